Context: an optimization exercise on an open-source flow, tuned for small area, a short achievable clock period and few clock cycles per item. The choices shown serve that exercise and are no tape-out recipe. RTL that was checked went through simulation tests only; none was proved equivalent to the original. Runs are listed by start time; runs that overlapped did not see each other's results, and the first one shown may already differ from the original design. Not every run is shown, and edits may drop behaviour that the tests do not exercise. The RTL of run 5 was laid out without a check of its function.

[design/flow/run.sh]
#!/bin/bash
# synth_recipe.tcl (not shown) runs the flow's synth.tcl, then flattens the netlist and writes it again
# the make line also repeats each setting of config.mk as NAME=value (left out here)
make -C /OpenROAD-flow-scripts/flow DESIGN_CONFIG=/design/flow/config.mk WORK_HOME=/design/flow/orfs CLKGATE_MAP_FILE= SYNTH_SCRIPT=/design/flow/synth_recipe.tcl finish
[design/flow/config.mk]
export PLATFORM = sky130hd
export DESIGN_NAME = poseidon_rc_gen
export DESIGN_NICKNAME = poseidon_rc_gen
export VERILOG_FILES = /design/flow/design.v
export SDC_FILE = /design/flow/constraint.sdc
export NUM_CORES = 4
export LEC_CHECK = 0
export CAP_MARGIN = 20
export CORE_MARGIN = 2
export CORE_UTILIZATION = 40
export SLEW_MARGIN = 20
[design/flow/constraint.sdc]
create_clock -name core_clock -period 10.0 [get_ports {clk}]
set_input_delay 2.0000 -clock core_clock [delete_from_list [all_inputs] [get_ports {clk}]]
set_output_delay 2.0000 -clock core_clock [all_outputs]
set_load 0.01 [all_outputs]
[design/flow/design.v]
module poseidon_rc_gen #(
    parameter NMAX       = 256,
    parameter RC_DEPTH   = 65535,
    parameter FIELD_TYPE = 2'b01,
    parameter SBOX_TYPE  = 4'b0000
) (
    input  wire            clk,
    input  wire            rst,
    input  wire            cmd_valid,
    output wire            cmd_ready,
    input  wire [2:0]      cmd_op,
    input  wire [11:0]     n,
    input  wire [11:0]     t,
    input  wire [9:0]      rf,
    input  wire [9:0]      rp,
    input  wire [NMAX-1:0] p,
    output reg             out_valid,
    input  wire            out_ready,
    output reg  [NMAX-1:0] out_data,
    output reg  [15:0]     out_idx,
    output wire [79:0]     lfsr,
    output wire [15:0]     idx,
    output reg             rcv,
    output reg             fault,
    output reg  [3:0]      fault_cause
);
    localparam OP_LINIT = 3'd0;
    localparam OP_ADVR  = 3'd1;
    localparam OP_ADVF  = 3'd2;
    localparam OP_GENC  = 3'd3;
    localparam OP_GENT  = 3'd4;
    localparam CAUSE_ILLEGAL_CMD = 4'd1;
    localparam CAUSE_GEN_PARAM   = 4'd4;
    localparam ST_IDLE  = 3'd0;
    localparam ST_INIT  = 3'd1;    
    localparam ST_RAW   = 3'd2;    
    localparam ST_FILT  = 3'd3;    
    localparam ST_CHECK = 3'd4;    
    localparam ST_EMIT  = 3'd5;    
    reg [2:0]      state;
    reg [2:0]      op;
    reg [79:0]     s;
    reg [15:0]     idx_r;
    reg [11:0]     n_r;
    reg [NMAX-1:0] p_r;
    reg [15:0]     remaining;      
    reg [7:0]      init_cnt;
    reg [11:0]     bit_cnt;
    reg            found;          
    reg [NMAX-1:0] cand;
    assign cmd_ready = (state == ST_IDLE);
    assign lfsr      = s;
    assign idx       = idx_r;
    function [79:0] advance_raw;
        input [79:0] v;
        begin
            advance_raw = {v[78:0], v[79] ^ v[66] ^ v[56] ^ v[41] ^ v[28] ^ v[17]};
        end
    endfunction
    wire [79:0] s_next = advance_raw(s);
    wire [79:0] seed   = {FIELD_TYPE[1:0], SBOX_TYPE[3:0], n, t, rf, rp, {30{1'b1}}};
    wire [22:0] table_size = ({13'd0, rf} + {13'd0, rp}) * {11'd0, t};
    wire        n_ok       = (n != 12'd0) && (n <= NMAX);
    wire        p_ok       = (p != {NMAX{1'b0}});
    wire        out_free   = !out_valid || out_ready;
    wire [NMAX-1:0] cand_next = {cand[NMAX-2:0], s_next[79]};
    always @(posedge clk) begin
        if (rst) begin
            state       <= ST_IDLE;
            op          <= OP_LINIT;
            s           <= 80'd0;
            idx_r       <= 16'd0;
            rcv         <= 1'b0;
            fault       <= 1'b0;
            fault_cause <= 4'd0;
            out_valid   <= 1'b0;
            found       <= 1'b0;
            remaining   <= 16'd0;
            init_cnt    <= 8'd0;
            bit_cnt     <= 12'd0;
            cand        <= {NMAX{1'b0}};
            n_r         <= 12'd0;
            p_r         <= {NMAX{1'b0}};
        end else begin
            if (out_valid && out_ready)
                out_valid <= 1'b0;
            case (state)
            ST_IDLE: begin
                if (cmd_valid) begin
                    case (cmd_op)
                    OP_LINIT: begin
                        op       <= OP_LINIT;
                        s        <= seed;
                        init_cnt <= 8'd160;
                        rcv      <= 1'b0;
                        state    <= ST_INIT;
                    end
                    OP_ADVR: begin
                        op    <= OP_ADVR;
                        state <= ST_RAW;
                    end
                    OP_ADVF: begin
                        op    <= OP_ADVF;
                        found <= 1'b0;
                        state <= ST_FILT;
                    end
                    OP_GENC: begin
                        if (!n_ok || !p_ok || idx_r >= RC_DEPTH) begin
                            fault <= 1'b1;
                            if (!fault) fault_cause <= CAUSE_GEN_PARAM;
                        end else begin
                            op        <= OP_GENC;
                            n_r       <= n;
                            p_r       <= p;
                            remaining <= 16'd1;
                            rcv       <= 1'b0;
                            found     <= 1'b0;
                            bit_cnt   <= 12'd0;
                            cand      <= {NMAX{1'b0}};
                            state     <= ST_FILT;
                        end
                    end
                    OP_GENT: begin
                        if (!n_ok || !p_ok || table_size > RC_DEPTH) begin
                            fault <= 1'b1;
                            if (!fault) fault_cause <= CAUSE_GEN_PARAM;
                        end else begin
                            op        <= OP_GENT;
                            n_r       <= n;
                            p_r       <= p;
                            remaining <= table_size[15:0];
                            s         <= seed;
                            init_cnt  <= 8'd160;
                            rcv       <= 1'b0;
                            state     <= ST_INIT;
                        end
                    end
                    default: begin
                        fault <= 1'b1;
                        if (!fault) fault_cause <= CAUSE_ILLEGAL_CMD;
                    end
                    endcase
                end
            end
            ST_INIT: begin
                s        <= s_next;
                init_cnt <= init_cnt - 8'd1;
                if (init_cnt == 8'd1) begin
                    idx_r <= 16'd0;
                    if (op == OP_GENT && remaining != 16'd0) begin
                        found   <= 1'b0;
                        bit_cnt <= 12'd0;
                        cand    <= {NMAX{1'b0}};
                        state   <= ST_FILT;
                    end else begin
                        if (op == OP_GENT)
                            rcv <= 1'b1;
                        state <= ST_IDLE;
                    end
                end
            end
            ST_RAW: begin
                s     <= s_next;
                state <= ST_IDLE;
            end
            ST_FILT: begin
                s <= s_next;
                if (!found) begin
                    if (s_next[79])
                        found <= 1'b1;
                end else begin
                    found <= 1'b0;
                    if (op == OP_ADVF) begin
                        state <= ST_IDLE;
                    end else begin
                        cand    <= cand_next;
                        bit_cnt <= bit_cnt + 12'd1;
                        if (bit_cnt + 12'd1 == n_r)
                            state <= ST_CHECK;
                    end
                end
            end
            ST_CHECK: begin
                if (cand < p_r) begin
                    state <= ST_EMIT;
                end else begin
                    cand    <= {NMAX{1'b0}};
                    bit_cnt <= 12'd0;
                    state   <= ST_FILT;
                end
            end
            ST_EMIT: begin
                if (out_free) begin
                    out_valid <= 1'b1;
                    out_data  <= cand;
                    out_idx   <= idx_r;
                    idx_r     <= idx_r + 16'd1;
                    remaining <= remaining - 16'd1;
                    if (remaining == 16'd1) begin
                        if (op == OP_GENT)
                            rcv <= 1'b1;
                        state <= ST_IDLE;
                    end else begin
                        cand    <= {NMAX{1'b0}};
                        bit_cnt <= 12'd0;
                        state   <= ST_FILT;
                    end
                end
            end
            default: state <= ST_IDLE;
            endcase
        end
    end
endmodule
==> results of run 1 <==
Yosys cell counts (21+ instances only):
library cell	number	area, um2
nand3_1	306	1530
dfxtp_1	668	13400
inv_1	392	1470
buf_6	30	338
nand2_1	851	3190
clkbuf_1	167	627
o221a_2	23	259
nor2_1	144	541
fa_1	90	1800
nand2_2	200	1250
nor3_1	36	180
a311oi_1	51	447
a21oi_1	474	2370
a211oi_1	25	188
ha_1	332	4150
nor4_1	91	569
a21o_1	38	285
and2_1	73	457
buf_12	22	440
a21oi_2	200	1750
edfxtp_1	272	8170
o21ai_0	94	470
xor2_1	21	184
nand4_1	84	526
buf_2	64	320
xnor2_1	31	272
registers in the layout (all words and copies together), names as in the netlist, 12 cells and up:
register / flops
out_data: 256
cand: 256
out_idx: 16
remaining: 16
p_r: 256
n_r: 12
bit_cnt: 12
idx_r: 16
s: 80
tightest hold or removal path: cells and delay by family (launching register included):
family,cells,cell delay [ns]
flip-flops,1,0.31
AO/OA/AOI/OAI,1,0.05
AND/OR/NAND/NOR,1,0.05
final timing paths:
check	end	depth (start not counted)
hold / removal	p_r[244]$_SDFFE_PP0P_	2
setup / recovery	s[32]$_SDFFE_PP0P_	36
setup reg to reg	cand[193]$_SDFFE_PP0P_	13
hold reg to reg	p_r[244]$_SDFFE_PP0P_	2
through the flow:
stage / setup TNS (ns) / utilization / area (um2) / hold WS (ns) / cells
5_1_grt: -0.0414 / 0.506 / 59600 / 0.469 / 7320
3_3_place_gp: -123.88 / 0.474 / 55700 / 0.440 / 7111
6_report: 0 / 0.507 / 59600 / 0.449 / 7324
2_1_floorplan: 0 / - / 47200 / 0.432 / 5042
4_1_cts: 0 / 0.505 / 59400 / 0.453 / 7304
3_5_place_dp: -156.38 / 0.474 / 55700 / 0.445 / 7112
timing repair:
item	CTS	global route
setup buffers	0	8
resized for setup	0	18
endpoints found under the setup margin	0	372
per-layer routing:
layer,global-route usage,wire length [um]
met1,0.322,66100
met2,0.393,70400
met3,0.0452,9510
met4,0.0771,4230
met5,0,71
layout make-up:
cell class | count | area, um2 | area share
clock inverters | 45 | 536 | 0.00899
inverters | 394 | 1480 | 0.0248
diodes | 11 | 27.5 | 0.000462
flip-flops and latches | 940 | 21500 | 0.362
multi-input cells | 3411 | 22500 | 0.378
repair buffers | 840 | 8410 | 0.141
clock buffers | 147 | 3130 | 0.0525
well taps | 1536 | 1920 | 0.0323
kinds of logic (layout without fill, tap and decap cells):
group | Yosys count | in the layout | synth area share
flops | 940 | 940 | 0.456
fa+ha+maj | 422 | 422 | 0.126
mux | 4 | 4 | 0.000848
compound gates | 1043 | 1043 | 0.147
simple gates | 1888 | 1888 | 0.190
other cells | 1 | 13 | 0.0000794
xor+xnor | 52 | 52 | 0.00965
buf+inv | 691 | 1426 | 0.0695
==> results.yml, run 1 <==
outcome:
  status: "finished clean"
clock_tree:
  insertion_delay_ns: 0.68
  tritoncts: "built"
  ctsHtreeMaxLevel: 3
  hold_buffers: 0
  clkSlewWorstSetupHoldPaths_ns: 0.06
  cts_buffers: 103
  clock-sinks: 940
  ctsLongestPathBuffers: 3
  cts.root.buffer_cell: "clkbuf_16"
synth:
  synthCells: 5041
  synth_ff_type: "dfxtp_1"
  synth-seq-area-share: 0.456
  synth.distinct_cells: 83
  avgSynthCellArea_um2: 9.37
  syn_area_um2: 47200
  synth-seq-cells: 940
  asyncSetResetFlopFracSynth: 0
  yosysWarnings: 1
  synth_edf_count: 272
final_layout:
  layout-drive-gt1-share: 0.137
  mostFrequentLayoutCells: "nand2_1 (851), clkdlybuf4s50_1 (679), dfxtp_1 (668), a21oi_1 (468), inv_1 (392)"
  syn_to_final_growth_pct: 26.2
  fillerInstances: 10900
  final_nets: 6419
  layout_commonest_cell: "nand2_1"
place:
  place_ws_ns: -0.537
  dp_hpwl_um: 110000
  port_buffers: 680
  gp_congestion: 0.863
sta:
  slew_headroom: 0.0482
  min_period_ns: 9.60
  slew_viol_final: 0
  hold_violations: 0
  max_freq_mhz: 104
  period_share: 0.960
  setup_slack_ns: 0.403
  final-setup-viol-count: 0
  worstMarginPinSlew_ns: 1.43
  skew_ns: 0.0257
worst_setup_path:
  critPathBufInv: 10
  rrSetupSlack_ns: 4.18
  crit_slowest_cell: "fa_1"
  arrival_ns: 10.17
  critPathRequiredTime_ns: 10.57
  max_stage_delay_ns: 0.55
  setup.worst_path.end_class: "register"
  path_delay_family: "adder cells"
  crit_top_cell: "fa_1"
  cp-startpoint: "rf[0]"
  cp-start-kind: "primary input"
  timing.rr.start: "p_r[158]$_SDFFE_PP0P_"
  path_class: "primary input to register"
  cp_max_fo: 17
route:
  detail-route-antenna-nets: 0
  first_pass_iters: 5
  first_iter_violations: 2863
  vias_per_cell: 5.30
  routed_wl_um: 150000
  vias: 38800
  drc_errors: 0
  route.detailed.wl_per_inst_um: 20.5
global_route:
  globalRoute.totalOverflow: 0
  grt_max_degree: 197
  grt_antenna_before_repair: 15
  first_global_vias: 37300
  grt_pass1_wl_um: 227000
  track_usage: 0.241
die:
  die_w_um: 348
  coreArea_um2: 118000
  die_height_um: 348
  ios: 683
  die-area_um2: 121000
  rows: 126
  initial_core_util: 0.401
min_path:
  hp-start: "p_r[244]$_SDFFE_PP0P_"
  min_path_type: "register to register"
flow_run:
  drv_cap: 0
Testbench counts, summed over its fixed seeds: cycles 1,253,626, items 1,075.
Power of run 1 is not shown: the default activity estimate is doubtful for this run.
==> run 2, diff against run 1 <==
==> design/flow/design.v (replaced) <==
module poseidon_rc_gen #(
    parameter NMAX       = 256,
    parameter RC_DEPTH   = 65535,
    parameter FIELD_TYPE = 2'b01,
    parameter SBOX_TYPE  = 4'b0000
) (
    input  wire            clk,
    input  wire            rst,
    input  wire            cmd_valid,
    output wire            cmd_ready,
    input  wire [2:0]      cmd_op,
    input  wire [11:0]     n,
    input  wire [11:0]     t,
    input  wire [9:0]      rf,
    input  wire [9:0]      rp,
    input  wire [NMAX-1:0] p,
    output reg             out_valid,
    input  wire            out_ready,
    output reg  [NMAX-1:0] out_data,
    output reg  [15:0]     out_idx,
    output wire [79:0]     lfsr,
    output wire [15:0]     idx,
    output reg             rcv,
    output reg             fault,
    output reg  [3:0]      fault_cause
);
    localparam OP_LINIT = 3'd0;
    localparam OP_ADVR  = 3'd1;
    localparam OP_ADVF  = 3'd2;
    localparam OP_GENC  = 3'd3;
    localparam OP_GENT  = 3'd4;
    localparam CAUSE_ILLEGAL_CMD = 4'd1;
    localparam CAUSE_GEN_PARAM   = 4'd4;
    localparam ST_IDLE = 3'd0;
    localparam ST_DEC  = 3'd1;    
    localparam ST_MUL  = 3'd2;    
    localparam ST_INIT = 3'd3;    
    localparam ST_FILT = 3'd4;    
    localparam ST_GEN  = 3'd5;    
    localparam ST_RW   = 3'd6;    
    localparam K   = 40;          
    localparam NS  = K / 2;       
    localparam GS  = 4;           
    localparam NG  = NS / GS;
    localparam M   = 16;          
    localparam LM  = 4;           
    localparam NCH = NMAX / M;    
    localparam LC  = 4;           
    localparam BW  = M + NS;      
    localparam YW  = 2 * M + NS;
    localparam LW  = 7;           
    localparam CMP_EQ = 2'd0;
    localparam CMP_LT = 2'd1;
    localparam CMP_GT = 2'd2;
    reg [2:0]      state;
    reg            rdy_r;
    reg [79:0]     s;
    reg [15:0]     idx_r;
    reg [2:0]      op_s;
    reg [11:0]     n_s;
    reg [11:0]     t_s;
    reg [9:0]      rf_s;
    reg [9:0]      rp_s;
    reg [NMAX-1:0] p_s;
    reg [15:0]     remaining;     
    reg            ovf;
    reg [3:0]      mcnt;
    reg [7:0]      init_cnt;
    reg            then_gen;
    reg            found;
    reg [5:0]      woff;          
    reg            fc;            
    reg [8:0]      need;          
    reg            at_bnd;        
    reg [1:0]      gpend;         
    reg [6:0]      rwc;           
    reg [BW-1:0]   bld;           
    reg [LW-1:0]   lvl;
    reg [LC-1:0]   cc;            
    reg [1:0]      cmpst;
    assign cmd_ready = rdy_r;
    assign lfsr      = s;
    assign idx       = idx_r;
    reg [K+79:0] ext;
    reg [79:0]   s_advk, s_adv1;
    integer ei;
    always @* begin
        for (ei = 0; ei < 80; ei = ei + 1)
            ext[ei] = s[79-ei];
        for (ei = 80; ei < K + 80; ei = ei + 1)
            ext[ei] = ext[ei-80] ^ ext[ei-67] ^ ext[ei-57] ^ ext[ei-42] ^ ext[ei-29] ^ ext[ei-18];
        for (ei = 0; ei < 80; ei = ei + 1)
            s_advk[79-ei] = ext[K+ei];
        s_adv1  = {s[78:0], s[79] ^ s[66] ^ s[56] ^ s[41] ^ s[28] ^ s[17]};
    end
    wire [79:0] seed = {FIELD_TYPE[1:0], SBOX_TYPE[3:0], n_s, t_s, rf_s, rp_s, {30{1'b1}}};
    reg [K-1:0] wb;
    reg [K-1:0] pc, pv, nc, nv;
    reg [K-1:0] fm;               
    reg         f_end;
    integer pi, pl;
    always @* begin
        for (pi = 0; pi < K; pi = pi + 1)
            wb[pi] = s[78-pi];
        pc = ~wb;
        pv = wb;
        for (pl = 0; pl < 6; pl = pl + 1) begin
            nc = pc;
            nv = pv;
            for (pi = 0; pi < K; pi = pi + 1)
                if (pi >= (1 << pl)) begin
                    nc[pi] = pc[pi] | pc[pi-(1<<pl)];
                    nv[pi] = pc[pi] ? pv[pi] : (pv[pi] ^ pv[pi-(1<<pl)]);
                end
            pc = nc;
            pv = nv;
        end
        fm[0] = fc;
        for (pi = 1; pi < K; pi = pi + 1)
            fm[pi] = pc[pi-1] ? pv[pi-1] : (fc ^ pv[pi-1]);
        f_end = pc[K-1] ? pv[K-1] : (fc ^ pv[K-1]);
    end
    reg [NS-1:0] av, sd, slo;
    reg [5:0]    gofs;
    reg [5:0]    ctot;
    reg [5:0]    need_c;
    reg          bnd;
    reg [5:0]    ctake;
    reg [NS-1:0] comp;
    reg [NS-1:0] comp_m;
    reg [NS-1:0] bsel;
    reg [5:0]    bslot;
    reg          blo;
    reg [6:0]    rem_g;
    reg [2:0]    lc;
    reg [GS-1:0] glv;
    integer sj, gg, gs;
    always @* begin
        for (sj = 0; sj < NS; sj = sj + 1) begin
            av[sj]  = (fm[2*sj] | fm[2*sj+1]) && (sj >= woff);
            sd[sj]  = fm[2*sj] ? wb[2*sj] : wb[2*sj+1];
            slo[sj] = fm[2*sj];
        end
        need_c = (need > 9'd63) ? 6'd63 : need[5:0];
        comp = {NS{1'b0}};
        bsel = {NS{1'b0}};
        ctot = 6'd0;
        for (gg = 0; gg < NG; gg = gg + 1) begin
            lc  = 3'd0;
            glv = {GS{1'b0}};
            gofs = ctot;
            rem_g = {1'b0, need_c} - {1'b0, gofs};
            for (gs = 0; gs < GS; gs = gs + 1)
                if (av[gg*GS+gs]) begin
                    glv[lc] = sd[gg*GS+gs];
                    if (rem_g == {4'd0, lc} + 7'd1)
                        bsel[gg*GS+gs] = 1'b1;
                    lc = lc + 3'd1;
                end
            ctot = ctot + {3'd0, lc};
            comp = comp | ({{(NS-GS){1'b0}}, glv} << gofs);
        end
        bnd   = (ctot >= need_c);
        ctake = bnd ? need_c : ctot;
        for (sj = 0; sj < NS; sj = sj + 1)
            comp_m[sj] = comp[sj] && (sj < need_c);
        bslot = 6'd0;
        blo   = 1'b0;
        for (sj = 0; sj < NS; sj = sj + 1)
            if (bsel[sj]) begin
                bslot = sj;
                blo   = slo[sj];
            end
    end
    wire        n_ok    = (n_s != 12'd0) && (n_s <= NMAX);
    wire        p_ok    = (p_s != {NMAX{1'b0}});
    wire [11:0] n_up    = n_s + (M - 1);
    wire [LC:0] nchunks = n_up[LM+LC:LM];
    wire [LC:0] zch     = NCH - nchunks;
    wire [LM-1:0] pad   = (~n_s[LM-1:0]) + 1'b1;
    wire        in_gen   = (state == ST_GEN);
    wire        out_free = !out_valid || out_ready;
    wire        zc       = ({1'b0, cc} < zch);
    wire        have     = zc || (lvl >= M);
    wire        xfer     = in_gen && have && out_free;
    wire        bdrain   = xfer && !zc;
    wire        go_on  = ((gpend == 2'd0) && (remaining != 16'd0)) ||
                           ((gpend == 2'd1) && (remaining >= 16'd2));
    wire        gen_done = in_gen && at_bnd && (gpend == 2'd0) && (remaining == 16'd0);
    wire        room     = (lvl < M) || (bdrain && (lvl < 2 * M));
    wire        proceed  = in_gen && (!at_bnd || go_on) && room;
    reg [M-1:0] ch;
    integer ci;
    always @* begin
        for (ci = 0; ci < M; ci = ci + 1)
            ch[M-1-ci] = zc ? 1'b0 : bld[ci];
    end
    wire [M-1:0] pch   = p_s[(NCH - 1 - cc) * M +: M];
    wire         c_lt  = ch < pch;
    wire         c_gt  = ch > pch;
    wire [1:0]   cmp_n = (cmpst != CMP_EQ) ? cmpst : c_lt ? CMP_LT : c_gt ? CMP_GT : CMP_EQ;
    wire         last  = (cc == NCH - 1);
    wire         verdict = xfer && last;
    wire         accept  = verdict && (cmp_n == CMP_LT);
    wire [YW-1:0] ins = proceed ? ({{(YW-NS){1'b0}}, comp_m} << lvl[LM:0]) : {YW{1'b0}};
    wire [YW-1:0] y   = {{(YW-BW){1'b0}}, bld} | ins;
    wire [LW-1:0] lvl_n = lvl - (bdrain ? M : 0)
                        + (proceed ? ({1'b0, ctake} + (bnd ? {{(LW-LM){1'b0}}, pad} : {LW{1'b0}})) : {LW{1'b0}});
    wire [22:0] mul_add = {remaining, 1'b0} + (t_s[mcnt] ? ({1'b0, rf_s} + {1'b0, rp_s}) : 11'd0);
    wire        mul_ovf = ovf || (mul_add[22:16] != 7'd0);
    reg [2:0] nstate;
    always @(posedge clk) begin
        if (rdy_r) begin
            op_s <= cmd_op;
            n_s  <= n;
            t_s  <= t;
            rf_s <= rf;
            rp_s <= rp;
            p_s  <= p;
        end
    end
    always @(posedge clk) begin
        if (rst) begin
            state       <= ST_IDLE;
            rdy_r       <= 1'b1;
            s           <= 80'd0;
            idx_r       <= 16'd0;
            rcv         <= 1'b0;
            fault       <= 1'b0;
            fault_cause <= 4'd0;
            out_valid   <= 1'b0;
            bld         <= {BW{1'b0}};
        end else begin
            nstate = state;
            if (out_valid && out_ready)
                out_valid <= 1'b0;
            case (state)
            ST_IDLE: begin
                if (cmd_valid)
                    nstate = ST_DEC;
            end
            ST_DEC: begin
                nstate = ST_IDLE;
                case (op_s)
                OP_LINIT: begin
                    s        <= seed;
                    init_cnt <= 8'd160;
                    idx_r    <= 16'd0;
                    rcv      <= 1'b0;
                    then_gen <= 1'b0;
                    nstate    = ST_INIT;
                end
                OP_ADVR: begin
                    s <= s_adv1;
                end
                OP_ADVF: begin
                    found  <= 1'b0;
                    nstate  = ST_FILT;
                end
                OP_GENC: begin
                    if (!n_ok || !p_ok || idx_r >= RC_DEPTH) begin
                        fault <= 1'b1;
                        if (!fault) fault_cause <= CAUSE_GEN_PARAM;
                    end else begin
                        remaining <= 16'd1;
                        rcv       <= 1'b0;
                        woff      <= 6'd0;
                        fc        <= 1'b0;
                        need      <= n_s[8:0];
                        at_bnd    <= 1'b0;
                        gpend     <= 2'd0;
                        bld       <= {BW{1'b0}};
                        lvl       <= {{(LW-LM){1'b0}}, pad};
                        cc        <= {LC{1'b0}};
                        cmpst     <= CMP_EQ;
                        nstate     = ST_GEN;
                    end
                end
                OP_GENT: begin
                    if (!n_ok || !p_ok) begin
                        fault <= 1'b1;
                        if (!fault) fault_cause <= CAUSE_GEN_PARAM;
                    end else begin
                        remaining <= 16'd0;
                        ovf       <= 1'b0;
                        mcnt      <= 4'd11;
                        nstate     = ST_MUL;
                    end
                end
                default: begin
                    fault <= 1'b1;
                    if (!fault) fault_cause <= CAUSE_ILLEGAL_CMD;
                end
                endcase
            end
            ST_MUL: begin
                remaining <= mul_add[15:0];
                ovf       <= mul_ovf;
                mcnt      <= mcnt - 4'd1;
                if (mcnt == 4'd0) begin
                    if (mul_ovf) begin
                        fault <= 1'b1;
                        if (!fault) fault_cause <= CAUSE_GEN_PARAM;
                        nstate = ST_IDLE;
                    end else begin
                        s        <= seed;
                        init_cnt <= 8'd160;
                        idx_r    <= 16'd0;
                        rcv      <= 1'b0;
                        then_gen <= 1'b1;
                        nstate    = ST_INIT;
                    end
                end
            end
            ST_INIT: begin
                if (init_cnt >= K) begin
                    s        <= s_advk;
                    init_cnt <= init_cnt - K;
                end else begin
                    s        <= s_adv1;
                    init_cnt <= init_cnt - 8'd1;
                end
                if (init_cnt == K || init_cnt == 8'd1) begin
                    if (!then_gen) begin
                        nstate = ST_IDLE;
                    end else if (remaining == 16'd0) begin
                        rcv    <= 1'b1;
                        nstate  = ST_IDLE;
                    end else begin
                        woff   <= 6'd0;
                        fc     <= 1'b0;
                        need   <= n_s[8:0];
                        at_bnd <= 1'b0;
                        gpend  <= 2'd0;
                        bld    <= {BW{1'b0}};
                        lvl    <= {{(LW-LM){1'b0}}, pad};
                        cc     <= {LC{1'b0}};
                        cmpst  <= CMP_EQ;
                        nstate  = ST_GEN;
                    end
                end
            end
            ST_FILT: begin
                s <= s_adv1;
                if (!found) begin
                    if (s_adv1[79])
                        found <= 1'b1;
                end else begin
                    found  <= 1'b0;
                    nstate  = ST_IDLE;
                end
            end
            ST_GEN: begin
                if (xfer) begin
                    out_data <= {out_data[NMAX-M-1:0], ch};
                    if (last) begin
                        cc    <= {LC{1'b0}};
                        cmpst <= CMP_EQ;
                    end else begin
                        cc    <= cc + 1'b1;
                        cmpst <= cmp_n;
                    end
                end
                if (accept) begin
                    out_valid <= 1'b1;
                    out_idx   <= idx_r;
                    idx_r     <= idx_r + 16'd1;
                    remaining <= remaining - 16'd1;
                end
                gpend <= gpend + ((proceed && bnd) ? 2'd1 : 2'd0) - (verdict ? 2'd1 : 2'd0);
                bld   <= bdrain ? y[M +: BW] : y[0 +: BW];
                lvl   <= lvl_n;
                if (proceed) begin
                    if (bnd) begin
                        woff   <= bslot + 6'd1;
                        need   <= n_s[8:0];
                        at_bnd <= 1'b1;
                        rwc    <= {bslot, 1'b0} + (blo ? 7'd1 : 7'd2);
                    end else begin
                        s      <= s_advk;
                        woff   <= 6'd0;
                        fc     <= f_end;
                        need   <= need - {3'd0, ctot};
                        at_bnd <= 1'b0;
                    end
                end
                if (gen_done) begin
                    if (op_s == OP_GENT)
                        rcv <= 1'b1;
                    nstate = ST_RW;
                end
            end
            ST_RW: begin
                s   <= s_adv1;
                rwc <= rwc - 7'd1;
                if (rwc == 7'd1)
                    nstate = ST_IDLE;
            end
            default: nstate = ST_IDLE;
            endcase
            state <= nstate;
            rdy_r <= (nstate == ST_IDLE);
        end
    end
endmodule
==> results.yml, run 2 <==
outcome:
  status: "finished clean"
die:
  die_w_um: 342
  coreArea_um2: 113000
  ios: 683
  die-area_um2: 117000
  rows: 123
  initial_core_util: 0.404
  die_height_um: 342
worst_setup_path:
  reg2reg_depth: 36
  max_stage_delay_ns: 0.61
  arrival_ns: 9.93
  cp-endpoint: "lvl[6]$_SDFFCE_PN0P_"
  worstReg2RegEnd: "lvl[6]$_SDFFCE_PN0P_"
  path_class: "register to register"
  crit_slowest_cell: "fa_2"
  critPathBufInv: 4
  timing.rr.start: "woff[5]$_SDFFCE_PN0P_"
  crit_top_cell: "ha_1"
  cp_max_fo: 6
  rrSetupSlack_ns: 0.47
  path_depth: 36
  cp-startpoint: "woff[5]$_SDFFCE_PN0P_"
  path_delay_family: "adder cells"
  critPathRequiredTime_ns: 10.40
  cp-start-kind: "register"
  setup.worst_path.end_class: "register"
final_layout:
  fin_util: 0.513
  mostFrequentLayoutCells: "clkdlybuf4s50_1 (681), edfxtp_1 (645), nor2_1 (382), nand2_1 (356), a21oi_1 (242)"
  syn_to_final_growth_pct: 26.8
  top_regs: "out_data x256, p_s x256, s x80"
  final_cells: 6589
  layout-drive-gt1-share: 0.103
  final_nets: 5481
  layout_commonest_cell: "clkdlybuf4s50_1"
sta:
  tns_ns: 0
  max_freq_mhz: 105
  slew_viol_final: 0
  slew_headroom: 0.254
  worstMarginPinSlew_ns: 1.12
  min_period_ns: 9.53
  skew_ns: 0.0424
  final-setup-viol-count: 0
  hold_violations: 0
  period_share: 0.953
place:
  gp_congestion: 0.961
  dp_cells: 6415
  port_buffers: 682
  dp_hpwl_um: 143000
synth:
  yosysWarnings: 1
  synth_common_cells: "edfxtp_1 (645), nor2_1 (383), nand2_1 (357), a21oi_1 (248), xnor2_1 (240)"
  yosysTopAreaCell: "edfxtp_1"
  synth.distinct_cells: 120
  avgSynthCellArea_um2: 10.6
  synth_top_area_share: 0.425
  synthTopCellsByArea: "edfxtp_1 (42%), dfxtp_1 (6.3%), xnor2_1 (4.6%)"
  synth-seq-cells: 788
  syn_area_um2: 45600
  synth_edf_count: 645
  asyncSetResetFlopFracSynth: 0
  synth-seq-area-share: 0.488
  synthCells: 4291
  synth_ff_type: "edfxtp_1"
  synth_most_common_cell: "edfxtp_1"
global_route:
  met3_usage: 0.0587
  first_global_vias: 37800
  use_met1: 0.398
  globalRoute.totalOverflow: 0
  grt_antenna_before_repair: 16
  grt_max_degree: 196
  grt_util_met2: 0.496
  grt_pass1_wl_um: 262000
  grt-busiest-layer: "met2"
  track_usage: 0.303
clock_tree:
  insertion_delay_ns: 0.70
  clock-sinks: 788
  cts_buffers: 87
  ctsHtreeMaxLevel: 3
  hold_buffers: 0
  clkSlewWorstSetupHoldPaths_ns: 0.06
  ctsLongestPathBuffers: 3
  cts.root.buffer_cell: "clkbuf_16"
  tritoncts: "built"
route:
  vias_per_cell: 6.00
  vias: 39500
  first_iter_violations: 4779
  routed_wl_um: 184000
  drc_errors: 0
  route.detailed.wl_per_inst_um: 27.9
  detail-route-antenna-nets: 0
  first_pass_iters: 6
flow_run:
  drv_cap: 0
min_path:
  whs_path_depth: 0
  min_path_type: "register to register"
==> run 2: cell count changes in the layout (fill, tap and decap cells not counted), moves of 199 or more <==
cell      before  now
dfxtp_1      668  139
nand2_2      200    1
xnor2_1       29  238
nand2_1      851  356
nand3_1      306  105
a21oi_1      468  242
nor2_1       141  382
inv_1        392  160
a21oi_2      206    7
edfxtp_1     272  645
==> run 2: worst min-delay path by stage <==
stage | to | startpoint
2_1_floorplan | bld[1]$_SDFFE_PP0P_ | bld[1]$_SDFFE_PP0P_
3_3_place_gp | fault_cause[1]$_SDFFE_PP0P_ | fault_cause[1]$_SDFFE_PP0P_
3_5_place_dp | fault_cause[3]$_SDFFE_PP0P_ | fault_cause[3]$_SDFFE_PP0P_
4_1_cts | out_data[144]$_DFFE_PP_ | out_data[128]$_DFFE_PP_
5_1_grt | out_data[159]$_DFFE_PP_ | out_data[143]$_DFFE_PP_
6_report | out_data[144]$_DFFE_PP_ | out_data[128]$_DFFE_PP_
==> run 2: through the flow <==
step / setup WS, ns / hold slack (ns) / instance area [um2]
CTS: 0.140 / 0.415 / 57700
finish: 0.467 / 0.429 / 57800
detailed placement: 0.189 / 0.425 / 54800
global placement: 0.262 / 0.422 / 54800
global route: -0.0191 / 0.431 / 57800
floorplan: 0.0109 / 0.417 / 45700
==> run 2: area by class of cell <==
type	instances	area (um2)
Clock buffer	128	2420
Clock inverter	31	417
Fill cell	10200	55000
Sequential cell	788	22200
Timing Repair Buffer	866	8250
Inverter	169	634
Antenna cell	6	15.0
Tap cell	1500	1880
Multi-Input combinational cell	3101	22000
==> run 2: logic make-up (layout without fill, tap and decap cells) <==
family / after synthesis / count (layout) / share of synthesized area
AOI/OAI and AO/OA: 1063 / 1064 / 0.164
xor gates and xnor gates: 323 / 323 / 0.0620
adders and majority gates: 163 / 163 / 0.0476
buffers and inverters: 403 / 1194 / 0.0346
DFF: 788 / 788 / 0.488
muxes: 128 / 128 / 0.0524
other: 1 / 7 / 0.0000822
and+or+nand+nor: 1422 / 1422 / 0.152
==> run 2: routing by layer <==
layer  vias to the layer above  part of all wire
met4                        20             0.041
li1                      17800                 -
met3                       368             0.087
met2                      2135              0.47
met1                     19200              0.40
met5                         -           0.00067
==> run 2: what timing repair did <==
action	CTS	global route
gates resized for setup	0	19
setup buffers	0	7
endpoints found under the setup margin	0	3
Testbench counts for the RTL of run 2, summed over its fixed seeds: cycles 33,243, items 1,075.
Power of run 2 is not shown: the default activity estimate is doubtful for this run.
==> run 3, diff against run 2 <==
--- a/design/flow/design.v
+++ b/design/flow/design.v
@@ -43,10 +43,10 @@
     localparam GS  = 4;           
     localparam NG  = NS / GS;
+    localparam CW  = 6;           
     localparam M   = 16;          
     localparam LM  = 4;           
     localparam NCH = NMAX / M;    
     localparam LC  = 4;           
-    localparam BW  = M + NS;      
-    localparam YW  = 2 * M + NS;
+    localparam BW  = 2 * M + NS;  
     localparam LW  = 7;           
     localparam CMP_EQ = 2'd0;
@@ -69,19 +69,29 @@
     reg            then_gen;
     reg            found;
-    reg [5:0]      woff;          
     reg            fc;            
+    reg            r1v;
+    reg [NS-1:0]   r1_v, r1_d, r1_lo;
+    reg            r2v;
+    reg [NS-1:0]   r2_comp;       
+    reg [CW-1:0]   r2_av;         
+    reg [CW-1:0]   tk;            
     reg [8:0]      need;          
     reg            at_bnd;        
     reg [1:0]      gpend;         
-    reg [6:0]      rwc;           
+    reg [CW-1:0]   aft;           
+    reg [6:0]      wpos;          
     reg [BW-1:0]   bld;           
     reg [LW-1:0]   lvl;
     reg [LC-1:0]   cc;            
     reg [1:0]      cmpst;
+    reg [LC:0]     zch_r;         
+    reg [LM-1:0]   pad_r;         
+    reg [M-1:0]    pch_r;         
+    reg            zc_r;          
     assign cmd_ready = rdy_r;
     assign lfsr      = s;
     assign idx       = idx_r;
     reg [K+79:0] ext;
-    reg [79:0]   s_advk, s_adv1;
+    reg [79:0]   s_advk, s_adv1, s_back1;
     integer ei;
     always @* begin
@@ -93,10 +103,12 @@
             s_advk[79-ei] = ext[K+ei];
         s_adv1  = {s[78:0], s[79] ^ s[66] ^ s[56] ^ s[41] ^ s[28] ^ s[17]};
+        s_back1 = {s[0] ^ s[67] ^ s[57] ^ s[42] ^ s[29] ^ s[18], s[79:1]};
     end
     wire [79:0] seed = {FIELD_TYPE[1:0], SBOX_TYPE[3:0], n_s, t_s, rf_s, rp_s, {30{1'b1}}};
-    reg [K-1:0] wb;
-    reg [K-1:0] pc, pv, nc, nv;
-    reg [K-1:0] fm;               
-    reg         f_end;
+    reg [K-1:0]  wb;
+    reg [K-1:0]  pc, pv, nc, nv;
+    reg [K-1:0]  fm;              
+    reg          f_end;
+    reg [NS-1:0] sv, sd, slo;
     integer pi, pl;
     always @* begin
@@ -120,56 +132,47 @@
             fm[pi] = pc[pi-1] ? pv[pi-1] : (fc ^ pv[pi-1]);
         f_end = pc[K-1] ? pv[K-1] : (fc ^ pv[K-1]);
+        for (pi = 0; pi < NS; pi = pi + 1) begin
+            sv[pi]  = fm[2*pi] | fm[2*pi+1];
+            sd[pi]  = fm[2*pi] ? wb[2*pi] : wb[2*pi+1];
+            slo[pi] = fm[2*pi];
+        end
     end
-    reg [NS-1:0] av, sd, slo;
-    reg [5:0]    gofs;
-    reg [5:0]    ctot;
-    reg [5:0]    need_c;
-    reg          bnd;
-    reg [5:0]    ctake;
+    localparam NGP = 8;           
+    localparam EW  = GS * NGP;
+    reg [NGP*EW-1:0] tv, tv2;
+    reg [NGP*CW-1:0] tcn, tcn2;
     reg [NS-1:0] comp;
-    reg [NS-1:0] comp_m;
-    reg [NS-1:0] bsel;
-    reg [5:0]    bslot;
-    reg          blo;
-    reg [6:0]    rem_g;
+    reg [CW-1:0] gofs;            
     reg [2:0]    lc;
     reg [GS-1:0] glv;
-    integer sj, gg, gs;
+    reg [CW-1:0] sh;
+    integer gg, gs, lv;
     always @* begin
-        for (sj = 0; sj < NS; sj = sj + 1) begin
-            av[sj]  = (fm[2*sj] | fm[2*sj+1]) && (sj >= woff);
-            sd[sj]  = fm[2*sj] ? wb[2*sj] : wb[2*sj+1];
-            slo[sj] = fm[2*sj];
-        end
-        need_c = (need > 9'd63) ? 6'd63 : need[5:0];
-        comp = {NS{1'b0}};
-        bsel = {NS{1'b0}};
-        ctot = 6'd0;
+        tv  = {(NGP*EW){1'b0}};
+        tcn = {(NGP*CW){1'b0}};
         for (gg = 0; gg < NG; gg = gg + 1) begin
             lc  = 3'd0;
             glv = {GS{1'b0}};
-            gofs = ctot;
-            rem_g = {1'b0, need_c} - {1'b0, gofs};
             for (gs = 0; gs < GS; gs = gs + 1)
-                if (av[gg*GS+gs]) begin
-                    glv[lc] = sd[gg*GS+gs];
-                    if (rem_g == {4'd0, lc} + 7'd1)
-                        bsel[gg*GS+gs] = 1'b1;
+                if (r1_v[gg*GS+gs]) begin
+                    glv[lc] = r1_d[gg*GS+gs];
                     lc = lc + 3'd1;
                 end
-            ctot = ctot + {3'd0, lc};
-            comp = comp | ({{(NS-GS){1'b0}}, glv} << gofs);
+            tv[gg*EW +: EW]  = {{(EW-GS){1'b0}}, glv};
+            tcn[gg*CW +: CW] = {{(CW-3){1'b0}}, lc};
         end
-        bnd   = (ctot >= need_c);
-        ctake = bnd ? need_c : ctot;
-        for (sj = 0; sj < NS; sj = sj + 1)
-            comp_m[sj] = comp[sj] && (sj < need_c);
-        bslot = 6'd0;
-        blo   = 1'b0;
-        for (sj = 0; sj < NS; sj = sj + 1)
-            if (bsel[sj]) begin
-                bslot = sj;
-                blo   = slo[sj];
+        for (lv = 0; lv < 3; lv = lv + 1) begin
+            tv2  = {(NGP*EW){1'b0}};
+            tcn2 = {(NGP*CW){1'b0}};
+            for (gg = 0; gg < (NGP >> (lv + 1)); gg = gg + 1) begin
+                sh = tcn[(2*gg)*CW +: CW] & ((1 << (3 + lv)) - 1);
+                tv2[gg*EW +: EW]  = tv[(2*gg)*EW +: EW] | (tv[(2*gg+1)*EW +: EW] << sh);
+                tcn2[gg*CW +: CW] = tcn[(2*gg)*CW +: CW] + tcn[(2*gg+1)*CW +: CW];
             end
+            tv  = tv2;
+            tcn = tcn2;
+        end
+        comp = tv[NS-1:0];
+        gofs = tcn[CW-1:0];
     end
     wire        n_ok    = (n_s != 12'd0) && (n_s <= NMAX);
@@ -180,14 +183,34 @@
     wire [LM-1:0] pad   = (~n_s[LM-1:0]) + 1'b1;
     wire        in_gen   = (state == ST_GEN);
-    wire        out_free = !out_valid || out_ready;
-    wire        zc       = ({1'b0, cc} < zch);
-    wire        have     = zc || (lvl >= M);
-    wire        xfer     = in_gen && have && out_free;
+    wire        n_small  = (n_s <= 2 * NS);
+    wire        zc       = zc_r;
+    wire        xfer     = in_gen && !out_valid && (zc || (lvl >= M));
     wire        bdrain   = xfer && !zc;
-    wire        go_on  = ((gpend == 2'd0) && (remaining != 16'd0)) ||
+    wire        go_on    = ((gpend == 2'd0) && (remaining != 16'd0)) ||
                            ((gpend == 2'd1) && (remaining >= 16'd2));
+    wire        hold     = at_bnd && !go_on;
     wire        gen_done = in_gen && at_bnd && (gpend == 2'd0) && (remaining == 16'd0);
-    wire        room     = (lvl < M) || (bdrain && (lvl < 2 * M));
-    wire        proceed  = in_gen && (!at_bnd || go_on) && room;
+    wire        bnd      = ({3'd0, r2_av} >= need);
+    wire        s3_en    = in_gen && r2v && (lvl < 2 * M) && !hold;
+    wire        r2_take  = s3_en && !bnd;
+    wire        r1_take  = r1v && (!r2v || r2_take);
+    wire        last_c   = (remaining[15:2] == 14'd0) && (remaining[1:0] <= {1'b0, gpend} + 3'd1);
+    wire        careful  = last_c ? (need <= 2 * NS) : n_small;
+    wire        s1_en    = in_gen && !hold && (careful ? (!r1v && !r2v) : (!r1v || r1_take));
+    reg [NS-1:0] sel;
+    integer sj;
+    always @* begin
+        sel = r2_comp >> tk;
+        for (sj = 0; sj < NS; sj = sj + 1)
+            if (need <= sj) sel[sj] = 1'b0;
+    end
+    reg [K-1:0] mk;
+    always @* begin
+        for (sj = 0; sj < NS; sj = sj + 1) begin
+            mk[2*sj]   = r1_lo[sj];
+            mk[2*sj+1] = r1_v[sj] && !r1_lo[sj];
+        end
+    end
+    wire mk_here = mk[wpos - 7'd1];
     reg [M-1:0] ch;
     integer ci;
@@ -196,15 +219,17 @@
             ch[M-1-ci] = zc ? 1'b0 : bld[ci];
     end
-    wire [M-1:0] pch   = p_s[(NCH - 1 - cc) * M +: M];
-    wire         c_lt  = ch < pch;
-    wire         c_gt  = ch > pch;
-    wire [1:0]   cmp_n = (cmpst != CMP_EQ) ? cmpst : c_lt ? CMP_LT : c_gt ? CMP_GT : CMP_EQ;
-    wire         last  = (cc == NCH - 1);
+    wire [M-1:0] pch     = pch_r;
+    wire         c_lt    = ch < pch;
+    wire         c_gt    = ch > pch;
+    wire [1:0]   cmp_n   = (cmpst != CMP_EQ) ? cmpst : c_lt ? CMP_LT : c_gt ? CMP_GT : CMP_EQ;
+    wire         last    = (cc == NCH - 1);
+    wire [M-1:0] pch_nx  = last ? p_s[(NCH-1)*M +: M] : p_s[(NCH - 2 - cc) * M +: M];
     wire         verdict = xfer && last;
     wire         accept  = verdict && (cmp_n == CMP_LT);
-    wire [YW-1:0] ins = proceed ? ({{(YW-NS){1'b0}}, comp_m} << lvl[LM:0]) : {YW{1'b0}};
-    wire [YW-1:0] y   = {{(YW-BW){1'b0}}, bld} | ins;
-    wire [LW-1:0] lvl_n = lvl - (bdrain ? M : 0)
-                        + (proceed ? ({1'b0, ctake} + (bnd ? {{(LW-LM){1'b0}}, pad} : {LW{1'b0}})) : {LW{1'b0}});
+    wire [BW-1:0] ins   = s3_en ? ({{(BW-NS){1'b0}}, sel} << lvl[LM:0]) : {BW{1'b0}};
+    wire [BW-1:0] y     = bld | ins;
+    wire [LW-1:0] need_pad = {1'b0, need[CW-1:0]} + {{(LW-LM){1'b0}}, pad_r};
+    wire [LW-1:0] lvl_add  = !s3_en ? {LW{1'b0}} : bnd ? need_pad : {1'b0, r2_av};
+    wire [LW-1:0] lvl_n    = lvl - (bdrain ? M : 0) + lvl_add;
     wire [22:0] mul_add = {remaining, 1'b0} + (t_s[mcnt] ? ({1'b0, rf_s} + {1'b0, rp_s}) : 11'd0);
     wire        mul_ovf = ovf || (mul_add[22:16] != 7'd0);
@@ -221,4 +246,17 @@
     end
     always @(posedge clk) begin
+        if (s1_en) begin
+            r1_v  <= sv;
+            r1_d  <= sd;
+            r1_lo <= slo;
+        end
+        if (r1_take)
+            r2_comp <= comp;
+        if (xfer)
+            out_data <= {out_data[NMAX-M-1:0], ch};
+        if (accept)
+            out_idx <= idx_r;
+    end
+    always @(posedge clk) begin
         if (rst) begin
             state       <= ST_IDLE;
@@ -265,13 +303,4 @@
                         remaining <= 16'd1;
                         rcv       <= 1'b0;
-                        woff      <= 6'd0;
-                        fc        <= 1'b0;
-                        need      <= n_s[8:0];
-                        at_bnd    <= 1'b0;
-                        gpend     <= 2'd0;
-                        bld       <= {BW{1'b0}};
-                        lvl       <= {{(LW-LM){1'b0}}, pad};
-                        cc        <= {LC{1'b0}};
-                        cmpst     <= CMP_EQ;
                         nstate     = ST_GEN;
                     end
@@ -328,13 +357,4 @@
                         nstate  = ST_IDLE;
                     end else begin
-                        woff   <= 6'd0;
-                        fc     <= 1'b0;
-                        need   <= n_s[8:0];
-                        at_bnd <= 1'b0;
-                        gpend  <= 2'd0;
-                        bld    <= {BW{1'b0}};
-                        lvl    <= {{(LW-LM){1'b0}}, pad};
-                        cc     <= {LC{1'b0}};
-                        cmpst  <= CMP_EQ;
                         nstate  = ST_GEN;
                     end
@@ -352,51 +372,85 @@
             end
             ST_GEN: begin
+                if (s1_en) begin
+                    s   <= s_advk;
+                    fc  <= f_end;
+                    r1v <= 1'b1;
+                end else if (r1_take) begin
+                    r1v <= 1'b0;
+                end
+                if (r1_take) begin
+                    r2v   <= 1'b1;
+                    r2_av <= gofs;
+                    tk    <= {CW{1'b0}};
+                end else if (r2_take) begin
+                    r2v <= 1'b0;
+                end
+                if (s3_en) begin
+                    if (bnd) begin
+                        tk     <= tk + need[CW-1:0];
+                        r2_av  <= r2_av - need[CW-1:0];
+                        aft    <= r2_av - need[CW-1:0];
+                        need   <= n_s[8:0];
+                        at_bnd <= 1'b1;
+                    end else begin
+                        need   <= need - {3'd0, r2_av};
+                        at_bnd <= 1'b0;
+                    end
+                end
+                gpend <= gpend + ((s3_en && bnd) ? 2'd1 : 2'd0) - (verdict ? 2'd1 : 2'd0);
+                bld <= bdrain ? {{M{1'b0}}, y[BW-1:M]} : y;
+                lvl <= lvl_n;
                 if (xfer) begin
-                    out_data <= {out_data[NMAX-M-1:0], ch};
+                    pch_r <= pch_nx;
                     if (last) begin
                         cc    <= {LC{1'b0}};
                         cmpst <= CMP_EQ;
+                        zc_r  <= (zch_r != 0);
                     end else begin
                         cc    <= cc + 1'b1;
                         cmpst <= cmp_n;
+                        zc_r  <= ({1'b0, cc} + 1'b1 < zch_r);
                     end
                 end
                 if (accept) begin
                     out_valid <= 1'b1;
-                    out_idx   <= idx_r;
                     idx_r     <= idx_r + 16'd1;
                     remaining <= remaining - 16'd1;
                 end
-                gpend <= gpend + ((proceed && bnd) ? 2'd1 : 2'd0) - (verdict ? 2'd1 : 2'd0);
-                bld   <= bdrain ? y[M +: BW] : y[0 +: BW];
-                lvl   <= lvl_n;
-                if (proceed) begin
-                    if (bnd) begin
-                        woff   <= bslot + 6'd1;
-                        need   <= n_s[8:0];
-                        at_bnd <= 1'b1;
-                        rwc    <= {bslot, 1'b0} + (blo ? 7'd1 : 7'd2);
-                    end else begin
-                        s      <= s_advk;
-                        woff   <= 6'd0;
-                        fc     <= f_end;
-                        need   <= need - {3'd0, ctot};
-                        at_bnd <= 1'b0;
-                    end
-                end
                 if (gen_done) begin
                     if (op_s == OP_GENT)
                         rcv <= 1'b1;
-                    nstate = ST_RW;
+                    wpos   <= K;
+                    nstate  = ST_RW;
                 end
             end
             ST_RW: begin
-                s   <= s_adv1;
-                rwc <= rwc - 7'd1;
-                if (rwc == 7'd1)
+                if (mk_here && aft == {CW{1'b0}}) begin
                     nstate = ST_IDLE;
+                end else begin
+                    s    <= s_back1;
+                    wpos <= wpos - 7'd1;
+                    if (mk_here)
+                        aft <= aft - 1'b1;
+                end
             end
             default: nstate = ST_IDLE;
             endcase
+            if (nstate == ST_GEN && state != ST_GEN) begin
+                fc     <= 1'b0;
+                r1v    <= 1'b0;
+                r2v    <= 1'b0;
+                need   <= n_s[8:0];
+                at_bnd <= 1'b0;
+                gpend  <= 2'd0;
+                bld    <= {BW{1'b0}};
+                lvl    <= {{(LW-LM){1'b0}}, pad};
+                cc     <= {LC{1'b0}};
+                cmpst  <= CMP_EQ;
+                zch_r  <= zch;
+                pad_r  <= pad;
+                pch_r  <= p_s[(NCH-1)*M +: M];
+                zc_r   <= (zch != 0);
+            end
             state <= nstate;
             rdy_r <= (nstate == ST_IDLE);
==> results.yml, run 3 <==
outcome:
  status: "finished clean"
sta:
  skew_ns: 0.0491
  max_freq_mhz: 159
  min_period_ns: 6.30
  hold_violations: 0
  rsz0062_at_grt: "false"
  slew_viol_final: 0
  final-setup-viol-count: 0
  slew_headroom: 0.233
  tns_ns: 0
  period_share: 0.630
  worstMarginPinSlew_ns: 1.15
route:
  drc_errors: 0
  detail-route-antenna-nets: 0
  vias_per_cell: 5.88
  first_pass_iters: 15
  first_iter_violations: 4106
  routed_wl_um: 159000
  route.detailed.wl_per_inst_um: 25.4
  vias: 37000
final_layout:
  mostFrequentLayoutCells: "edfxtp_1 (764), clkdlybuf4s50_1 (681), nand2_1 (332), nor2_1 (314), xnor2_1 (206)"
  top_regs: "out_data x256, p_s x256, s x80"
  layout_commonest_cell: "edfxtp_1"
  syn_to_final_growth_pct: 24.5
  final_area_um2: 59500
  final_nets: 5111
  layout-drive-gt1-share: 0.0891
synth:
  synth_top_area_share: 0.480
  synth_common_cells: "edfxtp_1 (764), nand2_1 (333), nor2_1 (316), clkbuf_1 (211), xnor2_1 (206)"
  avgSynthCellArea_um2: 11.7
  synth.distinct_cells: 105
  synth-seq-cells: 922
  yosysTopAreaCell: "edfxtp_1"
  synth_most_common_cell: "edfxtp_1"
  synthTopCellsByArea: "edfxtp_1 (48%), dfxtp_1 (6.6%), mux4_2 (4.4%)"
  syn_area_um2: 47800
  synth_edf_count: 764
  synth_ff_type: "edfxtp_1"
  yosysWarnings: 1
  synth-seq-area-share: 0.546
  synthCells: 4085
  asyncSetResetFlopFracSynth: 0
worst_setup_path:
  path_class: "register to register"
  cp_max_fo: 17
  reg2reg_depth: 20
  rrSetupSlack_ns: 3.70
  cp-start-kind: "register"
  timing.rr.start: "r1_v[0]$_DFFE_PP_"
  arrival_ns: 6.80
  setup.worst_path.end_class: "register"
  worstReg2RegEnd: "r2_comp[10]$_DFFE_PP_"
  critPathRequiredTime_ns: 10.50
die:
  die-area_um2: 122000
  coreArea_um2: 118000
  ios: 683
  initial_core_util: 0.404
  die_height_um: 350
  rows: 126
  die_w_um: 350
clock_tree:
  ctsLongestPathBuffers: 3
  cts_buffers: 102
  clock-sinks: 922
  tritoncts: "built"
  cts.root.buffer_cell: "clkbuf_16"
  cts_setup_buffers: 0
  insertion_delay_ns: 0.70
  cts_resized: 0
  ctsHtreeMaxLevel: 3
  clkSlewWorstSetupHoldPaths_ns: 0.06
  hold_buffers: 0
place:
  port_buffers: 682
  gp_congestion: 0.932
  placed_area_um2: 56000
  dp_hpwl_um: 118000
global_route:
  grt_antenna_before_repair: 17
  globalRoute.totalOverflow: 0
  grt_max_degree: 188
  track_usage: 0.251
  grt_pass1_wl_um: 232000
  first_global_vias: 35300
flow_run:
  drv_cap: 0
min_path:
  min_path_type: "register to register"
  hp-start: "out_data[128]$_DFFE_PP_"
  hold-path-endpoint: "out_data[144]$_DFFE_PP_"
  whs_path_depth: 0
==> run 3: cell count changes in the layout (fill, tap and decap cells not counted), sizes merged, moves of 37 or more <==
| cell | before | now |
|---|---|---|
| mux2 | 11 | 51 |
| o221ai | 50 | 7 |
| nor3 | 127 | 75 |
| buf | 184 | 58 |
| nor2 | 383 | 319 |
| mux2i | 32 | 70 |
| a21oi | 251 | 191 |
| a222oi | 10 | 49 |
| edfxtp | 645 | 764 |
| nand3 | 106 | 69 |
| a311oi | 6 | 58 |
==> run 3: worst max path at each step <==
| stage | from | to | depth (start not counted) |
|---|---|---|---|
| after floorplan | rdy_r$_SDFF_PP1_ | cmd_ready | 0 |
| after global placement | r1_v[0]$_DFFE_PP_ | r2_av[4]$_DFFE_PP_ | 15 |
| after detailed placement | r1_v[0]$_DFFE_PP_ | r2_av[4]$_DFFE_PP_ | 15 |
| after CTS | r1_v[0]$_DFFE_PP_ | r2_av[4]$_DFFE_PP_ | 15 |
| after global routing | r1_v[0]$_DFFE_PP_ | r2_comp[10]$_DFFE_PP_ | 17 |
| final | r1_v[0]$_DFFE_PP_ | r2_comp[10]$_DFFE_PP_ | 20 |
==> run 3: worst max-delay path, stage by stage, from the launching register on <==
cell	delay, ns
edfxtp_1	0.50
fa_1	0.74
ha_1	0.21
nand2_1	0.07
xnor2_1	0.51
inv_1	0.28
ha_1	0.39
xor2_1	0.15
buf_4	0.20
inv_1	0.41
fa_1	0.50
inv_1	0.11
ha_1	0.24
a21o_1	0.18
a21oi_1	0.56
and2_1	0.44
nand3_1	0.13
o211ai_1	0.12
a31oi_1	0.08
o211a_1	0.17
a31oi_1	0.13
==> run 3: cells by family (layout without fill, tap and decap cells) <==
kind of cell | after synthesis | count (layout) | share of synthesized area
adder cells (fa/ha/maj) | 146 | 146 | 0.0410
flip-flops | 922 | 922 | 0.546
AND/OR/NAND/NOR | 1158 | 1158 | 0.117
buffers and inverters | 449 | 1111 | 0.0373
AO/OA/AOI/OAI | 903 | 903 | 0.135
other | 0 | 4 | 0
multiplexers | 215 | 215 | 0.0710
XOR/XNOR | 292 | 292 | 0.0536
==> run 3: routing by layer <==
metal  track usage  vias up  routed length (um)
met5             0        -                 164
met1         0.342    18300               65800
met4        0.0751       26                4480
met2         0.412     1701               76700
li1              -    16700                   -
met3        0.0424      262               12300
==> run 3: area by class of cell <==
| class | count | area [um2] |
|---|---|---|
| Antenna cell | 4 | 10.0 |
| Clock buffer | 122 | 2700 |
| Clock inverter | 71 | 810 |
| Fill cell | 10500 | 58700 |
| Inverter | 179 | 679 |
| Multi-Input combinational cell | 2714 | 20000 |
| Sequential cell | 922 | 26100 |
| Tap cell | 1536 | 1920 |
| Timing Repair Buffer | 739 | 7260 |
==> run 3: metrics by stage <==
stage	hold slack, ns	instances	setup slack, ns	util
after floorplan	0.420	4085	1.02	-
after global placement	0.428	6090	3.68	0.473
after detailed placement	0.430	6090	3.64	0.473
after CTS	0.445	6283	3.61	0.503
after global routing	0.456	6287	3.30	0.503
final	0.442	6287	3.70	0.503
Testbench counts for the RTL of run 3, summed over its fixed seeds: cycles 33,385, items 1,075.
Power of run 3 is not shown: the default activity estimate is doubtful for this run.
==> run 4, diff against run 3 <==
--- a/design/flow/design.v
+++ b/design/flow/design.v
@@ -38,4 +38,5 @@
     localparam ST_FILT = 3'd4;    
     localparam ST_GEN  = 3'd5;    
+    localparam ST_CHK  = 3'd7;    
     localparam ST_RW   = 3'd6;    
     localparam K   = 40;          
@@ -43,4 +44,6 @@
     localparam GS  = 4;           
     localparam NG  = NS / GS;
+    localparam LNG = 3;           
+    localparam LK  = 6;           
     localparam CW  = 6;           
     localparam M   = 16;          
@@ -64,7 +67,8 @@
     reg [NMAX-1:0] p_s;
     reg [15:0]     remaining;     
+    reg [10:0]     sum_r;         
     reg            ovf;
     reg [3:0]      mcnt;
-    reg [7:0]      init_cnt;
+    reg [2:0]      init_cnt;      
     reg            then_gen;
     reg            found;
@@ -92,4 +96,67 @@
     assign lfsr      = s;
     assign idx       = idx_r;
+    function [24:0] padd;
+        input [23:0] a;
+        input [23:0] b;
+        input        ci;
+        reg   [23:0] p, g, gp, pp, ng, np;
+        integer i, d;
+        begin
+            p = a ^ b;
+            g = a & b;
+            gp = g;
+            pp = p;
+            gp[0] = g[0] | (p[0] & ci);
+            for (d = 0; d < 5; d = d + 1) begin
+                ng = gp;
+                np = pp;
+                for (i = 0; i < 24; i = i + 1)
+                    if (i >= (1 << d)) begin
+                        ng[i] = gp[i] | (pp[i] & gp[i-(1<<d)]);
+                        np[i] = pp[i] & pp[i-(1<<d)];
+                    end
+                gp = ng;
+                pp = np;
+            end
+            padd[0] = p[0] ^ ci;
+            for (i = 1; i < 24; i = i + 1)
+                padd[i] = p[i] ^ gp[i-1];
+            padd[24] = gp[23];
+        end
+    endfunction
+    function plt;
+        input [15:0] a;
+        input [15:0] b;
+        reg   [24:0] r;
+        begin
+            r   = padd({8'd0, a}, {8'hff, ~b}, 1'b1);
+            plt = !r[24];
+        end
+    endfunction
+    function [8:0] comp4;
+        input [3:0] v;
+        input [3:0] d;
+        begin
+            case (v)
+            4'd0: comp4 = {5'b00001, 1'b0, 1'b0, 1'b0, 1'b0};
+            4'd1: comp4 = {5'b00010, 1'b0, 1'b0, 1'b0, d[0]};
+            4'd2: comp4 = {5'b00010, 1'b0, 1'b0, 1'b0, d[1]};
+            4'd3: comp4 = {5'b00100, 1'b0, 1'b0, d[1], d[0]};
+            4'd4: comp4 = {5'b00010, 1'b0, 1'b0, 1'b0, d[2]};
+            4'd5: comp4 = {5'b00100, 1'b0, 1'b0, d[2], d[0]};
+            4'd6: comp4 = {5'b00100, 1'b0, 1'b0, d[2], d[1]};
+            4'd7: comp4 = {5'b01000, 1'b0, d[2], d[1], d[0]};
+            4'd8: comp4 = {5'b00010, 1'b0, 1'b0, 1'b0, d[3]};
+            4'd9: comp4 = {5'b00100, 1'b0, 1'b0, d[3], d[0]};
+            4'd10: comp4 = {5'b00100, 1'b0, 1'b0, d[3], d[1]};
+            4'd11: comp4 = {5'b01000, 1'b0, d[3], d[1], d[0]};
+            4'd12: comp4 = {5'b00100, 1'b0, 1'b0, d[3], d[2]};
+            4'd13: comp4 = {5'b01000, 1'b0, d[3], d[2], d[0]};
+            4'd14: comp4 = {5'b01000, 1'b0, d[3], d[2], d[1]};
+            4'd15: comp4 = {5'b10000, d[3], d[2], d[1], d[0]};
+            default: comp4 = 9'd0;
+            endcase
+        end
+    endfunction
     reg [K+79:0] ext;
     reg [79:0]   s_advk, s_adv1, s_back1;
@@ -114,8 +181,8 @@
     always @* begin
         for (pi = 0; pi < K; pi = pi + 1)
-            wb[pi] = s[78-pi];
+            wb[pi] = ext[pi+1];
         pc = ~wb;
         pv = wb;
-        for (pl = 0; pl < 6; pl = pl + 1) begin
+        for (pl = 0; pl < LK; pl = pl + 1) begin
             nc = pc;
             nv = pv;
@@ -138,59 +205,72 @@
         end
     end
-    localparam NGP = 8;           
+    localparam NGP = 1 << LNG;    
     localparam EW  = GS * NGP;
-    reg [NGP*EW-1:0] tv, tv2;
-    reg [NGP*CW-1:0] tcn, tcn2;
+    reg [NGP*EW-1:0]     tv, tv2;
+    reg [NGP*(EW+1)-1:0] toh, toh2;
     reg [NS-1:0] comp;
     reg [CW-1:0] gofs;            
-    reg [2:0]    lc;
-    reg [GS-1:0] glv;
-    reg [CW-1:0] sh;
-    integer gg, gs, lv;
+    reg [8:0]    c4;
+    reg [EW:0]   oa, ob, oo;
+    reg [EW-1:0] va, vb, vo;
+    integer gg, lv, ka, kb, bi;
     always @* begin
         tv  = {(NGP*EW){1'b0}};
-        tcn = {(NGP*CW){1'b0}};
-        for (gg = 0; gg < NG; gg = gg + 1) begin
-            lc  = 3'd0;
-            glv = {GS{1'b0}};
-            for (gs = 0; gs < GS; gs = gs + 1)
-                if (r1_v[gg*GS+gs]) begin
-                    glv[lc] = r1_d[gg*GS+gs];
-                    lc = lc + 3'd1;
-                end
-            tv[gg*EW +: EW]  = {{(EW-GS){1'b0}}, glv};
-            tcn[gg*CW +: CW] = {{(CW-3){1'b0}}, lc};
+        toh = {(NGP*(EW+1)){1'b0}};
+        for (gg = 0; gg < NGP; gg = gg + 1) begin
+            if (gg < NG)
+                c4 = comp4(r1_v[gg*GS +: GS], r1_d[gg*GS +: GS]);
+            else
+                c4 = 9'b000010000;
+            tv[gg*EW +: EW]          = {{(EW-GS){1'b0}}, c4[3:0]};
+            toh[gg*(EW+1) +: (EW+1)] = {{(EW-4){1'b0}}, c4[8:4]};
         end
-        for (lv = 0; lv < 3; lv = lv + 1) begin
+        for (lv = 0; lv < LNG; lv = lv + 1) begin
             tv2  = {(NGP*EW){1'b0}};
-            tcn2 = {(NGP*CW){1'b0}};
+            toh2 = {(NGP*(EW+1)){1'b0}};
             for (gg = 0; gg < (NGP >> (lv + 1)); gg = gg + 1) begin
-                sh = tcn[(2*gg)*CW +: CW] & ((1 << (3 + lv)) - 1);
-                tv2[gg*EW +: EW]  = tv[(2*gg)*EW +: EW] | (tv[(2*gg+1)*EW +: EW] << sh);
-                tcn2[gg*CW +: CW] = tcn[(2*gg)*CW +: CW] + tcn[(2*gg+1)*CW +: CW];
+                va = tv[(2*gg)*EW +: EW];
+                vb = tv[(2*gg+1)*EW +: EW];
+                oa = toh[(2*gg)*(EW+1) +: (EW+1)];
+                ob = toh[(2*gg+1)*(EW+1) +: (EW+1)];
+                vo = va;
+                oo = {(EW+1){1'b0}};
+                for (ka = 0; ka <= (GS << lv); ka = ka + 1) begin
+                    for (bi = 0; bi < (GS << lv); bi = bi + 1)
+                        vo[ka+bi] = vo[ka+bi] | (oa[ka] & vb[bi]);
+                    for (kb = 0; kb <= (GS << lv); kb = kb + 1)
+                        oo[ka+kb] = oo[ka+kb] | (oa[ka] & ob[kb]);
+                end
+                tv2[gg*EW +: EW]           = vo;
+                toh2[gg*(EW+1) +: (EW+1)]  = oo;
             end
             tv  = tv2;
-            tcn = tcn2;
+            toh = toh2;
         end
         comp = tv[NS-1:0];
-        gofs = tcn[CW-1:0];
+        gofs = {CW{1'b0}};
+        for (ka = 0; ka <= NS; ka = ka + 1)
+            for (bi = 0; bi < CW; bi = bi + 1)
+                if ((ka >> bi) & 1)
+                    gofs[bi] = gofs[bi] | toh[ka];
     end
     wire        n_ok    = (n_s != 12'd0) && (n_s <= NMAX);
     wire        p_ok    = (p_s != {NMAX{1'b0}});
-    wire [11:0] n_up    = n_s + (M - 1);
-    wire [LC:0] nchunks = n_up[LM+LC:LM];
-    wire [LC:0] zch     = NCH - nchunks;
-    wire [LM-1:0] pad   = (~n_s[LM-1:0]) + 1'b1;
+    wire [24:0] nch_a   = padd({{(23-LC){1'b0}}, n_s[LM+LC:LM]}, 24'd0, n_s[LM-1:0] != 0);
+    wire [24:0] zch_a   = padd({{(23-LC){1'b0}}, NCH[LC:0]}, ~{{(23-LC){1'b0}}, nch_a[LC:0]}, 1'b1);
+    wire [LC:0] zch     = zch_a[LC:0];
+    wire [24:0] pad_a   = padd({{(24-LM){1'b0}}, ~n_s[LM-1:0]}, 24'd0, 1'b1);
+    wire [LM-1:0] pad   = pad_a[LM-1:0];
     wire        in_gen   = (state == ST_GEN);
     wire        n_small  = (n_s <= 2 * NS);
     wire        zc       = zc_r;
-    wire        xfer     = in_gen && !out_valid && (zc || (lvl >= M));
+    wire        xfer     = in_gen && !out_valid && (zc || (lvl[LW-1:LM] != 0));
     wire        bdrain   = xfer && !zc;
     wire        go_on    = ((gpend == 2'd0) && (remaining != 16'd0)) ||
-                           ((gpend == 2'd1) && (remaining >= 16'd2));
+                           ((gpend == 2'd1) && (remaining[15:1] != 15'd0));
     wire        hold     = at_bnd && !go_on;
     wire        gen_done = in_gen && at_bnd && (gpend == 2'd0) && (remaining == 16'd0);
-    wire        bnd      = ({3'd0, r2_av} >= need);
-    wire        s3_en    = in_gen && r2v && (lvl < 2 * M) && !hold;
+    wire        bnd      = (need[8:CW] == 0) && !plt({{(16-CW){1'b0}}, r2_av}, {{(16-CW){1'b0}}, need[CW-1:0]});
+    wire        s3_en    = in_gen && r2v && (lvl[LW-1:LM+1] == 0) && !hold;
     wire        r2_take  = s3_en && !bnd;
     wire        r1_take  = r1v && (!r2v || r2_take);
@@ -212,5 +292,5 @@
         end
     end
-    wire mk_here = mk[wpos - 7'd1];
+    wire mk_here = mk[wpos];
     reg [M-1:0] ch;
     integer ci;
@@ -220,19 +300,41 @@
     end
     wire [M-1:0] pch     = pch_r;
-    wire         c_lt    = ch < pch;
-    wire         c_gt    = ch > pch;
+    wire         c_lt    = plt(ch, pch);
+    wire         c_gt    = plt(pch, ch);
     wire [1:0]   cmp_n   = (cmpst != CMP_EQ) ? cmpst : c_lt ? CMP_LT : c_gt ? CMP_GT : CMP_EQ;
     wire         last    = (cc == NCH - 1);
-    wire [M-1:0] pch_nx  = last ? p_s[(NCH-1)*M +: M] : p_s[(NCH - 2 - cc) * M +: M];
+    wire [24:0]  cc_a    = padd({{(24-LC){1'b0}}, cc}, 24'd0, 1'b1);
+    wire [LC-1:0] ccn    = cc_a[LC-1:0];
+    reg  [M-1:0] pch_nx;
+    integer pk;
+    always @* begin
+        pch_nx = {M{1'b0}};
+        for (pk = 0; pk < NCH; pk = pk + 1)
+            if (ccn == pk)
+                pch_nx = p_s[(NCH-1-pk)*M +: M];
+    end
     wire         verdict = xfer && last;
     wire         accept  = verdict && (cmp_n == CMP_LT);
     wire [BW-1:0] ins   = s3_en ? ({{(BW-NS){1'b0}}, sel} << lvl[LM:0]) : {BW{1'b0}};
     wire [BW-1:0] y     = bld | ins;
-    wire [LW-1:0] need_pad = {1'b0, need[CW-1:0]} + {{(LW-LM){1'b0}}, pad_r};
-    wire [LW-1:0] lvl_add  = !s3_en ? {LW{1'b0}} : bnd ? need_pad : {1'b0, r2_av};
-    wire [LW-1:0] lvl_n    = lvl - (bdrain ? M : 0) + lvl_add;
-    wire [22:0] mul_add = {remaining, 1'b0} + (t_s[mcnt] ? ({1'b0, rf_s} + {1'b0, rp_s}) : 11'd0);
+    wire [24:0]   need_pad = padd({{(24-CW){1'b0}}, need[CW-1:0]}, {{(24-LM){1'b0}}, pad_r}, 1'b0);
+    wire [LW-1:0] lvl_add  = !s3_en ? {LW{1'b0}} : bnd ? need_pad[LW-1:0] : {{(LW-CW){1'b0}}, r2_av};
+    wire [24:0]   lvl_s    = padd({{(24-LW){1'b0}}, lvl}, {{(24-LW){1'b0}}, lvl_add}, 1'b0);
+    wire [24:0]   lvl_sd   = padd({{(24-LW+LM){1'b0}}, lvl_s[LW-1:LM]}, 24'hffffff, 1'b0);
+    wire [LW-1:0] lvl_n    = bdrain ? {lvl_sd[LW-LM-1:0], lvl_s[LM-1:0]} : lvl_s[LW-1:0];
+    wire [24:0]   tk_a     = padd({{(24-CW){1'b0}}, tk}, {{(24-CW){1'b0}}, need[CW-1:0]}, 1'b0);
+    wire [24:0]   av_a     = padd({{(24-CW){1'b0}}, r2_av}, ~{{(24-CW){1'b0}}, need[CW-1:0]}, 1'b1);
+    wire [24:0]   need_a   = padd({15'd0, need}, ~{{(24-CW){1'b0}}, r2_av}, 1'b1);
+    wire [24:0]   idx_a    = padd({8'd0, idx_r}, 24'd0, 1'b1);
+    wire [24:0]   rem_a    = padd({8'd0, remaining}, 24'hffffff, 1'b0);
+    wire [24:0]   wpos_a   = padd({17'd0, wpos}, 24'hffffff, 1'b0);
+    wire [24:0]   aft_a    = padd({{(24-CW){1'b0}}, aft}, 24'hffffff, 1'b0);
+    wire          zc_nx    = plt({{(16-LC){1'b0}}, ccn}, {{(15-LC){1'b0}}, zch_r});
+    wire [24:0] sum_a   = padd({14'd0, rf_s}, {14'd0, rp_s}, 1'b0);
+    wire [24:0] mul_a   = padd({7'd0, remaining, 1'b0}, t_s[mcnt] ? {13'd0, sum_r} : 24'd0, 1'b0);
+    wire [22:0] mul_add = mul_a[22:0];
     wire        mul_ovf = ovf || (mul_add[22:16] != 7'd0);
     reg [2:0] nstate;
+    reg       enter_gen;
     always @(posedge clk) begin
         if (rdy_r) begin
@@ -271,4 +373,5 @@
         end else begin
             nstate = state;
+            enter_gen = 1'b0;
             if (out_valid && out_ready)
                 out_valid <= 1'b0;
@@ -283,5 +386,5 @@
                 OP_LINIT: begin
                     s        <= seed;
-                    init_cnt <= 8'd160;
+                    init_cnt <= 160 / K;
                     idx_r    <= 16'd0;
                     rcv      <= 1'b0;
@@ -297,5 +400,5 @@
                 end
                 OP_GENC: begin
-                    if (!n_ok || !p_ok || idx_r >= RC_DEPTH) begin
+                    if (!n_ok || !p_ok || idx_r == RC_DEPTH) begin
                         fault <= 1'b1;
                         if (!fault) fault_cause <= CAUSE_GEN_PARAM;
@@ -304,4 +407,5 @@
                         rcv       <= 1'b0;
                         nstate     = ST_GEN;
+                        enter_gen  = 1'b1;
                     end
                 end
@@ -312,4 +416,5 @@
                     end else begin
                         remaining <= 16'd0;
+                        sum_r     <= sum_a[10:0];
                         ovf       <= 1'b0;
                         mcnt      <= 4'd11;
@@ -327,28 +432,25 @@
                 ovf       <= mul_ovf;
                 mcnt      <= mcnt - 4'd1;
-                if (mcnt == 4'd0) begin
-                    if (mul_ovf) begin
-                        fault <= 1'b1;
-                        if (!fault) fault_cause <= CAUSE_GEN_PARAM;
-                        nstate = ST_IDLE;
-                    end else begin
-                        s        <= seed;
-                        init_cnt <= 8'd160;
-                        idx_r    <= 16'd0;
-                        rcv      <= 1'b0;
-                        then_gen <= 1'b1;
-                        nstate    = ST_INIT;
-                    end
-                end
+                if (mcnt == 4'd0)
+                    nstate = ST_CHK;
             end
-            ST_INIT: begin
-                if (init_cnt >= K) begin
-                    s        <= s_advk;
-                    init_cnt <= init_cnt - K;
+            ST_CHK: begin
+                if (ovf) begin
+                    fault <= 1'b1;
+                    if (!fault) fault_cause <= CAUSE_GEN_PARAM;
+                    nstate = ST_IDLE;
                 end else begin
-                    s        <= s_adv1;
-                    init_cnt <= init_cnt - 8'd1;
+                    s        <= seed;
+                    init_cnt <= 160 / K;
+                    idx_r    <= 16'd0;
+                    rcv      <= 1'b0;
+                    then_gen <= 1'b1;
+                    nstate    = ST_INIT;
                 end
-                if (init_cnt == K || init_cnt == 8'd1) begin
+            end
+            ST_INIT: begin
+                s        <= s_advk;
+                init_cnt <= init_cnt - 3'd1;
+                if (init_cnt == 3'd1) begin
                     if (!then_gen) begin
                         nstate = ST_IDLE;
@@ -357,5 +459,6 @@
                         nstate  = ST_IDLE;
                     end else begin
-                        nstate  = ST_GEN;
+                        nstate    = ST_GEN;
+                        enter_gen = 1'b1;
                     end
                 end
@@ -388,11 +491,11 @@
                 if (s3_en) begin
                     if (bnd) begin
-                        tk     <= tk + need[CW-1:0];
-                        r2_av  <= r2_av - need[CW-1:0];
-                        aft    <= r2_av - need[CW-1:0];
+                        tk     <= tk_a[CW-1:0];
+                        r2_av  <= av_a[CW-1:0];
+                        aft    <= av_a[CW-1:0];
                         need   <= n_s[8:0];
                         at_bnd <= 1'b1;
                     end else begin
-                        need   <= need - {3'd0, r2_av};
+                        need   <= need_a[8:0];
                         at_bnd <= 1'b0;
                     end
@@ -408,18 +511,18 @@
                         zc_r  <= (zch_r != 0);
                     end else begin
-                        cc    <= cc + 1'b1;
+                        cc    <= ccn;
                         cmpst <= cmp_n;
-                        zc_r  <= ({1'b0, cc} + 1'b1 < zch_r);
+                        zc_r  <= zc_nx;
                     end
                 end
                 if (accept) begin
                     out_valid <= 1'b1;
-                    idx_r     <= idx_r + 16'd1;
-                    remaining <= remaining - 16'd1;
+                    idx_r     <= idx_a[15:0];
+                    remaining <= rem_a[15:0];
                 end
                 if (gen_done) begin
                     if (op_s == OP_GENT)
                         rcv <= 1'b1;
-                    wpos   <= K;
+                    wpos   <= K - 1;
                     nstate  = ST_RW;
                 end
@@ -430,12 +533,12 @@
                 end else begin
                     s    <= s_back1;
-                    wpos <= wpos - 7'd1;
+                    wpos <= wpos_a[6:0];
                     if (mk_here)
-                        aft <= aft - 1'b1;
+                        aft <= aft_a[CW-1:0];
                 end
             end
             default: nstate = ST_IDLE;
             endcase
-            if (nstate == ST_GEN && state != ST_GEN) begin
+            if (enter_gen) begin
                 fc     <= 1'b0;
                 r1v    <= 1'b0;
==> results.yml, run 4 <==
worst_setup_path:
  critPathRequiredTime_ns: 10.43
  max_stage_delay_ns: 0.62
  path_depth: 21
  critPathBufInv: 3
  worstPathCellList: "or4_1 > or4_1 > nor3_1 > buf_4 > a311oi_1 > buf_4 > nand2_1 > a211o_1 > inv_1 > ha_1 > a21o_1 > a21o_1 > a21o_1 > a21oi_1 > xor2_1 > ha_1 > nand2_1 > xor2_1 > xnor2_1 > xnor2_1 > nor2_1"
  arrival_ns: 5.55
  crit_slowest_cell: "or4_1"
  path_class: "register to register"
  rrSetupSlack_ns: 4.88
  reg2reg_depth: 21
  path_delay_family: "simple AND/OR/NAND/NOR gates"
  setup.worst_path.end_class: "register"
  crit_top_cell: "a21o_1"
  cp-start-kind: "register"
  cp_max_fo: 13
global_route:
  globalRoute.totalOverflow: 0
  grt_pass1_wl_um: 250000
  first_global_vias: 37700
  grt_max_degree: 175
  track_usage: 0.262
  grt_antenna_before_repair: 18
sta:
  period_share: 0.512
  min_period_ns: 5.12
  rsz0062_at_grt: "false"
  slew_headroom: 0.205
  final-setup-viol-count: 0
  skew_ns: 0.0630
  hold_violations: 0
  tns_ns: 0
  slew_viol_final: 0
  max_freq_mhz: 195
  worstMarginPinSlew_ns: 1.19
place:
  gp_congestion: 0.926
  port_buffers: 682
  dp_hpwl_um: 127000
  dp_cells: 6538
die:
  rows: 128
  die_w_um: 354
  die_height_um: 354
  die-area_um2: 125000
  coreArea_um2: 122000
  ios: 683
  initial_core_util: 0.403
synth:
  asyncSetResetFlopFracSynth: 0
  syn_area_um2: 49100
  yosysTopAreaCell: "edfxtp_1"
  synth_edf_count: 770
  synth-seq-area-share: 0.536
  synth_ff_type: "edfxtp_1"
  yosysWarnings: 1
  synth_common_cells: "edfxtp_1 (770), nand2_1 (382), nor2_1 (364), clkbuf_1 (268), o21ai_0 (221)"
  synth.distinct_cells: 98
  avgSynthCellArea_um2: 10.9
  synthTopCellsByArea: "edfxtp_1 (47%), dfxtp_1 (6.4%), xnor2_1 (3.8%)"
  synth-seq-cells: 928
  synth_top_area_share: 0.471
  synthCells: 4488
  synth_most_common_cell: "edfxtp_1"
route:
  drc_errors: 0
  vias: 40200
  first_iter_violations: 4793
  routed_wl_um: 171000
  detail-route-antenna-nets: 0
  vias_per_cell: 5.96
  first_pass_iters: 8
  route.detailed.wl_per_inst_um: 25.4
clock_tree:
  cts_setup_buffers: 0
  hold_buffers: 0
  cts.root.buffer_cell: "clkbuf_16"
  tritoncts: "built"
  clkSlewWorstSetupHoldPaths_ns: 0.06
  insertion_delay_ns: 0.72
  cts_resized: 0
  clock-sinks: 928
  ctsLongestPathBuffers: 3
  cts_buffers: 100
  ctsHtreeMaxLevel: 3
final_layout:
  layout-drive-gt1-share: 0.0807
  mostFrequentLayoutCells: "edfxtp_1 (770), clkdlybuf4s50_1 (681), nand2_1 (381), nor2_1 (359), o21ai_0 (221)"
  syn_to_final_growth_pct: 23.6
  layout_commonest_cell: "edfxtp_1"
  final_nets: 5434
  fillerInstances: 11000
  final_cells: 6744
  top_regs: "out_data x256, p_s x256, s x80"
outcome:
  status: "finished clean"
min_path:
  whs_path_depth: 0
  min_path_type: "register to register"
flow_run:
  drv_cap: 0
-- run 4: cell types whose count changed after synthesis, sizes merged, moves of 26 or more --
cell | previous run | this run
a21oi | 191 | 219
a22o | 10 | 46
clkbuf | 211 | 268
nand2b | 32 | 69
nor2 | 319 | 364
xor2 | 85 | 59
a211oi | 58 | 84
o22ai | 23 | 176
nand2 | 335 | 382
mux4 | 94 | 32
o221ai | 7 | 42
o21ai | 162 | 230
a311oi | 58 | 22
-- run 4: path summary, 6_finish.rpt --
path | to | start
hold reg to reg | out_data[118]$_DFFE_PP_ | out_data[102]$_DFFE_PP_
hold / removal | out_data[118]$_DFFE_PP_ | out_data[102]$_DFFE_PP_
setup reg to reg | lvl[6]$_SDFFCE_PP0P_ | remaining[5]$_SDFFCE_PN0P_
setup / recovery | lvl[6]$_SDFFCE_PP0P_ | remaining[5]$_SDFFCE_PN0P_
-- run 4: routing by layer --
layer,track usage,share of wire
met1,0.358,0.42
met2,0.418,0.47
met3,0.0482,0.082
met4,0.0921,0.032
met5,0,0.00023
-- run 4: per-stage QoR --
stage               hold slack (ns)  setup slack (ns)  area, um2  utilization
floorplan                     0.420              1.02      49100            -
global route                  0.436              4.43      60600        0.498
finish                        0.430              4.88      60700        0.498
detailed placement            0.431              4.80      57200        0.470
global placement              0.428              4.89      57200        0.470
CTS                           0.425              4.81      60600        0.498
-- run 4: cells by family (layout without fill, tap and decap cells) --
group                    Yosys count  after routing  synth area share
AO/OA/AOI/OAI                   1208           1208             0.173
XOR/XNOR                         272            272            0.0487
adder cells (fa/ha/maj)          111            111            0.0294
buffers and inverters            465           1080            0.0363
flip-flops                       928            928             0.536
multiplexers                     189            189            0.0486
other                              0             16                 0
AND/OR/NAND/NOR                 1315           1315             0.129
-- run 4: final cells by class --
cell class / count / area [um2] / share of cell area
Sequential cell: 928 / 26300 / 0.434
Inverter: 156 / 593 / 0.00978
Antenna cell: 16 / 40.0 / 0.000660
Tap cell: 1625 / 2030 / 0.0335
Multi-Input combinational cell: 3095 / 21100 / 0.347
Clock inverter: 69 / 727 / 0.0120
Timing Repair Buffer: 735 / 7230 / 0.119
Clock buffer: 120 / 2660 / 0.0439
Testbench counts for the RTL of run 4, summed over its fixed seeds: cycles 33,393, items 1,075.
Power of run 4 is not shown: the default activity estimate is doubtful for this run.
==> run 5, diff against run 4 <==
--- a/design/flow/design.v
+++ b/design/flow/design.v
@@ -40,17 +40,18 @@
     localparam ST_CHK  = 3'd7;    
     localparam ST_RW   = 3'd6;    
-    localparam K   = 40;          
+    localparam K   = 80;          
     localparam NS  = K / 2;       
     localparam GS  = 4;           
     localparam NG  = NS / GS;
-    localparam LNG = 3;           
-    localparam LK  = 6;           
+    localparam LNG = 4;           
+    localparam LK  = 7;           
     localparam CW  = 6;           
-    localparam M   = 16;          
-    localparam LM  = 4;           
+    localparam M   = 32;          
+    localparam LM  = 5;           
     localparam NCH = NMAX / M;    
-    localparam LC  = 4;           
-    localparam BW  = 2 * M + NS;  
-    localparam LW  = 7;           
+    localparam LC  = 3;           
+    localparam BW  = M + NS;      
+    localparam YW  = 2 * M + NS;  
+    localparam LW  = 8;           
     localparam CMP_EQ = 2'd0;
     localparam CMP_LT = 2'd1;
@@ -126,10 +127,22 @@
     endfunction
     function plt;
-        input [15:0] a;
-        input [15:0] b;
-        reg   [24:0] r;
+        input [31:0] a;
+        input [31:0] b;
+        reg   [31:0] lt, eq, nlt, neq;
+        integer i, d;
         begin
-            r   = padd({8'd0, a}, {8'hff, ~b}, 1'b1);
-            plt = !r[24];
+            lt = ~a & b;
+            eq = ~(a ^ b);
+            for (d = 0; d < 5; d = d + 1) begin
+                nlt = {32{1'b0}};
+                neq = {32{1'b0}};
+                for (i = 0; i < (32 >> (d + 1)); i = i + 1) begin
+                    nlt[i] = lt[2*i+1] | (eq[2*i+1] & lt[2*i]);
+                    neq[i] = eq[2*i+1] & eq[2*i];
+                end
+                lt = nlt;
+                eq = neq;
+            end
+            plt = lt[0];
         end
     endfunction
@@ -272,5 +285,6 @@
     wire        gen_done = in_gen && at_bnd && (gpend == 2'd0) && (remaining == 16'd0);
     wire        bnd      = (need[8:CW] == 0) && !plt({{(16-CW){1'b0}}, r2_av}, {{(16-CW){1'b0}}, need[CW-1:0]});
-    wire        s3_en    = in_gen && r2v && (lvl[LW-1:LM+1] == 0) && !hold;
+    wire        s3_en    = in_gen && r2v && !hold &&
+                           ((lvl[LW-1:LM] == 0) || (bdrain && (lvl[LW-1:LM+1] == 0)));
     wire        r2_take  = s3_en && !bnd;
     wire        r1_take  = r1v && (!r2v || r2_take);
@@ -316,6 +330,6 @@
     wire         verdict = xfer && last;
     wire         accept  = verdict && (cmp_n == CMP_LT);
-    wire [BW-1:0] ins   = s3_en ? ({{(BW-NS){1'b0}}, sel} << lvl[LM:0]) : {BW{1'b0}};
-    wire [BW-1:0] y     = bld | ins;
+    wire [YW-1:0] ins   = s3_en ? ({{(YW-NS){1'b0}}, sel} << lvl[LM:0]) : {YW{1'b0}};
+    wire [YW-1:0] y     = {{(YW-BW){1'b0}}, bld} | ins;
     wire [24:0]   need_pad = padd({{(24-CW){1'b0}}, need[CW-1:0]}, {{(24-LM){1'b0}}, pad_r}, 1'b0);
     wire [LW-1:0] lvl_add  = !s3_en ? {LW{1'b0}} : bnd ? need_pad[LW-1:0] : {{(LW-CW){1'b0}}, r2_av};
@@ -502,5 +516,5 @@
                 end
                 gpend <= gpend + ((s3_en && bnd) ? 2'd1 : 2'd0) - (verdict ? 2'd1 : 2'd0);
-                bld <= bdrain ? {{M{1'b0}}, y[BW-1:M]} : y;
+                bld <= bdrain ? y[M +: BW] : y[BW-1:0];
                 lvl <= lvl_n;
                 if (xfer) begin
--- a/design/flow/config.mk
+++ b/design/flow/config.mk
@@ -9,3 +9,4 @@
 export CORE_MARGIN = 2
 export CORE_UTILIZATION = 40
+export SETUP_SLACK_MARGIN = 5
 export SLEW_MARGIN = 20
==> results.yml, run 5 <==
clock_tree:
  clock-sinks: 1046
  insertion_delay_ns: 0.80
  ctsHtreeMaxLevel: 3
  hold_buffers: 0
  cts.root.buffer_cell: "clkbuf_16"
  ctsLongestPathBuffers: 3
  clkSlewWorstSetupHoldPaths_ns: 0.06
  cts_buffers: 113
  tritoncts: "built"
place:
  port_buffers: 682
  place_ws_ns: 3.33
  gp_congestion: 1.00
  dp_hpwl_um: 208000
synth:
  yosysTopAreaCell: "edfxtp_1"
  synth-seq-cells: 1046
  synth.distinct_cells: 96
  synth_edf_count: 867
  yosysWarnings: 1
  synth_top_area_share: 0.385
  asyncSetResetFlopFracSynth: 0
  synthCells: 7088
  synth_common_cells: "edfxtp_1 (867), nor2_1 (635), nand2_1 (595), clkbuf_1 (521), o21ai_0 (447)"
  avgSynthCellArea_um2: 9.54
  syn_area_um2: 67600
  synthTopCellsByArea: "edfxtp_1 (38%), dfxtp_1 (5.3%), xnor2_1 (4.5%)"
  synth_ff_type: "edfxtp_1"
  synth-seq-area-share: 0.438
  synth_most_common_cell: "edfxtp_1"
sta:
  max_freq_mhz: 191
  final-setup-viol-count: 0
  slew_viol_final: 0
  skew_ns: 0.0761
  worstMarginPinSlew_ns: 1.25
  tns_ns: 0
  min_period_ns: 5.25
  slew_headroom: 0.159
  rsz0062_at_grt: "true"
  setup_slack_ns: 4.75
  period_share: 0.525
  hold_violations: 0
die:
  coreArea_um2: 168000
  ios: 683
  die_height_um: 415
  die-area_um2: 172000
  die_w_um: 415
  initial_core_util: 0.404
  rows: 150
global_route:
  grt-busiest-layer: "met2"
  use_met1: 0.440
  globalRoute.totalOverflow: 0
  grt_pass1_wl_um: 419000
  first_global_vias: 60700
  grt_util_met2: 0.486
  met3_usage: 0.0757
  track_usage: 0.321
  grt_antenna_before_repair: 20
  grt_max_degree: 170
route:
  routed_wl_um: 292000
  first_pass_iters: 11
  vias_per_cell: 6.44
  route.detailed.wl_per_inst_um: 28.8
  detail-route-antenna-nets: 0
  drc_errors: 0
  vias: 65100
  first_iter_violations: 9446
final_layout:
  syn_to_final_growth_pct: 25.0
  final_nets: 8250
  fillerInstances: 15400
  layout_commonest_cell: "edfxtp_1"
  mostFrequentLayoutCells: "edfxtp_1 (867), clkdlybuf4s50_1 (681), nor2_1 (615), nand2_1 (580), buf_4 (454)"
  layout-drive-gt1-share: 0.148
  top_regs: "out_data x256, p_s x256, s x80"
  fin_util: 0.505
worst_setup_path:
  cp_max_fo: 18
  arrival_ns: 5.74
  rrSetupSlack_ns: 4.75
  cp-start-kind: "register"
  setup.worst_path.end_class: "register"
  critPathRequiredTime_ns: 10.50
  path_class: "register to register"
flow_run:
  drv_cap: 0
min_path:
  min_path_type: "register to register"
outcome:
  status: "finished clean"
-- run 5: cell count changes after synthesis, moves of 59 or more --
| cell | before | now |
|---|---|---|
| o22ai_1 | 174 | 406 |
| edfxtp_1 | 770 | 867 |
| o21ai_0 | 221 | 447 |
| nand2_1 | 382 | 595 |
| o221ai_1 | 42 | 105 |
| clkbuf_1 | 268 | 521 |
| a22oi_1 | 27 | 145 |
| nor2_1 | 364 | 635 |
| nor3_1 | 71 | 130 |
| inv_1 | 148 | 256 |
| xnor2_1 | 213 | 348 |
| a21oi_1 | 216 | 386 |
| a211oi_1 | 83 | 143 |
-- run 5: worst max-delay path: stages (launching register included) --
cell and delay, ns:
edfxtp_1 0.47, buf_4 0.18, buf_4 0.15, and4_1 0.22, nand3_1 0.36, nor3_1 0.14, a211oi_2 0.31, nand3_2 0.12
buf_4 0.22, a222oi_1 0.36, o21ai_1 0.16, buf_6 0.20, a222oi_1 0.40, o21ai_1 0.13, or3b_4 0.42, or4_4 0.50
buf_6 0.14, nor4_4 0.15, and4_1 0.28, a221oi_2 0.08
-- run 5: final timing paths --
check,start,endpoint,depth (start not counted)
worst max-delay path,r1_v[9]$_DFFE_PP_,r2_av[2]$_DFFE_PP_,19
worst min register to register,out_data[48]$_DFFE_PP_,out_data[80]$_DFFE_PP_,0
worst min-delay path,out_data[48]$_DFFE_PP_,out_data[80]$_DFFE_PP_,0
worst max register to register,r1_v[9]$_DFFE_PP_,r2_av[2]$_DFFE_PP_,19
-- run 5: cell families (layout without fill, tap and decap cells) --
| logic type | after synthesis | in the layout | synth area share |
|---|---|---|---|
| AO/OA/AOI/OAI | 2300 | 2300 | 0.231 |
| XOR/XNOR | 467 | 467 | 0.0617 |
| adder cells (fa/ha/maj) | 147 | 147 | 0.0280 |
| buffers and inverters | 874 | 1679 | 0.0497 |
| flip-flops | 1046 | 1046 | 0.438 |
| multiplexers | 257 | 257 | 0.0527 |
| other | 0 | 16 | 0 |
| AND/OR/NAND/NOR | 1997 | 1999 | 0.139 |
-- run 5: layout make-up --
class	count	area, um2	area share
multi-input cells	5170	36400	0.430
flip-flops and latches	1046	29600	0.350
repair buffers	1204	11200	0.132
clock buffers	145	3000	0.0355
well taps	2204	2760	0.0326
inverters	261	985	0.0116
clock inverters	69	601	0.00710
diodes	16	40.0	0.000473
-- run 5: stage by stage --
step	instances	hold WS, ns	cell area [um2]
finish	10100	0.416	84600
global route	10100	0.434	84600
CTS	10000	0.416	83200
detailed placement	9584	0.419	77200
global placement	9581	0.416	77100
floorplan	7088	0.449	68200
-- run 5: layer usage --
metal  wire length, um  part of all wire
met5               110           0.00038
met4             14400             0.049
met3             31100              0.11
met2            127000              0.43
met1            119000              0.41
-- run 5: timing repair --
item                                   4_1_cts  5_1_grt
cloned                                       5        4
setup buffers                              210       78
endpoints found under the hold margin        0        0
resized for setup                          159      118
setup endpoints to repair                   58       97
pin swaps                                   62       53
Power of run 5 is not shown: the default activity estimate is doubtful for this run.
==> run 6, diff against run 5 <==
--- a/design/flow/design.v
+++ b/design/flow/design.v
@@ -46,4 +46,5 @@
     localparam LNG = 4;           
     localparam LK  = 7;           
+    localparam NK  = 1 << LNG;    
     localparam CW  = 6;           
     localparam M   = 32;          
@@ -52,5 +53,4 @@
     localparam LC  = 3;           
     localparam BW  = M + NS;      
-    localparam YW  = 2 * M + NS;  
     localparam LW  = 8;           
     localparam CMP_EQ = 2'd0;
@@ -68,4 +68,6 @@
     reg [NMAX-1:0] p_s;
     reg [15:0]     remaining;     
+    reg [4:1]      rt;            
+    reg [11:0]     tsh;           
     reg [10:0]     sum_r;         
     reg            ovf;
@@ -77,8 +79,11 @@
     reg            r1v;
     reg [NS-1:0]   r1_v, r1_d, r1_lo;
+    reg            r15v;
+    reg [(NK/4)*16-1:0] r15_d;
+    reg [(NK/4)*5-1:0]  r15_c;
     reg            r2v;
     reg [NS-1:0]   r2_comp;       
     reg [CW-1:0]   r2_av;         
-    reg [CW-1:0]   tk;            
+    reg            gen_r;         
     reg [8:0]      need;          
     reg            at_bnd;        
@@ -220,6 +225,11 @@
     localparam NGP = 1 << LNG;    
     localparam EW  = GS * NGP;
+    localparam NE  = NGP / 4;     
+    localparam E1  = 4 * GS;      
+    localparam EC  = 5;           
     reg [NGP*EW-1:0]     tv, tv2;
     reg [NGP*(EW+1)-1:0] toh, toh2;
+    reg [NE*E1-1:0]      m_d;     
+    reg [NE*EC-1:0]      m_c;     
     reg [NS-1:0] comp;
     reg [CW-1:0] gofs;            
@@ -228,19 +238,10 @@
     reg [EW-1:0] va, vb, vo;
     integer gg, lv, ka, kb, bi;
-    always @* begin
-        tv  = {(NGP*EW){1'b0}};
-        toh = {(NGP*(EW+1)){1'b0}};
-        for (gg = 0; gg < NGP; gg = gg + 1) begin
-            if (gg < NG)
-                c4 = comp4(r1_v[gg*GS +: GS], r1_d[gg*GS +: GS]);
-            else
-                c4 = 9'b000010000;
-            tv[gg*EW +: EW]          = {{(EW-GS){1'b0}}, c4[3:0]};
-            toh[gg*(EW+1) +: (EW+1)] = {{(EW-4){1'b0}}, c4[8:4]};
-        end
-        for (lv = 0; lv < LNG; lv = lv + 1) begin
+    task merge_level;
+        input integer lvl_i;
+        begin
             tv2  = {(NGP*EW){1'b0}};
             toh2 = {(NGP*(EW+1)){1'b0}};
-            for (gg = 0; gg < (NGP >> (lv + 1)); gg = gg + 1) begin
+            for (gg = 0; gg < (NGP >> (lvl_i + 1)); gg = gg + 1) begin
                 va = tv[(2*gg)*EW +: EW];
                 vb = tv[(2*gg+1)*EW +: EW];
@@ -249,8 +250,8 @@
                 vo = va;
                 oo = {(EW+1){1'b0}};
-                for (ka = 0; ka <= (GS << lv); ka = ka + 1) begin
-                    for (bi = 0; bi < (GS << lv); bi = bi + 1)
+                for (ka = 0; ka <= (GS << lvl_i); ka = ka + 1) begin
+                    for (bi = 0; bi < (GS << lvl_i); bi = bi + 1)
                         vo[ka+bi] = vo[ka+bi] | (oa[ka] & vb[bi]);
-                    for (kb = 0; kb <= (GS << lv); kb = kb + 1)
+                    for (kb = 0; kb <= (GS << lvl_i); kb = kb + 1)
                         oo[ka+kb] = oo[ka+kb] | (oa[ka] & ob[kb]);
                 end
@@ -261,4 +262,36 @@
             toh = toh2;
         end
+    endtask
+    always @* begin
+        tv  = {(NGP*EW){1'b0}};
+        toh = {(NGP*(EW+1)){1'b0}};
+        for (gg = 0; gg < NGP; gg = gg + 1) begin
+            if (gg < NG)
+                c4 = comp4(r1_v[gg*GS +: GS], r1_d[gg*GS +: GS]);
+            else
+                c4 = 9'b000010000;
+            tv[gg*EW +: EW]          = {{(EW-GS){1'b0}}, c4[3:0]};
+            toh[gg*(EW+1) +: (EW+1)] = {{(EW-4){1'b0}}, c4[8:4]};
+        end
+        merge_level(0);
+        merge_level(1);
+        m_d = {(NE*E1){1'b0}};
+        m_c = {(NE*EC){1'b0}};
+        for (gg = 0; gg < NE; gg = gg + 1) begin
+            m_d[gg*E1 +: E1] = tv[gg*EW +: E1];
+            for (ka = 0; ka <= E1; ka = ka + 1)
+                for (bi = 0; bi < EC; bi = bi + 1)
+                    if ((ka >> bi) & 1)
+                        m_c[gg*EC + bi] = m_c[gg*EC + bi] | toh[gg*(EW+1) + ka];
+        end
+        tv  = {(NGP*EW){1'b0}};
+        toh = {(NGP*(EW+1)){1'b0}};
+        for (gg = 0; gg < NE; gg = gg + 1) begin
+            tv[gg*EW +: EW] = {{(EW-E1){1'b0}}, r15_d[gg*E1 +: E1]};
+            for (ka = 0; ka <= E1; ka = ka + 1)
+                toh[gg*(EW+1) + ka] = (r15_c[gg*EC +: EC] == ka);
+        end
+        for (lv = 2; lv < LNG; lv = lv + 1)
+            merge_level(lv);
         comp = tv[NS-1:0];
         gofs = {CW{1'b0}};
@@ -275,25 +308,25 @@
     wire [24:0] pad_a   = padd({{(24-LM){1'b0}}, ~n_s[LM-1:0]}, 24'd0, 1'b1);
     wire [LM-1:0] pad   = pad_a[LM-1:0];
-    wire        in_gen   = (state == ST_GEN);
-    wire        n_small  = (n_s <= 2 * NS);
+    wire        in_gen   = gen_r;
+    wire        n_small  = (n_s <= 3 * NS);
     wire        zc       = zc_r;
     wire        xfer     = in_gen && !out_valid && (zc || (lvl[LW-1:LM] != 0));
     wire        bdrain   = xfer && !zc;
-    wire        go_on    = ((gpend == 2'd0) && (remaining != 16'd0)) ||
-                           ((gpend == 2'd1) && (remaining[15:1] != 15'd0));
+    wire        go_on    = ((gpend == 2'd0) && rt[1]) || ((gpend == 2'd1) && rt[2]);
     wire        hold     = at_bnd && !go_on;
-    wire        gen_done = in_gen && at_bnd && (gpend == 2'd0) && (remaining == 16'd0);
+    wire        gen_done = in_gen && at_bnd && (gpend == 2'd0) && !rt[1];
     wire        bnd      = (need[8:CW] == 0) && !plt({{(16-CW){1'b0}}, r2_av}, {{(16-CW){1'b0}}, need[CW-1:0]});
     wire        s3_en    = in_gen && r2v && !hold &&
                            ((lvl[LW-1:LM] == 0) || (bdrain && (lvl[LW-1:LM+1] == 0)));
     wire        r2_take  = s3_en && !bnd;
-    wire        r1_take  = r1v && (!r2v || r2_take);
-    wire        last_c   = (remaining[15:2] == 14'd0) && (remaining[1:0] <= {1'b0, gpend} + 3'd1);
-    wire        careful  = last_c ? (need <= 2 * NS) : n_small;
-    wire        s1_en    = in_gen && !hold && (careful ? (!r1v && !r2v) : (!r1v || r1_take));
+    wire        r15_take = r15v && (!r2v || r2_take);
+    wire        r1_take  = r1v && (!r15v || r15_take);
+    wire        last_c   = (gpend == 2'd0) ? !rt[2] : (gpend == 2'd1) ? !rt[3] : !rt[4];
+    wire        careful  = last_c ? (need <= 3 * NS) : n_small;
+    wire        s1_en    = in_gen && !hold && (careful ? (!r1v && !r15v && !r2v) : (!r1v || r1_take));
     reg [NS-1:0] sel;
     integer sj;
     always @* begin
-        sel = r2_comp >> tk;
+        sel = r2_comp;
         for (sj = 0; sj < NS; sj = sj + 1)
             if (need <= sj) sel[sj] = 1'b0;
@@ -323,19 +356,21 @@
     integer pk;
     always @* begin
-        pch_nx = {M{1'b0}};
-        for (pk = 0; pk < NCH; pk = pk + 1)
-            if (ccn == pk)
-                pch_nx = p_s[(NCH-1-pk)*M +: M];
+        pch_nx = p_s[(NCH-1)*M +: M];
+        for (pk = 0; pk < NCH - 1; pk = pk + 1)
+            if (cc == pk)
+                pch_nx = p_s[(NCH-2-pk)*M +: M];
     end
     wire         verdict = xfer && last;
     wire         accept  = verdict && (cmp_n == CMP_LT);
-    wire [YW-1:0] ins   = s3_en ? ({{(YW-NS){1'b0}}, sel} << lvl[LM:0]) : {YW{1'b0}};
-    wire [YW-1:0] y     = {{(YW-BW){1'b0}}, bld} | ins;
-    wire [24:0]   need_pad = padd({{(24-CW){1'b0}}, need[CW-1:0]}, {{(24-LM){1'b0}}, pad_r}, 1'b0);
-    wire [LW-1:0] lvl_add  = !s3_en ? {LW{1'b0}} : bnd ? need_pad[LW-1:0] : {{(LW-CW){1'b0}}, r2_av};
-    wire [24:0]   lvl_s    = padd({{(24-LW){1'b0}}, lvl}, {{(24-LW){1'b0}}, lvl_add}, 1'b0);
-    wire [24:0]   lvl_sd   = padd({{(24-LW+LM){1'b0}}, lvl_s[LW-1:LM]}, 24'hffffff, 1'b0);
-    wire [LW-1:0] lvl_n    = bdrain ? {lvl_sd[LW-LM-1:0], lvl_s[LM-1:0]} : lvl_s[LW-1:0];
-    wire [24:0]   tk_a     = padd({{(24-CW){1'b0}}, tk}, {{(24-CW){1'b0}}, need[CW-1:0]}, 1'b0);
+    wire [BW-1:0] ins   = s3_en ? ({{(BW-NS){1'b0}}, sel} << lvl[LM-1:0]) : {BW{1'b0}};
+    wire [24:0]   lvl_dm   = padd({{(24-LW+LM){1'b0}}, lvl[LW-1:LM]}, 24'hffffff, 1'b0);
+    wire [LW-1:0] lvl_d    = {lvl_dm[LW-LM-1:0], lvl[LM-1:0]};           
+    wire [24:0]   la_0     = padd({{(24-LW){1'b0}}, lvl},   {{(24-CW){1'b0}}, r2_av}, 1'b0);
+    wire [24:0]   la_1     = padd({{(24-LW){1'b0}}, lvl_d}, {{(24-CW){1'b0}}, r2_av}, 1'b0);
+    wire [24:0]   lb_0     = padd({{(24-LW){1'b0}}, lvl},   {{(24-CW){1'b0}}, need[CW-1:0]}, 1'b0);
+    wire [24:0]   lb_1     = padd({{(24-LW){1'b0}}, lvl_d}, {{(24-CW){1'b0}}, need[CW-1:0]}, 1'b0);
+    wire [LW-1:0] lvl_n    = !s3_en ? (bdrain ? lvl_d : lvl)
+                           : bnd ? (bdrain ? {lb_1[LW-1:LM], pad_r} : {lb_0[LW-1:LM], pad_r})
+                                 : (bdrain ? la_1[LW-1:0] : la_0[LW-1:0]);
     wire [24:0]   av_a     = padd({{(24-CW){1'b0}}, r2_av}, ~{{(24-CW){1'b0}}, need[CW-1:0]}, 1'b1);
     wire [24:0]   need_a   = padd({15'd0, need}, ~{{(24-CW){1'b0}}, r2_av}, 1'b1);
@@ -346,5 +381,5 @@
     wire          zc_nx    = plt({{(16-LC){1'b0}}, ccn}, {{(15-LC){1'b0}}, zch_r});
     wire [24:0] sum_a   = padd({14'd0, rf_s}, {14'd0, rp_s}, 1'b0);
-    wire [24:0] mul_a   = padd({7'd0, remaining, 1'b0}, t_s[mcnt] ? {13'd0, sum_r} : 24'd0, 1'b0);
+    wire [24:0] mul_a   = padd({7'd0, remaining, 1'b0}, tsh[11] ? {13'd0, sum_r} : 24'd0, 1'b0);
     wire [22:0] mul_add = mul_a[22:0];
     wire        mul_ovf = ovf || (mul_add[22:16] != 7'd0);
@@ -367,6 +402,12 @@
             r1_lo <= slo;
         end
-        if (r1_take)
+        if (r1_take) begin
+            r15_d <= m_d;
+            r15_c <= m_c;
+        end
+        if (r15_take)
             r2_comp <= comp;
+        else if (s3_en && bnd)
+            r2_comp <= r2_comp >> need[CW-1:0];
         if (xfer)
             out_data <= {out_data[NMAX-M-1:0], ch};
@@ -378,4 +419,5 @@
             state       <= ST_IDLE;
             rdy_r       <= 1'b1;
+            gen_r       <= 1'b0;
             s           <= 80'd0;
             idx_r       <= 16'd0;
@@ -419,4 +461,5 @@
                     end else begin
                         remaining <= 16'd1;
+                        rt        <= 4'b0001;
                         rcv       <= 1'b0;
                         nstate     = ST_GEN;
@@ -431,4 +474,5 @@
                         remaining <= 16'd0;
                         sum_r     <= sum_a[10:0];
+                        tsh       <= t_s;
                         ovf       <= 1'b0;
                         mcnt      <= 4'd11;
@@ -445,4 +489,5 @@
                 remaining <= mul_add[15:0];
                 ovf       <= mul_ovf;
+                tsh       <= {tsh[10:0], 1'b0};
                 mcnt      <= mcnt - 4'd1;
                 if (mcnt == 4'd0)
@@ -450,4 +495,6 @@
             end
             ST_CHK: begin
+                rt <= {remaining[15:2] != 0, (remaining[15:2] != 0) || (remaining[1:0] == 2'd3),
+                       remaining[15:1] != 0, remaining != 0};
                 if (ovf) begin
                     fault <= 1'b1;
@@ -496,8 +543,11 @@
                     r1v <= 1'b0;
                 end
-                if (r1_take) begin
+                if (r1_take)
+                    r15v <= 1'b1;
+                else if (r15_take)
+                    r15v <= 1'b0;
+                if (r15_take) begin
                     r2v   <= 1'b1;
                     r2_av <= gofs;
-                    tk    <= {CW{1'b0}};
                 end else if (r2_take) begin
                     r2v <= 1'b0;
@@ -505,5 +555,4 @@
                 if (s3_en) begin
                     if (bnd) begin
-                        tk     <= tk_a[CW-1:0];
                         r2_av  <= av_a[CW-1:0];
                         aft    <= av_a[CW-1:0];
@@ -516,5 +565,5 @@
                 end
                 gpend <= gpend + ((s3_en && bnd) ? 2'd1 : 2'd0) - (verdict ? 2'd1 : 2'd0);
-                bld <= bdrain ? y[M +: BW] : y[BW-1:0];
+                bld <= (bdrain ? {{M{1'b0}}, bld[BW-1:M]} : bld) | ins;
                 lvl <= lvl_n;
                 if (xfer) begin
@@ -534,4 +583,5 @@
                     idx_r     <= idx_a[15:0];
                     remaining <= rem_a[15:0];
+                    rt        <= {remaining[15:3] != 0 || remaining[2:0] >= 3'd5, rt[4:2]};
                 end
                 if (gen_done) begin
@@ -557,4 +607,5 @@
                 fc     <= 1'b0;
                 r1v    <= 1'b0;
+                r15v   <= 1'b0;
                 r2v    <= 1'b0;
                 need   <= n_s[8:0];
@@ -572,4 +623,5 @@
             state <= nstate;
             rdy_r <= (nstate == ST_IDLE);
+            gen_r <= (nstate == ST_GEN);
         end
     end
--- a/design/flow/config.mk
+++ b/design/flow/config.mk
@@ -9,4 +9,3 @@
 export CORE_MARGIN = 2
 export CORE_UTILIZATION = 40
-export SETUP_SLACK_MARGIN = 5
 export SLEW_MARGIN = 20
==> results.yml, run 6 <==
route:
  first_pass_iters: 11
  routed_wl_um: 301000
  vias: 67100
  detail-route-antenna-nets: 0
  first_iter_violations: 11000
  vias_per_cell: 6.49
  drc_errors: 0
  route.detailed.wl_per_inst_um: 29.1
global_route:
  grt_antenna_before_repair: 39
  track_usage: 0.313
  grt_max_degree: 170
  globalRoute.totalOverflow: 0
  grt_pass1_wl_um: 431000
  first_global_vias: 62000
synth:
  synth-xor-area-share: 0.0575
  synth-seq-area-share: 0.440
  synth_top_area_share: 0.390
  synth_comb_area_leader: "compound AO/OA/AOI/OAI gates"
  synthCells: 7529
  synth_most_common_cell: "edfxtp_1"
  synth-compound-area-share: 0.217
  yosys.area_share.simple: 0.153
  avgSynthCellArea_um2: 9.54
  synth_ff_type: "edfxtp_1"
  synth-seq-cells: 1111
  synthTopCellsByArea: "edfxtp_1 (39%), dfxtp_1 (5.0%), nand2_1 (4.5%)"
  yosysTopAreaCell: "edfxtp_1"
  synth_edf_count: 932
  syn_area_um2: 71800
  synthAdderAreaFrac: 0.0247
  synth.distinct_cells: 99
  synth_mux_area_frac: 0.0534
  synth_common_cells: "edfxtp_1 (932), nand2_1 (857), clkbuf_1 (511), nor2_1 (496), o21ai_0 (388)"
  yosysWarnings: 1
  asyncSetResetFlopFracSynth: 0
worst_setup_path:
  worstPathCellList: "and3b_1 > nand2_1 > o22ai_1 > nor4_1 > nand2_1 > a221oi_1 > nand3_1 > nor4_1 > and3_1 > a31oi_1"
  max_stage_delay_ns: 0.82
  crit_slowest_cell: "nor4_1"
  arrival_ns: 5.87
  path_class: "register to register"
  cp-start-kind: "register"
  critPathBufInv: 0
  setup.worst_path.end_class: "register"
  cp_max_fo: 22
  critPathRequiredTime_ns: 10.51
  path_delay_family: "simple AND/OR/NAND/NOR gates"
final_layout:
  final_nets: 8284
  layout-drive-gt1-share: 0.0773
  mostFrequentLayoutCells: "edfxtp_1 (932), nand2_1 (854), clkdlybuf4s50_1 (681), nor2_1 (483), o21ai_0 (387)"
  fillerInstances: 16800
  top_regs: "out_data x256, p_s x256, s x80"
  final_cells: 10300
  layout_commonest_cell: "edfxtp_1"
  final_area_um2: 84900
  syn_to_final_growth_pct: 18.2
place:
  gp_congestion: 1.01
  dp_hpwl_um: 217000
  placed_area_um2: 80400
  port_buffers: 682
  dp_cells: 10100
flow_run:
  drv_cap: 0
clock_tree:
  tritoncts: "built"
  cts.root.buffer_cell: "clkbuf_16"
  ctsLongestPathBuffers: 3
  clkSlewWorstSetupHoldPaths_ns: 0.06
  cts_setup_buffers: 0
  clock-sinks: 1111
  cts_buffers: 131
  hold_buffers: 0
  insertion_delay_ns: 0.79
  cts_resized: 0
  ctsHtreeMaxLevel: 4
sta:
  hold_violations: 0
  slew_viol_final: 0
  rsz0062_at_grt: "false"
  final-setup-viol-count: 0
  fin_hold_ws_ns: 0.444
  worstMarginPinSlew_ns: 1.18
  slew_headroom: 0.203
  min_period_ns: 5.36
  tns_ns: 0
  skew_ns: 0.0360
  period_share: 0.536
  max_freq_mhz: 187
min_path:
  min_path_type: "register to register"
die:
  rows: 155
  initial_core_util: 0.402
  die_height_um: 428
  ios: 683
  die-area_um2: 183000
  coreArea_um2: 178000
  die_w_um: 428
outcome:
  status: "finished clean"
-- run 6: changes by cell type after synthesis, sizes merged, moves of 59 or more --
cell / change
o22ai: -176
nand4: +129
buf: +104
nand2: +266
edfxtp: +65
o21ai: -59
nand3: +63
mux2i: +124
a22oi: +117
a222oi: +65
nor2: -144
-- run 6: metal layers --
layer	routed length, um	up-vias	track usage
met5	68	-	0
li1	-	29400	-
met3	28200	773	0.0567
met4	14600	4	0.143
met1	122000	32700	0.429
met2	136000	4182	0.481
-- run 6: cells by family after synthesis --
group | after synthesis
AND/OR/NAND/NOR | 2319
AO/OA/AOI/OAI | 2222
flip-flops | 1111
buffers and inverters | 967
XOR/XNOR | 432
multiplexers | 339
adder cells (fa/ha/maj) | 139
-- run 6: area by class of cell --
class,count,area (um2),area share
Multi-Input combinational cell,5451,36600,0.431
Timing Repair Buffer,884,8370,0.0987
Clock buffer,173,3520,0.0415
Inverter,259,975,0.0115
Clock inverter,63,801,0.00943
Tap cell,2355,2950,0.0347
Sequential cell,1111,31600,0.372
Antenna cell,35,87.6,0.00103
-- run 6: path summary, 6_finish.rpt --
| kind | to | start | cells past startpoint | slack [ns] |
|---|---|---|---|---|
| max | r2_av[1]$_DFFE_PP_ | r15_c[4]$_DFFE_PP_ | 10 | 4.64 |
| min | out_data[125]$_DFFE_PP_ | out_data[93]$_DFFE_PP_ | 0 | 0.44 |
| max reg2reg | r2_av[1]$_DFFE_PP_ | r15_c[4]$_DFFE_PP_ | 10 | 4.64 |
| min reg2reg | out_data[125]$_DFFE_PP_ | out_data[93]$_DFFE_PP_ | 0 | 0.44 |
-- run 6: per-stage QoR --
stage          utilization  worst slack, ns
3_5_place_dp         0.451             4.91
4_1_cts              0.475             4.87
2_1_floorplan            -             1.02
6_report             0.476             4.64
3_3_place_gp         0.451             5.04
5_1_grt              0.476             4.44
Testbench counts for the RTL of run 6, summed over its fixed seeds: cycles 17,853, items 1,075.
Power of run 6 is not shown: the default activity estimate is doubtful for this run.
==> run 7, diff against run 6 <==
--- a/design/flow/config.mk
+++ b/design/flow/config.mk
@@ -9,3 +9,4 @@
 export CORE_MARGIN = 2
 export CORE_UTILIZATION = 40
+export SETUP_SLACK_MARGIN = 5
 export SLEW_MARGIN = 20
==> results.yml, run 7 <==
final_layout:
  final_cells: 10300
  top_regs: "out_data x256, p_s x256, s x80"
  final_nets: 8271
  fillerInstances: 16700
  syn_to_final_growth_pct: 17.9
  layout_commonest_cell: "edfxtp_1"
  mostFrequentLayoutCells: "edfxtp_1 (932), nand2_1 (845), clkdlybuf4s50_1 (681), nor2_1 (483), o21ai_0 (385)"
  final_area_um2: 84600
  multiInputGateArea_um2: 36700
  layout-drive-gt1-share: 0.0804
  layout.area.seq_um2: 31600
route:
  drc_errors: 0
  routed_wl_um: 293000
  detail-route-antenna-nets: 0
  first_iter_violations: 10800
  route.detailed.wl_per_inst_um: 28.5
  first_pass_iters: 14
  vias: 66900
  vias_per_cell: 6.49
sta:
  hold_violations: 0
  period_share: 0.481
  min_period_ns: 4.81
  rsz0062_at_grt: "false"
  skew_ns: 0.0356
  tns_ns: 0
  final-setup-viol-count: 0
  slew_headroom: 0.178
  max_freq_mhz: 208
  slew_viol_final: 0
  worstMarginPinSlew_ns: 1.22
synth:
  synthCells: 7529
  synthTopCellsByArea: "edfxtp_1 (39%), dfxtp_1 (5.0%), nand2_1 (4.5%)"
  synth_most_common_cell: "edfxtp_1"
  synth_ff_type: "edfxtp_1"
  avgSynthCellArea_um2: 9.54
  synth_top_area_share: 0.390
  synth_common_cells: "edfxtp_1 (932), nand2_1 (857), clkbuf_1 (511), nor2_1 (496), o21ai_0 (388)"
  syn_area_um2: 71800
  synth-seq-cells: 1111
  synth-seq-area-share: 0.440
  asyncSetResetFlopFracSynth: 0
  yosysTopAreaCell: "edfxtp_1"
  yosysWarnings: 1
  synth.distinct_cells: 99
  synth_edf_count: 932
die:
  die_height_um: 428
  initial_core_util: 0.402
  ios: 683
  die-area_um2: 183000
  coreArea_um2: 178000
  die_w_um: 428
  rows: 155
worst_setup_path:
  cp_max_fo: 22
  setup.worst_path.end_class: "register"
  cp-start-kind: "register"
  path_class: "register to register"
  arrival_ns: 5.32
  critPathRequiredTime_ns: 10.51
clock_tree:
  tritoncts: "built"
  ctsHtreeMaxLevel: 3
  insertion_delay_ns: 0.79
  clock-sinks: 1111
  cts.root.buffer_cell: "clkbuf_16"
  cts_buffers: 121
  clkSlewWorstSetupHoldPaths_ns: 0.06
  ctsLongestPathBuffers: 3
global_route:
  grt_pass1_wl_um: 423000
  grt_max_degree: 82
  globalRoute.totalOverflow: 0
  track_usage: 0.305
  grt_antenna_before_repair: 23
  first_global_vias: 61900
place:
  dp_cells: 10100
  port_buffers: 682
  dp_hpwl_um: 212000
  gp_congestion: 1.02
  placed_area_um2: 80400
outcome:
  status: "finished clean"
flow_run:
  drv_cap: 0
min_path:
  min_path_type: "register to register"
==> run 7: layer usage <==
layer	track usage	part of all wire
met4	0.141	0.054
met5	0	0.000089
met1	0.420	0.40
met3	0.0527	0.094
met2	0.469	0.45
==> run 7: area by class of cell <==
cell class / instances / area share
Sequential cell: 1111 / 0.373
Clock inverter: 76 / 0.00868
Inverter: 259 / 0.0116
Multi-Input combinational cell: 5451 / 0.433
Clock buffer: 153 / 0.0388
Antenna cell: 19 / 0.000562
Timing Repair Buffer: 881 / 0.0991
Tap cell: 2355 / 0.0348
==> run 7: path summary, 6_finish.rpt <==
kind / from / to / slack, ns / cells after the start
max: r15_c[4]$_DFFE_PP_ / r2_av[2]$_DFFE_PP_ / 5.19 / 10
min: out_data[40]$_DFFE_PP_ / out_data[72]$_DFFE_PP_ / 0.44 / 0
max reg2reg: r15_c[4]$_DFFE_PP_ / r2_av[2]$_DFFE_PP_ / 5.19 / 10
min reg2reg: out_data[40]$_DFFE_PP_ / out_data[72]$_DFFE_PP_ / 0.44 / 0
==> run 7: cell families after synthesis <==
family,after synthesis,share of synthesized area
flops,1111,0.440
mux,339,0.0534
simple gates,2319,0.153
compound gates,2222,0.217
fa+ha+maj,139,0.0247
buf+inv,967,0.0542
xor+xnor,432,0.0575
==> run 7: critical path, cell delays in order, from the launching register on <==
cell	delay, ns
edfxtp_1	0.70
and3b_1	0.54
nand2_2	0.43
o22ai_1	0.15
nor4_1	0.62
nand2_2	0.52
a2111oi_0	0.53
nand3_1	0.23
nor4_2	0.37
nand4_1	0.16
o31a_1	0.30
==> run 7: stage by stage <==
step / hold slack (ns) / setup slack [ns] / utilization
finish: 0.438 / 5.19 / 0.474
global route: 0.445 / 5.03 / 0.474
CTS: 0.429 / 5.01 / 0.473
detailed placement: 0.431 / 4.61 / 0.451
global placement: 0.428 / 4.70 / 0.450
floorplan: 0.432 / 3.39 / -
==> run 7: timing repair <==
item / in CTS / in global routing
setup buffers: 0 / 2
endpoints found under the setup margin: 40 / 105
hold endpoints to repair: 0 / 0
hold buffers: 0 / 0
resized for setup: 3 / 21
pin swaps: 0 / 2
Power of run 7 is not shown: the default activity estimate is doubtful for this run.
==> run 8, diff against run 7 <==
--- a/design/flow/config.mk
+++ b/design/flow/config.mk
@@ -8,5 +8,5 @@
 export CAP_MARGIN = 20
 export CORE_MARGIN = 2
-export CORE_UTILIZATION = 40
+export CORE_UTILIZATION = 55
 export SETUP_SLACK_MARGIN = 5
 export SLEW_MARGIN = 20
==> results.yml, run 8 <==
outcome:
  status: "finished clean"
global_route:
  track_usage: 0.393
  use_met1: 0.552
  grt_pass1_wl_um: 401000
  grt_util_met2: 0.581
  grt_antenna_before_repair: 32
  globalRoute.totalOverflow: 0
  grt-busiest-layer: "met2"
  met3_usage: 0.0854
  grt_max_degree: 172
  first_global_vias: 61700
min_path:
  min_path_type: "register to register"
  hp-start: "out_data[68]$_DFFE_PP_"
die:
  rows: 132
  die_height_um: 365
  ios: 683
  coreArea_um2: 129000
  die_w_um: 365
  die-area_um2: 133000
  initial_core_util: 0.555
clock_tree:
  ctsHtreeMaxLevel: 3
  hold_buffers: 0
  tritoncts: "built"
  clkSlewWorstSetupHoldPaths_ns: 0.06
  insertion_delay_ns: 0.78
  ctsLongestPathBuffers: 3
  clock-sinks: 1111
  cts.root.buffer_cell: "clkbuf_16"
  cts_buffers: 119
route:
  first_pass_iters: 13
  first_iter_violations: 13000
  vias: 67400
  detail-route-antenna-nets: 0
  routed_wl_um: 274000
  vias_per_cell: 6.96
  drc_errors: 0
  route.detailed.wl_per_inst_um: 28.3
sta:
  skew_ns: 0.0604
  hold_violations: 0
  period_share: 0.486
  slew_viol_final: 0
  max_freq_mhz: 206
  min_period_ns: 4.86
  fin_hold_ws_ns: 0.428
  slew_headroom: 0.172
  rsz0062_at_grt: "true"
  final-setup-viol-count: 0
  worstMarginPinSlew_ns: 1.23
  tns_ns: 0
synth:
  asyncSetResetFlopFracSynth: 0
  synth-seq-area-share: 0.440
  synthTopCellsByArea: "edfxtp_1 (39%), dfxtp_1 (5.0%), nand2_1 (4.5%)"
  yosysWarnings: 1
  synth-compound-area-share: 0.217
  synth_ff_type: "edfxtp_1"
  synth_top_area_share: 0.390
  synth_edf_count: 932
  synth-seq-cells: 1111
  syn_area_um2: 71800
  synth.distinct_cells: 99
  synth_common_cells: "edfxtp_1 (932), nand2_1 (857), clkbuf_1 (511), nor2_1 (496), o21ai_0 (388)"
  synth_most_common_cell: "edfxtp_1"
  synthAdderAreaFrac: 0.0247
  avgSynthCellArea_um2: 9.54
  synth-xor-area-share: 0.0575
  yosys.area_share.simple: 0.153
  synth_mux_area_frac: 0.0534
  yosysTopAreaCell: "edfxtp_1"
  synth_comb_area_leader: "compound AO/OA/AOI/OAI gates"
  synthCells: 7529
worst_setup_path:
  arrival_ns: 5.28
  crit_slowest_cell: "or4_1"
  path_class: "register to register"
  path_delay_family: "simple AND/OR/NAND/NOR gates"
  critPathRequiredTime_ns: 10.42
  cp_max_fo: 16
  critPathBufInv: 0
  timing.rr.start: "r15_c[9]$_DFFE_PP_"
  worstPathCellList: "and3b_1 > nand2_1 > o22ai_1 > or4_1 > a222oi_1 > a21boi_0 > nand4_1 > nor3_1 > and4_1 > a31oi_1"
  cp-startpoint: "r15_c[9]$_DFFE_PP_"
  setup.worst_path.end_class: "register"
  cp-start-kind: "register"
  max_stage_delay_ns: 0.98
flow_run:
  drv_cap: 0
final_layout:
  layout-drive-gt1-share: 0.0781
  final_area_um2: 83700
  mostFrequentLayoutCells: "edfxtp_1 (932), nand2_1 (852), clkdlybuf4s50_1 (681), nor2_1 (473), o21ai_0 (385)"
  top_regs: "out_data x256, p_s x256, s x80"
  final_nets: 8253
  fin_util: 0.647
  syn_to_final_growth_pct: 16.6
  layout_commonest_cell: "edfxtp_1"
place:
  gp_congestion: 1.04
  dp_hpwl_um: 196000
  placed_area_um2: 79500
  port_buffers: 682
-- run 8: timing repair --
action	CTS	global route
gates resized for setup	4	6
pin swaps	0	1
endpoints found under the setup margin	40	46
setup buffers	0	3
-- run 8: logic make-up after synthesis --
family	Yosys count
AND/OR/NAND/NOR	2319
AO/OA/AOI/OAI	2222
flip-flops	1111
buffers and inverters	967
XOR/XNOR	432
multiplexers	339
adder cells (fa/ha/maj)	139
-- run 8: routing by layer --
metal  wire, um  vias up
met5        117        -
met2     118000     5115
li1           -    29400
met1     106000    31900
met3      33500      938
met4      15400       16
-- run 8: through the flow --
stage          setup WS, ns  std cells
2_1_floorplan          3.39       7529
3_3_place_gp           4.54       9421
3_5_place_dp           4.38       9422
4_1_cts                5.08       9648
5_1_grt                4.99       9675
6_report               5.14       9683
-- run 8: final cells by class --
class                   instances  area (um2)
flip-flops and latches       1111       31600
inverters                     259         975
clock inverters                82         885
fillers                     10500       45800
well taps                    1742        2180
multi-input cells            5451       36700
clock buffers                 144        3120
repair buffers                865        8250
diodes                         29        72.6
-- run 8: worst paths after layout --
path	endpoint	slack, ns	cells after the start
max	r2_av[1]$_DFFE_PP_	5.14	10
min	out_data[100]$_DFFE_PP_	0.43	0
max reg2reg	r2_av[1]$_DFFE_PP_	5.14	10
min reg2reg	out_data[100]$_DFFE_PP_	0.43	0
-- run 8: worst reg2reg max path: cells and delay by family (launching register included) --
kind | cells | cell delay [ns]
compound gates | 4 | 1.22
simple gates | 6 | 2.83
flops | 1 | 0.51
Power of run 8 is not shown: the default activity estimate is doubtful for this run.

## what the ideal ports hide
The flow's constraints put no driver on any port. The routed layouts listed below were extracted and timed again, unchanged, in two steps.
Step 1 assumes that a clkbuf_16 drives the clock port and a buf_2 every other input.
Step 2 times the ports against the registers' clock, not the clock port: input delays grow and output delays shrink by t, the midpoint of the rising clock arrivals with the driver on.
a / b / c = ideal ports / drivers / drivers and shift; a / b = the first two.
| run | t, ns | setup WS [ns] | latest minus earliest clock arrival (ns) | cell pins on the clock port's net |
|---|---|---|---|---|
| run 1 | 0.749 | 0.403 / 0.459 / -0.290 | 0.027 / 0.026 | 1 |
| run 2 | 0.756 | 0.467 / 0.467 / 0.467 | 0.043 / 0.043 | 1 |
| run 3 | 0.756 | 3.701 / 3.701 / 3.701 | 0.051 / 0.051 | 1 |
| run 4 | 0.762 | 4.878 / 4.878 / 4.878 | 0.063 / 0.063 | 1 |
| run 5 | 0.851 | 4.755 / 4.755 / 4.755 | 0.079 / 0.079 | 1 |
| run 6 | 0.847 | 4.643 / 4.643 / 4.643 | 0.037 / 0.037 | 1 |
| run 7 | 0.845 | 5.189 / 5.189 / 5.189 | 0.048 / 0.049 | 1 |
| run 8 | 0.833 | 5.143 / 5.143 / 5.143 | 0.061 / 0.062 | 1 |
Met with ideal ports but missed after step 2: setup timing in run 1. The setup slack of run 1, which loses most, moves by +0.056 ns with the drivers and by -0.693 ns with both steps.
